Source: an optimization exercise on an open RTL-to-GDS flow (aim: small area). Production flows keep margins and buffers that such runs may drop.
At most, simulation tests tie the RTL to the original design; equivalence was not proved.
Order is by start time. A run may have started before the one above it ended, and the first run may already hold edits.
Not every run is shown, and edits may drop behaviour that the tests do not exercise.
No functional check of the RTL was part of runs 3 to 5.
The clock port is modelled as an ideal driver; clocking choices that lean on that would not hold on a real chip.
Power figures rest on the tool's default switching activity, not on a simulated workload.

==> flow/design.v <==
module irtx (
    input  wire        clk,
    input  wire        rst,         
    input  wire        cmd_valid,
    input  wire [39:0] cmd_word,
    input  wire [3:0]  trig,
    output wire        ir_out,
    output wire        busy,
    output wire        cmd_ready
);
    localparam [31:0] MS_T_HIGH       = 32'd13;
    localparam [31:0] MS_T_LOW        = 32'd13;
    localparam [15:0] MS_START_PULSES = 16'd346;
    localparam [31:0] MS_START_SPACE  = 32'd4500;
    localparam [15:0] MS_MARK_PULSES  = 16'd22;
    localparam [31:0] MS_SPACE_ZERO   = 32'd562;
    localparam [31:0] MS_SPACE_ONE    = 32'd1686;
    localparam [15:0] MS_STOP_PULSES  = 16'd22;
    localparam [31:0] PC_T_HIGH       = 32'd12;
    localparam [31:0] PC_T_LOW        = 32'd13;
    localparam [15:0] PC_START_PULSES = 16'd96;
    localparam [15:0] PC_ZERO_PULSES  = 16'd24;
    localparam [15:0] PC_ONE_PULSES   = 16'd48;
    localparam [31:0] PC_INTER_BIT    = 32'd600;
    localparam [4:0]  PC_CMD_BITS     = 5'd7;
    localparam [4:0]  PC_ADDR_BITS    = 5'd5;
    localparam [4:0]  MS_BITS         = 5'd8;
    localparam [16:0] CMDTAB0 = {1'b0, 8'h02, 8'h04};
    localparam [16:0] CMDTAB1 = {1'b0, 8'h03, 8'h04};
    localparam [16:0] CMDTAB2 = {1'b1, 8'h15, 8'h01};
    localparam [16:0] CMDTAB3 = {1'b0, 8'h3C, 8'hA5};
    localparam [3:0] ST_IDLE   = 4'd0;
    localparam [3:0] ST_START  = 4'd1;
    localparam [3:0] ST_ADDR   = 4'd2;
    localparam [3:0] ST_ADDRC  = 4'd3;
    localparam [3:0] ST_CMD    = 4'd4;
    localparam [3:0] ST_CMDC   = 4'd5;
    localparam [3:0] ST_STOP   = 4'd6;
    localparam [3:0] ST_CARR   = 4'd7;
    localparam [3:0] ST_SPACE  = 4'd8;
    localparam [1:0] PH_GAP  = 2'd0;
    localparam [1:0] PH_HIGH = 2'd1;
    localparam [1:0] PH_LOW  = 2'd2;
    reg [3:0]  st;
    reg [1:0]  ph;
    reg [31:0] tcnt;
    reg [15:0] pcnt;
    reg [4:0]  bcnt;
    reg [7:0]  sh;         
    reg [7:0]  areg;       
    reg [7:0]  creg;       
    reg        strat;
    reg        gsel;
    assign ir_out    = (ph == PH_HIGH);    
    assign busy      = (st != ST_IDLE);
    assign cmd_ready = (st == ST_IDLE);
    reg        sel_valid;
    reg [39:0] sel_word;
    always @(*) begin
        sel_valid = 1'b1;
        if (cmd_valid)
            sel_word = cmd_word;
        else if (trig[0])
            sel_word = {8'h40, 16'h0000, 16'd0};
        else if (trig[1])
            sel_word = {8'h40, 16'h0000, 16'd1};
        else if (trig[2])
            sel_word = {8'h40, 16'h0000, 16'd2};
        else if (trig[3])
            sel_word = {8'h40, 16'h0000, 16'd3};
        else begin
            sel_valid = 1'b0;
            sel_word  = 40'd0;
        end
    end
    wire [7:0]  sel_op = sel_word[39:32];
    wire [15:0] sel_a  = sel_word[31:16];
    wire [15:0] sel_b  = sel_word[15:0];
    reg [16:0] tab_entry;
    always @(*) begin
        case (sel_b[1:0])
            2'd0:    tab_entry = CMDTAB0;
            2'd1:    tab_entry = CMDTAB1;
            2'd2:    tab_entry = CMDTAB2;
            default: tab_entry = CMDTAB3;
        endcase
    end
    reg [3:0]  n_st;
    reg [1:0]  n_ph;
    reg [31:0] n_tcnt;
    reg [15:0] n_pcnt;
    reg [4:0]  n_bcnt;
    reg [7:0]  n_sh;
    reg [7:0]  n_areg;
    reg [7:0]  n_creg;
    reg        n_strat;
    reg        n_gsel;
    reg        tx_go;
    reg        tx_s;
    reg [7:0]  tx_a;
    reg [7:0]  tx_c;
    reg        fld_go;
    reg [3:0]  fld_st;
    reg [7:0]  fld_v;      
    reg [4:0]  fld_w;
    reg        to_reset;
    reg [31:0] gap;
    reg        cell_end;
    wire [31:0] th_cur = gsel ? PC_T_HIGH : MS_T_HIGH;
    wire [31:0] tl_cur = gsel ? PC_T_LOW  : MS_T_LOW;
    wire [7:0]  sh_nxt = sh >> 1;
    wire [4:0]  bcnt_nxt = bcnt - 5'd1;
    always @(*) begin
        n_st    = st;
        n_ph    = ph;
        n_tcnt  = tcnt;
        n_pcnt  = pcnt;
        n_bcnt  = bcnt;
        n_sh    = sh;
        n_areg  = areg;
        n_creg  = creg;
        n_strat = strat;
        n_gsel  = gsel;
        tx_go    = 1'b0;
        tx_s     = 1'b0;
        tx_a     = 8'd0;
        tx_c     = 8'd0;
        fld_go   = 1'b0;
        fld_st   = ST_IDLE;
        fld_v    = 8'd0;
        fld_w    = 5'd0;
        to_reset = 1'b0;
        gap      = 32'd0;
        cell_end = 1'b0;
        if (st == ST_IDLE) begin
            if (sel_valid) begin
                if (sel_op == 8'h10 && sel_a == 16'd0) begin
                    if (sel_b != 16'd0) begin
                        n_st   = ST_CARR;
                        n_gsel = 1'b0;
                        n_pcnt = sel_b;
                        n_ph   = PH_HIGH;
                        n_tcnt = MS_T_HIGH;
                    end
                end else if (sel_op == 8'h11 && sel_a == 16'd0) begin
                    if (sel_b != 16'd0) begin
                        n_st   = ST_CARR;
                        n_gsel = 1'b1;
                        n_pcnt = sel_b;
                        n_ph   = PH_HIGH;
                        n_tcnt = PC_T_HIGH;
                    end
                end else if (sel_op == 8'h20) begin
                    if ({sel_a, sel_b} != 32'd0) begin
                        n_st   = ST_SPACE;
                        n_ph   = PH_GAP;
                        n_tcnt = {sel_a, sel_b};
                    end
                end else if (sel_op == 8'h30 || sel_op == 8'h31) begin
                    tx_go = 1'b1;
                    tx_s  = sel_op[0];
                    tx_a  = sel_a[7:0];
                    tx_c  = sel_b[7:0];
                end else if (sel_op == 8'h40 && sel_a == 16'd0 && sel_b < 16'd4) begin
                    tx_go = 1'b1;
                    tx_s  = tab_entry[16];
                    tx_a  = tab_entry[7:0];
                    tx_c  = tab_entry[15:8];
                end
            end
        end else if (tcnt > 32'd1) begin
            n_tcnt = tcnt - 32'd1;
        end else begin
            case (ph)
                PH_HIGH: begin
                    n_ph   = PH_LOW;
                    n_tcnt = tl_cur;
                end
                PH_LOW: begin
                    if (pcnt > 16'd1) begin
                        n_pcnt = pcnt - 16'd1;
                        n_ph   = PH_HIGH;
                        n_tcnt = th_cur;
                    end else begin
                        case (st)
                            ST_START:
                                gap = strat ? PC_INTER_BIT : MS_START_SPACE;
                            ST_ADDR, ST_ADDRC, ST_CMD, ST_CMDC:
                                gap = strat ? PC_INTER_BIT
                                            : (sh[0] ? MS_SPACE_ONE : MS_SPACE_ZERO);
                            default:
                                gap = 32'd0;
                        endcase
                        if (gap != 32'd0) begin
                            n_ph   = PH_GAP;
                            n_tcnt = gap;
                        end else begin
                            cell_end = 1'b1;
                        end
                    end
                end
                default: begin  
                    cell_end = 1'b1;
                end
            endcase
            if (cell_end) begin
                case (st)
                    ST_START: begin
                        fld_go = 1'b1;
                        if (strat) begin
                            fld_st = ST_CMD;
                            fld_v  = creg & ((8'd1 << PC_CMD_BITS) - 8'd1);
                            fld_w  = PC_CMD_BITS;
                        end else begin
                            fld_st = ST_ADDR;
                            fld_v  = areg;
                            fld_w  = MS_BITS;
                        end
                    end
                    ST_ADDR, ST_ADDRC, ST_CMD, ST_CMDC: begin
                        if (bcnt_nxt != 5'd0) begin
                            n_sh   = sh_nxt;
                            n_bcnt = bcnt_nxt;
                            n_pcnt = strat ? (sh_nxt[0] ? PC_ONE_PULSES : PC_ZERO_PULSES)
                                           : MS_MARK_PULSES;
                            n_ph   = PH_HIGH;
                            n_tcnt = th_cur;
                        end else if (!strat) begin
                            case (st)
                                ST_ADDR: begin
                                    fld_go = 1'b1;
                                    fld_st = ST_ADDRC;
                                    fld_v  = ~areg;
                                    fld_w  = MS_BITS;
                                end
                                ST_ADDRC: begin
                                    fld_go = 1'b1;
                                    fld_st = ST_CMD;
                                    fld_v  = creg;
                                    fld_w  = MS_BITS;
                                end
                                ST_CMD: begin
                                    fld_go = 1'b1;
                                    fld_st = ST_CMDC;
                                    fld_v  = ~creg;
                                    fld_w  = MS_BITS;
                                end
                                default: begin  
                                    if (MS_STOP_PULSES != 16'd0) begin
                                        n_st   = ST_STOP;
                                        n_pcnt = MS_STOP_PULSES;
                                        n_ph   = PH_HIGH;
                                        n_tcnt = MS_T_HIGH;
                                    end else begin
                                        to_reset = 1'b1;
                                    end
                                end
                            endcase
                        end else begin
                            if (st == ST_CMD) begin
                                fld_go = 1'b1;
                                fld_st = ST_ADDR;
                                fld_v  = areg & ((8'd1 << PC_ADDR_BITS) - 8'd1);
                                fld_w  = PC_ADDR_BITS;
                            end else begin
                                to_reset = 1'b1;
                            end
                        end
                    end
                    default: begin  
                        to_reset = 1'b1;
                    end
                endcase
            end
        end
        if (tx_go) begin
            n_st    = ST_START;
            n_strat = tx_s;
            n_gsel  = tx_s;
            n_areg  = tx_a;
            n_creg  = tx_c;
            n_pcnt  = tx_s ? PC_START_PULSES : MS_START_PULSES;
            n_ph    = PH_HIGH;
            n_tcnt  = tx_s ? PC_T_HIGH : MS_T_HIGH;
        end
        if (fld_go) begin
            n_st   = fld_st;
            n_sh   = fld_v;
            n_bcnt = fld_w;
            n_pcnt = strat ? (fld_v[0] ? PC_ONE_PULSES : PC_ZERO_PULSES)
                           : MS_MARK_PULSES;
            n_ph   = PH_HIGH;
            n_tcnt = th_cur;
        end
        if (to_reset) begin
            n_st = ST_IDLE;
            n_ph = PH_GAP;
        end
    end
    always @(posedge clk) begin
        if (rst) begin
            st <= ST_IDLE;
            ph <= PH_GAP;
        end else begin
            st <= n_st;
            ph <= n_ph;
        end
        tcnt  <= n_tcnt;
        pcnt  <= n_pcnt;
        bcnt  <= n_bcnt;
        sh    <= n_sh;
        areg  <= n_areg;
        creg  <= n_creg;
        strat <= n_strat;
        gsel  <= n_gsel;
    end
endmodule
==> flow/run.sh <==
#!/bin/bash
# synth_recipe.tcl (not shown) runs the flow's synth.tcl, then flattens the netlist and writes it again
# the make line also repeats each setting of config.mk as NAME=value (left out here)
make -C /OpenROAD-flow-scripts/flow DESIGN_CONFIG=/design/flow/config.mk WORK_HOME=/design/flow/orfs CLKGATE_MAP_FILE= SYNTH_SCRIPT=/design/flow/synth_recipe.tcl finish
==> flow/config.mk <==
export PLATFORM = sky130hd
export DESIGN_NAME = irtx
export DESIGN_NICKNAME = irtx
export VERILOG_FILES = /design/flow/design.v
export SDC_FILE = /design/flow/constraint.sdc
export NUM_CORES = 4
export LEC_CHECK = 0
export CAP_MARGIN = 20
export CORE_MARGIN = 2
export CORE_UTILIZATION = 40
export SLEW_MARGIN = 20
==> flow/constraint.sdc <==
create_clock -name core_clock -period 10.0 [get_ports {clk}]
set_input_delay 2.0000 -clock core_clock [delete_from_list [all_inputs] [get_ports {clk}]]
set_output_delay 2.0000 -clock core_clock [all_outputs]
set_load 0.01 [all_outputs]
==> results of run 1 <==
routing by layer:
metal | vias to the layer above | routed length, µm | global-route usage, %
met4 | 0 | 661 | 9.463
met3 | 45 | 1543 | 4.294
li1 | 2832 | - | -
met1 | 2943 | 8859 | 34.45
met2 | 292 | 9453 | 40.28
met5 | - | 0 | 0
final cells by class:
class,instances,share of cell area (%)
multi-input cells,583,48.76
well taps,211,3.629
inverters,24,1.238
clock inverters,7,1.445
repair buffers,57,7.568
flip-flops and latches,85,34.26
clock buffers,9,3.096
worst max-delay path: cells and delay by family:
family / cells / cell delay (ns)
buf+inv: 2 / 1.39
compound gates: 3 / 1.17
simple gates: 2 / 1.07
how the worst max path moves through the flow:
stage | from | to | slack, ns | cells past startpoint
2_1_floorplan | cmd_word[29] | tcnt[0] | 4.53 | 5
4_1_cts | cmd_valid | pcnt[5] | 4.38 | 7
3_5_place_dp | cmd_valid | pcnt[2] | 4.02 | 7
5_1_grt | cmd_valid | pcnt[5] | 4.01 | 7
6_report | cmd_valid | pcnt[5] | 4.35 | 7
3_3_place_gp | cmd_valid | pcnt[3] | 4.05 | 7
cell families after synthesis:
logic type	count (synthesis)	synth area share, %
AOI/OAI and AO/OA	212	22.25
xor gates and xnor gates	41	5.723
adders and majority gates	12	2.393
buffers and inverters	64	4.068
DFF	85	39.72
muxes	2	0.3390
and+or+nand+nor	316	25.50
state kept, by name, summed over array words and instances, names as in the netlist:
| register | flops |
|---|---|
| tcnt | 32 |
| pcnt | 16 |
| areg | 8 |
| creg | 8 |
| sh | 8 |
| bcnt | 5 |
| st | 4 |
| ph | 2 |
| gsel | 1 |
| strat | 1 |
metrics by stage:
stage	setup WS [ns]	std cells
final	4.350	976
after detailed placement	4.018	960
after global routing	4.011	976
after global placement	4.051	960
after floorplan	4.533	732
after CTS	4.384	976
cell usage after synthesis, types with 5 or more instances:
library cell  number
buf_2              6
or2_2              6
or3_1             12
or4_1             20
o21ai_0           34
clkbuf_1          31
o211ai_1           6
inv_1             24
nor3_1            26
a31oi_1            7
nand2_1           61
dfxtp_1            6
o22ai_1           12
nor2b_1           10
a22oi_1           28
ha_1              12
edfxtp_1          79
a211oi_1           6
a22o_1             9
xor2_1            30
nor4_1            23
nor2_1           102
nand3_1           10
o31ai_1            5
xnor2_1           11
and3_1             8
a21oi_1           62
nand4_1           11
power groups by stage:
stage	clock network, µW	registers (µW)	logic [µW]
finish	385	777	1090
global route	404	796	1190
CTS	390	770	1070
detailed placement	0	777	1060
global placement	0	771	1060
floorplan	0	714	769
==> impl_metrics.csv, run 1 <==
group,metric,value,unit
die,start_util,41.12,%
worst_setup_path,path_cells,"clkdlybuf4s50_1 -> nor4bb_1 -> and3_1 -> a21oi_1 -> a21oi_1 -> buf_4 -> a21boi_0",
worst_setup_path,crit_fanout,28,
clock_tree,htreeDepth,3,
worst_setup_path,cp_slowest_cell,"clkdlybuf4s50_1",
synth,synth-seq-area-share,39.72,%
finish,layout_commonest_cell,"nor2_1",
global_route,grt_usage,25.23,%
worst_setup_path,crit_path_frequent_cell,"a21oi_1",
synth,yosysWarnings,1,
finish,drive_above_1_share,6.013,%
synth,synth_cells,732,
power_and_ir_drop,seqPwrFrac,34.5,%
synth,syn-cell-area,6275,µm²
worst_setup_path,end_kind,"flip-flop",
die,core_area,15260,µm²
clock_tree,cts_resized,0,
finish,antenna_cells,0,
die,dieWidth,129.2,µm
worst_setup_path,reg2reg_depth,7,
power_and_ir_drop,swShare,46.27,%
timing,setup_viol,0,
power_and_ir_drop,p_total,2253,µW
worst_setup_path,cp.required,9.98,ns
timing,worst_slew_pin_slew,1.091,ns
worst_setup_path,cp.arrival,5.63,ns
timing,slew_violations,0,
hold_path,worstHoldPathType,"reg2reg",
synth,async_reset_ff_share,0,%
timing,fin_skew,0.01031,ns
finish,seqCellArea,2492,µm²
synth,synth.net_count,791,
global_route,antenna_found_initial,0,
routing,route.detailed.drc,0,
routing,detail-route-antenna-nets,0,
timing,setup-tns-final,0,ns
global_route,grt_max_degree,43,
clock_tree,cts.clk_slew.worst_paths,0.07,ns
placed_design,dpl_cell_area,6932,µm²
timing,period_needed,5.650,ns
placed_design,hpwl,15.27,mm
hold_path,holdPathEnd,"sh[3]",
finish,layout.nets,819,
global_route,grt_pass1_wl,32.38,mm
timing,fmax,0.1770,GHz
placed_design,gp_congestion,0.9614,
placed_design,io_buffers,49,
finish,syn_to_final_growth,15.93,%
power_and_ir_drop,power_density,309.7,nW/µm²
clock_tree,cts-root-buf,"clkbuf_16",
hold_path,hold_start,"sh[4]",
finish,post-route-util,47.68,%
worst_setup_path,critPathKind,"in2reg",
synth,synth.area.top_cells,"edfxtp_1 38%, nor2_1 6.1%, a21oi_1 4.9%",
routing,vias,6112,
power_and_ir_drop,p_leak,0.002556,µW
clock_tree,numCtsBuffers,9,
clock_tree,clkLatencyLatePin,0.36,ns
worst_setup_path,critPathMaxStageDelay,1.14,ns
synth,syn_avg_cell_area,8.572,µm²
hold_path,worstHoldPathCells,2,
clock_tree,tritoncts,"done",
run,drv_cap,0,
finish,final_area,7274,µm²
timing,period_share,56.50,%
clock_tree,post_cts_buffers,0,
synth,ys_ff_latch,85,
global_route,grt_overflow,0,
power_and_ir_drop,p_int,1210,µW
timing,relSlewSlack,26.67,%
synth,ys_types,68,
routing,dr.pass1.iters,6,
synth,dominantRegCellSynth,"edfxtp_1",
timing,rsz0062_at_grt,"no",
routing,drt_first_iter_violations,597,
worst_setup_path,r2r_slack,5.52,ns
global_route,grt_pass1_vias,5806,
die,die-height,129.2,µm
die,ios,50,
synth,synth-edff-count,79,
worst_setup_path,r2r_end,"tcnt[0]",
power_and_ir_drop,ir_worst_vdd,0.0002071,V
finish,mostFrequentLayoutCells,"101 x nor2_1, 79 x edfxtp_1, 62 x a21oi_1, 61 x nand2_1, 49 x clkdlybuf4s50_1",
worst_setup_path,startpoint_type,"input pin",
power_and_ir_drop,pwr-share-comb,48.4,%
die,die_area,16700,µm²
die,fp-row-count,45,
worst_setup_path,r2r-start,"tcnt[10]",
routing,viasPerCell,6.262,
timing,finalHoldViolations,0,
routing,totalWireLength,20.52,mm
power_and_ir_drop,switchingPower,1042,µW
finish,fillCellCount,1479,
run_status,status,"complete, no violations",
synth,synth_area_leader_cell,"edfxtp_1",
routing,wl_per_cell,21.02,µm
power_and_ir_drop,clock_power_share,17.1,%
synth,netlist.area_leader.share,37.81,%
clock_tree,cts_buffer_depth,2,
clock_tree,cts.sinks,85,
finish,multi_input_area,3547,µm²
timing,hold_ws,0.5326,ns
clock_tree,cts_hold_buffers,0,
==> run 2, diff against run 1 <==
==> flow/design.v (replaced) <==
module irtx (
    input  wire        clk,
    input  wire        rst,         
    input  wire        cmd_valid,
    input  wire [39:0] cmd_word,
    input  wire [3:0]  trig,
    output wire        ir_out,
    output wire        busy,
    output wire        cmd_ready
);
    reg        bsy;
    reg        s;        
    reg        fr;       
    reg        g1;       
    reg [5:0]  p;
    reg [31:0] c;
    wire [4:0] lt = c[31:27];
    wire lt0 = (lt == 5'd0);
    wire lt1 = (lt == 5'd1);
    assign ir_out    = bsy & ~s & (lt0 | lt[4] | (lt[3] & lt[2] & lt[1]));
    assign busy      = bsy;
    assign cmd_ready = ~bsy;
    wire [7:0]  op = cmd_word[39:32];
    wire        az = (cmd_word[31:16] == 16'd0);
    wire        bz = (cmd_word[15:0] == 16'd0);
    wire        bk = (cmd_word[15:2] == 14'd0);
    wire d_carr  = (op[7:1] == 7'b0001000) & az & ~bz;
    wire d_space = (op == 8'h20) & ~(az & bz);
    wire d_tx    = (op[7:1] == 7'b0011000);
    wire d_sendk = (op == 8'h40) & az & bk;
    wire t_any   = |trig;
    wire [1:0] t_k = trig[0] ? 2'd0 : trig[1] ? 2'd1 : trig[2] ? 2'd2 : 2'd3;
    wire go    = cmd_valid ? (d_carr | d_space | d_tx | d_sendk) : t_any;
    wire acc   = ~bsy & ~rst & go;
    wire sendk = cmd_valid ? d_sendk : 1'b1;
    wire [1:0] k = cmd_valid ? cmd_word[1:0] : t_k;
    wire frn   = sendk | d_tx;
    wire g1n   = sendk ? (k == 2'd2) : op[0];
    reg [7:0] ta, tc;
    always @(*) begin
        case (k)
            2'd0:    begin ta = 8'h04; tc = 8'h02; end
            2'd1:    begin ta = 8'h04; tc = 8'h03; end
            2'd2:    begin ta = 8'h01; tc = 8'h15; end
            default: begin ta = 8'hA5; tc = 8'h3C; end
        endcase
    end
    wire [31:0] ld;
    assign ld[6:0]   = sendk ? tc[6:0] : cmd_word[6:0];
    assign ld[15:7]  = frn ? (g1n ? 9'd96 : 9'd346) : cmd_word[15:7];
    assign ld[23:16] = sendk ? ta : cmd_word[23:16];
    assign ld[24]    = sendk ? tc[7] : (d_tx ? cmd_word[7] : cmd_word[24]);
    assign ld[26:25] = cmd_word[26:25];
    assign ld[31:27] = frn ? 5'd0 : cmd_word[31:27];
    wire plain = ~fr & s;
    wire pls   = ~plain;
    wire       b0 = ~fr & (plain | lt1);
    wire [7:0] lo = {1'b0, c[6:0]} - {7'd0, b0};
    wire       b7 = fr ? lt1 : lo[7];
    wire [9:0] hn = {1'b0, c[15:7]} - {9'd0, b7};
    wire       b16 = plain & hn[9];
    wire [11:0] mn = {1'b0, c[26:16]} - {11'd0, b16};
    wire       b27 = pls | mn[11];
    wire [4:0] ln0 = lt - {4'd0, b27};
    wire [4:0] ln  = (pls & lt0) ? (g1 ? 5'd24 : 5'd25) : ln0;
    wire [31:0] dec = {ln, mn[10:0], hn[8:0], lo[6:0]};
    wire zl  = (c[6:1] == 6'd0);
    wire zh  = (c[15:8] == 8'd0);
    wire zm  = (c[26:16] == 11'd0);
    wire fin = fr ? (c[7] & zh & lt1)
                  : (c[0] & zl & ~c[7] & zh & (s ? (zm & lt0) : lt1));
    wire last = g1 ? (s & p[2] & ~p[3] & ~p[4])
                   : (~s & p[5] & ~p[0]);
    wire nxc = fin & fr & ~last;
    wire [5:0] pn = s ? ((g1 & p[4] & p[2] & p[1]) ? 6'd0 : p + 6'd1) : p;
    wire [7:0] fv = pn[4] ? {c[24], c[6:0]} : c[23:16];
    wire bit_ = fv[pn[2:0]] ^ pn[3];
    wire st_ms = p[5] & p[0];
    reg [8:0] hk;
    reg [4:0] lk;
    always @(*) begin
        lk = 5'd0;
        if (s) begin
            hk = g1 ? (bit_ ? 9'd48 : 9'd24) : 9'd22;
        end else if (g1) begin
            hk = 9'd24;                   
        end else if (st_ms) begin
            hk = 9'd174; lk = 5'd2;       
        end else if (bit_) begin
            hk = 9'd65;  lk = 5'd22;      
        end else begin
            hk = 9'd22;  lk = 5'd16;      
        end
    end
    always @(posedge clk) begin
        if (rst)
            bsy <= 1'b0;
        else if (acc)
            bsy <= 1'b1;
        else if (fin & ~nxc)
            bsy <= 1'b0;
        if (acc) begin
            s  <= d_space & cmd_valid;
            fr <= frn;
            g1 <= g1n;
            p  <= {~g1n, ~g1n, 4'b1111};
            c  <= ld;
        end else begin
            c <= dec;
            if (nxc) begin
                s <= ~s;
                p <= pn;
                c[15:7]  <= hk;
                c[31:27] <= lk;
            end
        end
    end
endmodule
==> impl_metrics.csv, run 2 <==
group,metric,value,unit
worst_setup_path,critPathKind,"in2reg",
finish,largest_reg_flops,32,
timing,period_needed,4.998,ns
routing,vias,3234,
timing,fin_skew,0.01250,ns
global_route,grt_overflow,0,
clock_tree,htreeDepth,2,
synth,yosysWarnings,1,
finish,antenna_cells,0,
timing,slew_violations,0,
timing,finalHoldViolations,0,
clock_tree,cts_hold_buffers,0,
timing,period_share,49.98,%
hold_path,worstHoldPathCells,2,
timing,setup_slack,5.002,ns
synth,netlist.area_leader.share,23.33,%
placed_design,gp_congestion,0.8454,
synth,synth.top_cells.by_count,"37 x dfxtp_1, 36 x nand2_1, 35 x nor2_1",
worst_setup_path,r2r-start,"c[28]",
synth,synth_area_leader_cell,"dfxtp_1",
finish,top_register,"c",
worst_setup_path,crit_fanout,17,
power_and_ir_drop,ir_worst_vdd,0.00009411,V
finish,top_regs,"c (32), p (6)",
synth,synth-seq-area-share,28.05,%
global_route,grt_pass1_wl,15.73,mm
synth,dominantRegCellSynth,"dfxtp_1",
routing,drt_first_iter_violations,259,
clock_tree,cts_resized,0,
die,fp-row-count,32,
routing,route.detailed.drc,0,
finish,layout_commonest_cell,"clkdlybuf4s50_1",
clock_tree,cts_buffer_depth,2,
synth,synth.net_count,468,
hold_path,hold_start,"bsy",
run_status,status,"complete, no violations",
worst_setup_path,r2r_end,"c[28]",
routing,dr.pass1.iters,5,
routing,totalWireLength,9.428,mm
synth,synth.area.top_cells,"dfxtp_1 23%, edfxtp_1 4.7%, ha_1 4.7%",
clock_tree,tritoncts,"done",
routing,detail-route-antenna-nets,0,
global_route,grt_usage,23.12,%
worst_setup_path,reg2reg_depth,18,
finish,layout.nets,510,
clock_tree,numCtsBuffers,5,
timing,setup_viol,0,
synth,syn_avg_cell_area,7.764,µm²
synth,synthMostInstantiatedCell,"dfxtp_1",
finish,syn_to_final_growth,21.43,%
synth,synth-edff-count,5,
worst_setup_path,cp.arrival,5.20,ns
die,start_util,41.09,%
synth,async_reset_ff_share,0,%
run,drv_cap,0,
worst_setup_path,end_kind,"flip-flop",
timing,setup-tns-final,0,ns
global_route,grt_max_degree,40,
placed_design,place_ws,4.674,ns
global_route,antenna_found_initial,0,
finish,post-route-util,49.90,%
finish,fillCellCount,765,
synth,ys_ff_latch,42,
clock_tree,clkLatencyLatePin,0.30,ns
finish,drive_above_1_share,5.088,%
power_and_ir_drop,p_total,631.7,µW
hold_path,worstHoldPathType,"reg2reg",
die,die_area,8668,µm²
finish,mostFrequentLayoutCells,"49 x clkdlybuf4s50_1, 37 x dfxtp_1, 36 x nand2_1, 35 x nor2_1, 26 x o21ai_0",
clock_tree,post_cts_buffers,0,
timing,relSlewSlack,51.50,%
worst_setup_path,cp.required,10.20,ns
worst_setup_path,r2r_slack,5.69,ns
routing,wl_per_cell,17.02,µm
routing,viasPerCell,5.838,
die,die-height,93.10,µm
die,dieWidth,93.10,µm
die,core_area,7727,µm²
timing,worst_slew_pin_slew,0.7232,ns
timing,rsz0062_at_grt,"no",
clock_tree,cts.sinks,42,
clock_tree,cts.clk_slew.worst_paths,0.09,ns
global_route,grt_pass1_vias,3131,
clock_tree,cts-root-buf,"clkbuf_8",
worst_setup_path,startpoint_type,"input pin",
timing,fmax,0.2001,GHz
power_and_ir_drop,p_leak,0.001456,µW
placed_design,io_buffers,49,
synth,ys_types,64,
die,ios,50,
placed_design,hpwl,7.501,mm
hold_path,holdPathEnd,"bsy",
power_and_ir_drop,power_density,163.8,nW/µm²
synth,synth_cells,409,
synth,syn-cell-area,3176,µm²
-- run 2: cell count changes after synthesis, moves of 10 or more --
cell / delta
o22ai_1: -10
nand3_1: +13
nor2_1: -67
nor4_1: -10
a22oi_1: -27
xor2_1: -16
nor3_1: -11
a21oi_1: -38
dfxtp_1: +31
or4_1: -18
nand2_1: -25
clkbuf_1: -21
inv_1: -10
edfxtp_1: -74
-- run 2: final cells by class --
type	instances	area [µm²]	share of cell area, %
well taps	102	127.6	3.310
clock inverters	3	40.04	1.038
clock buffers	5	68.82	1.785
repair buffers	51	505.5	13.11
multi-input cells	337	2171	56.29
flip-flops and latches	42	890.9	23.10
inverters	14	52.55	1.363
-- run 2: worst max-delay path, stage by stage --
cell	delay, ns
clkdlybuf4s50_1	0.44
nor4_1	0.51
nand4_1	0.31
o31a_1	0.54
a31oi_4	0.53
nor2_1	0.24
inv_1	0.23
o21ai_0	0.12
a311o_1	0.27
-- run 2: logic make-up after synthesis --
| logic type | synth area share (%) |
|---|---|
| AO/OA/AOI/OAI | 21.83 |
| multiplexers | 3.704 |
| flip-flops | 28.05 |
| AND/OR/NAND/NOR | 29.87 |
| adder cells (fa/ha/maj) | 4.728 |
| XOR/XNOR | 7.762 |
| buffers and inverters | 4.059 |
-- run 2: routing by layer --
| metal | share of wire, % | GRT usage (%) | wire length (µm) | vias to the layer above |
|---|---|---|---|---|
| li1 | - | - | - | 1597 |
| met1 | 46 | 32.23 | 4342 | 1524 |
| met2 | 47 | 37.92 | 4449 | 105 |
| met3 | 5.5 | 3.626 | 521 | 8 |
| met4 | 1.2 | 4.779 | 114 | 0 |
| met5 | 0 | 0 | 0 | - |
-- run 2: power by group --
group / leakage [µW] / switching, µW / internal (µW) / total (µW)
logic: 0.00104 / 116 / 114 / 229
clock network: 0.0000579 / 64.0 / 73.6 / 138
registers: 0.000355 / 50.3 / 215 / 265
total: 0.00146 / 230 / 402 / 632
-- run 2: how the worst max path moves through the flow --
stage	start	slack, ns	to
after floorplan	cmd_word[17]	5.81	p[5]
after global placement	cmd_word[2]	4.70	c[10]
after detailed placement	cmd_word[2]	4.67	c[10]
after CTS	cmd_word[2]	4.97	c[10]
after global routing	cmd_word[2]	4.83	c[10]
final	cmd_word[2]	5.00	c[10]
-- run 2: per-stage QoR --
step	cell area (µm²)	hold WS [ns]	instances
global placement	3747	0.5358	546
CTS	3856	0.5541	554
detailed placement	3747	0.5414	546
global route	3856	0.6047	554
floorplan	3176	0.5121	409
finish	3856	0.5628	554
==> run 3, diff against run 2 <==
--- a/flow/design.v
+++ b/flow/design.v
@@ -11,10 +11,11 @@
     reg        bsy;
     reg        s;        
     reg        fr;       
-    reg        g1;       
     reg [5:0]  p;
     reg [31:0] c;
     wire [4:0] lt = c[31:27];
+    wire       g1 = c[26];   
+    wire       tab = c[25];  
     wire lt0 = (lt == 5'd0);
     wire lt1 = (lt == 5'd1);
     assign ir_out    = bsy & ~s & (lt0 | lt[4] | (lt[3] & lt[2] & lt[1]));
@@ -36,21 +37,14 @@
     wire [1:0] k = cmd_valid ? cmd_word[1:0] : t_k;
     wire frn   = sendk | d_tx;
     wire g1n   = sendk ? (k == 2'd2) : op[0];
-    reg [7:0] ta, tc;
-    always @(*) begin
-        case (k)
-            2'd0:    begin ta = 8'h04; tc = 8'h02; end
-            2'd1:    begin ta = 8'h04; tc = 8'h03; end
-            2'd2:    begin ta = 8'h01; tc = 8'h15; end
-            default: begin ta = 8'hA5; tc = 8'h3C; end
-        endcase
-    end
     wire [31:0] ld;
-    assign ld[6:0]   = sendk ? tc[6:0] : cmd_word[6:0];
+    assign ld[1:0]   = k;
+    assign ld[6:2]   = cmd_word[6:2];
     assign ld[15:7]  = frn ? (g1n ? 9'd96 : 9'd346) : cmd_word[15:7];
-    assign ld[23:16] = sendk ? ta : cmd_word[23:16];
-    assign ld[24]    = sendk ? tc[7] : (d_tx ? cmd_word[7] : cmd_word[24]);
-    assign ld[26:25] = cmd_word[26:25];
+    assign ld[23:16] = cmd_word[23:16];
+    assign ld[24]    = d_tx ? cmd_word[7] : cmd_word[24];
+    assign ld[25]    = d_space ? cmd_word[25] : sendk;
+    assign ld[26]    = d_space ? cmd_word[26] : g1n;
     assign ld[31:27] = frn ? 5'd0 : cmd_word[31:27];
     wire plain = ~fr & s;
     wire pls   = ~plain;
@@ -69,12 +63,21 @@
     wire zm  = (c[26:16] == 11'd0);
     wire fin = fr ? (c[7] & zh & lt1)
                   : (c[0] & zl & ~c[7] & zh & (s ? (zm & lt0) : lt1));
-    wire last = g1 ? (s & p[2] & ~p[3] & ~p[4])
+    wire last = g1 ? (s & p[2] & p[0] & ~p[4])
                    : (~s & p[5] & ~p[0]);
     wire nxc = fin & fr & ~last;
-    wire [5:0] pn = s ? ((g1 & p[4] & p[2] & p[1]) ? 6'd0 : p + 6'd1) : p;
-    wire [7:0] fv = pn[4] ? {c[24], c[6:0]} : c[23:16];
-    wire bit_ = fv[pn[2:0]] ^ pn[3];
+    wire [5:0] pn = s ? p : ((g1 & p[4] & p[2] & p[1]) ? 6'd0 : p + 6'd1);
+    reg [7:0] ta, tc;
+    always @(*) begin
+        case (c[1:0])
+            2'd0:    begin ta = 8'h04; tc = 8'h02; end
+            2'd1:    begin ta = 8'h04; tc = 8'h03; end
+            2'd2:    begin ta = 8'h01; tc = 8'h15; end
+            default: begin ta = 8'hA5; tc = 8'h3C; end
+        endcase
+    end
+    wire [7:0] fv = tab ? (p[4] ? tc : ta) : (p[4] ? {c[24], c[6:0]} : c[23:16]);
+    wire bit_ = fv[p[2:0]] ^ p[3];
     wire st_ms = p[5] & p[0];
     reg [8:0] hk;
     reg [4:0] lk;
@@ -102,7 +105,6 @@
         if (acc) begin
             s  <= d_space & cmd_valid;
             fr <= frn;
-            g1 <= g1n;
             p  <= {~g1n, ~g1n, 4'b1111};
             c  <= ld;
         end else begin
==> flow/flow/run.sh (new file) <==
#!/bin/bash
# Standard layout, unchanged; each tool's output goes to its own log.
bash standard.sh > standard.log 2>&1
==> flow/standard.sh (new file) <==
#!/bin/bash
# synth_recipe.tcl (not shown) runs the flow's synth.tcl, then flattens the netlist and writes it again
# the make line also repeats each setting of config.mk as NAME=value (left out here)
make -C /OpenROAD-flow-scripts/flow DESIGN_CONFIG=/design/flow/config.mk WORK_HOME=/design/flow/orfs CLKGATE_MAP_FILE= SYNTH_SCRIPT=/design/flow/synth_recipe.tcl "${@:-finish}"
removed: flow/run.sh
==> impl_metrics.csv, run 3 <==
group,metric,value,unit
synth,dominantRegCellSynth,"dfxtp_1",
hold_path,worstHoldPathCells,2,
global_route,grt_usage,21.06,%
finish,syn_to_final_growth,20.85,%
finish,drive_above_1_share,5.036,%
timing,worst_slew_pin_slew,1.047,ns
finish,top_register,"c",
clock_tree,numCtsBuffers,5,
clock_tree,cts_buffer_depth,2,
timing,fin_skew,0.01108,ns
clock_tree,cts_resized,0,
die,core_area,7253,µm²
finish,largest_reg_flops,32,
power_and_ir_drop,seqPwrFrac,44.2,%
worst_setup_path,critPathKind,"in2reg",
clock_tree,cts-root-buf,"clkbuf_8",
power_and_ir_drop,ir_worst_vdd,0.00008931,V
worst_setup_path,r2r-start,"c[28]",
worst_setup_path,r2r_slack,6.03,ns
synth,syn-cell-area,3000,µm²
die,die-height,90.61,µm
power_and_ir_drop,swShare,37.85,%
power_and_ir_drop,p_leak,0.001388,µW
synth,ys_ff_latch,41,
timing,slew_violations,0,
die,ios,50,
timing,fmax,0.1813,GHz
synth,async_reset_ff_share,0,%
run_status,status,"complete, no violations",
routing,viasPerCell,5.552,
routing,drt_first_iter_violations,171,
global_route,grt_pass1_wl,13.99,mm
placed_design,io_buffers,49,
worst_setup_path,critPathMaxStageDelay,0.80,ns
synth,ys_types,64,
die,die_area,8209,µm²
global_route,grt_pass1_vias,2790,
global_route,antenna_found_initial,0,
placed_design,gp_congestion,0.8687,
synth,yosysWarnings,1,
finish,antenna_cells,0,
routing,route.detailed.drc,0,
routing,wl_per_cell,16.16,µm
timing,period_share,55.17,%
finish,layout_commonest_cell,"clkdlybuf4s50_1",
worst_setup_path,r2r_end,"c[31]",
hold_path,holdPathEnd,"bsy",
power_and_ir_drop,clock_power_share,17.3,%
timing,relSlewSlack,30.05,%
clock_tree,clkLatencyLatePin,0.30,ns
timing,rsz0062_at_grt,"no",
synth,netlist.area_leader.share,24.69,%
power_and_ir_drop,pwr-share-comb,38.5,%
clock_tree,cts.clk_slew.worst_paths,0.07,ns
routing,vias,2865,
placed_design,hpwl,6.421,mm
run,drv_cap,0,
worst_setup_path,cp.arrival,5.54,ns
routing,totalWireLength,8.336,mm
power_and_ir_drop,p_int,378.6,µW
synth,synthMostInstantiatedCell,"nand2_1",
die,start_util,41.37,%
hold_path,hold_start,"bsy",
finish,mostFrequentLayoutCells,"49 x clkdlybuf4s50_1, 43 x nand2_1, 37 x dfxtp_1, 35 x nor2_1, 24 x a21oi_1",
clock_tree,tritoncts,"done",
clock_tree,cts_hold_buffers,0,
timing,period_needed,5.517,ns
hold_path,worstHoldPathType,"reg2reg",
clock_tree,post_cts_buffers,0,
placed_design,dpl_cell_area,3548,µm²
power_and_ir_drop,power_density,168.0,nW/µm²
finish,fillCellCount,735,
worst_setup_path,startpoint_type,"input pin",
power_and_ir_drop,p_total,609.1,µW
worst_setup_path,cp_slowest_cell,"clkinv_1",
global_route,grt_max_degree,36,
synth,synth.area.top_cells,"dfxtp_1 25%, ha_1 5.8%, nand2_1 5.4%",
synth,synth.top_cells.by_count,"43 x nand2_1, 37 x dfxtp_1, 35 x nor2_1",
worst_setup_path,crit_fanout,35,
finish,multi_input_area,2006,µm²
worst_setup_path,path_buf_inv,3,
worst_setup_path,crit_start,"cmd_word[2]",
finish,top_regs,"c (32), p (6)",
global_route,grt_overflow,0,
routing,detail-route-antenna-nets,0,
clock_tree,cts.sinks,41,
worst_setup_path,end_kind,"flip-flop",
synth,synth-seq-area-share,28.69,%
synth,synth-edff-count,4,
finish,seqCellArea,860.8,µm²
worst_setup_path,reg2reg_depth,21,
die,fp-row-count,31,
routing,dr.pass1.iters,4,
worst_setup_path,path_delay_family,"simple AND/OR/NAND/NOR gates",
synth,syn_avg_cell_area,7.938,µm²
finish,final_area,3626,µm²
finish,layout.nets,478,
timing,setup-tns-final,0,ns
synth,synth.net_count,439,
worst_setup_path,path_cells,"clkdlybuf4s50_1 -> nor4_1 -> nand4_1 -> nor2_1 -> a21oi_1 -> o21ai_2 -> buf_4 -> clkinv_1 -> nand3_1 -> o21ai_0",
timing,setup_viol,0,
worst_setup_path,cp.required,10.02,ns
clock_tree,htreeDepth,2,
synth,synth_cells,378,
die,dieWidth,90.61,µm
power_and_ir_drop,switchingPower,230.6,µW
synth,synth_area_leader_cell,"dfxtp_1",
timing,finalHoldViolations,0,
-- run 3: changes by cell type after synthesis, moves of 4 or more --
cell	delta
a211o_1	-6
o21ai_0	-4
o21ai_1	-4
and3_1	-4
nor2b_1	+5
nor3_1	-4
mux2i_1	+6
nand3_1	-17
nand2_1	+7
and2_1	-5
nand2b_1	-9
-- run 3: worst max path at each step --
| stage | endpoint | slack, ns | cells past startpoint |
|---|---|---|---|
| 3_5_place_dp | s | 4.18 | 10 |
| 3_3_place_gp | s | 4.23 | 10 |
| 5_1_grt | s | 4.22 | 10 |
| 2_1_floorplan | s | 6.02 | 9 |
| 6_report | s | 4.48 | 10 |
| 4_1_cts | s | 4.50 | 10 |
-- run 3: metrics by stage --
stage	hold WS (ns)	setup slack [ns]	utilization (%)	instances
finish	0.5496	4.483	49.99	516
global route	0.5831	4.215	49.99	516
CTS	0.5492	4.504	49.99	516
detailed placement	0.5329	4.176	48.92	509
global placement	0.5215	4.232	48.92	509
floorplan	0.4916	6.021	-	378
-- run 3: worst reg2reg max path: cells and delay by family, from the launching register on --
kind                       cells  cell delay (ns)
and+or+nand+nor               10             1.56
adders and majority gates      5             0.98
xor gates and xnor gates       1             0.13
DFF                            1             0.36
AOI/OAI and AO/OA              5             0.84
-- run 3: power groups by stage --
stage               Sequential (µW)  Clock [µW]  Combinational [µW]
finish                          269         105                 235
global route                    277         113                 269
CTS                             268         108                 234
detailed placement              272           0                 233
global placement                272           0                 230
floorplan                       251           0                 180
-- run 3: layout make-up --
class	instances	area share (%)
Clock buffer	6	2.001
Clock inverter	1	0.1380
Inverter	16	1.656
Multi-Input combinational cell	303	55.31
Sequential cell	41	23.74
Tap cell	99	3.416
Timing Repair Buffer	50	13.73
-- run 3: cell families after synthesis --
group | after synthesis | synth area share (%)
AND/OR/NAND/NOR | 157 | 27.15
flip-flops | 41 | 28.69
adder cells (fa/ha/maj) | 14 | 5.838
XOR/XNOR | 25 | 7.298
buffers and inverters | 34 | 4.462
AO/OA/AOI/OAI | 91 | 21.02
multiplexers | 16 | 5.546
-- run 3: metal layers --
metal  GRT usage, %  part of all wire [%]  up-vias  wire length (µm)
li1               -                     -     1453                 -
met1          29.31                    49     1334              4054
met2          33.89                    45       65              3710
met3          2.838                   4.5       13               377
met4          6.282                   2.3        0               194
met5              0                     0        -                 0
==> run 4, diff against run 3 <==
--- a/flow/design.v
+++ b/flow/design.v
@@ -10,9 +10,9 @@
 );
     reg        bsy;
     reg        s;        
-    reg        fr;       
-    reg [5:0]  p;
+    reg [5:0]  p;        
     reg [31:0] c;
+    wire       fr = ~(p[5] & p[4] & ~p[3]);    
     wire [4:0] lt = c[31:27];
     wire       g1 = c[26];   
     wire       tab = c[25];  
@@ -67,15 +67,9 @@
                    : (~s & p[5] & ~p[0]);
     wire nxc = fin & fr & ~last;
     wire [5:0] pn = s ? p : ((g1 & p[4] & p[2] & p[1]) ? 6'd0 : p + 6'd1);
-    reg [7:0] ta, tc;
-    always @(*) begin
-        case (c[1:0])
-            2'd0:    begin ta = 8'h04; tc = 8'h02; end
-            2'd1:    begin ta = 8'h04; tc = 8'h03; end
-            2'd2:    begin ta = 8'h01; tc = 8'h15; end
-            default: begin ta = 8'hA5; tc = 8'h3C; end
-        endcase
-    end
+    wire k0 = c[0], k1 = c[1];
+    wire [7:0] ta = {k1, 1'b0, k1, 2'b00, ~(k1 & ~k0), 1'b0, k1};
+    wire [7:0] tc = {2'b00, k1 & k0, k1, k1 & k0, k1, ~k1, k0 ^ k1};
     wire [7:0] fv = tab ? (p[4] ? tc : ta) : (p[4] ? {c[24], c[6:0]} : c[23:16]);
     wire bit_ = fv[p[2:0]] ^ p[3];
     wire st_ms = p[5] & p[0];
@@ -104,8 +98,7 @@
             bsy <= 1'b0;
         if (acc) begin
             s  <= d_space & cmd_valid;
-            fr <= frn;
-            p  <= {~g1n, ~g1n, 4'b1111};
+            p  <= {~(g1n & frn), ~(g1n & frn), {4{frn}}};
             c  <= ld;
         end else begin
             c <= dec;
==> flow/flow/run.sh (replaced) <==
#!/bin/bash
# Layout flow: the standard synthesis, then its combinational logic
# re-mapped by ABC with area-oriented scripts (the smallest of their results is
# kept; every register of the standard synthesis is kept as it is: same
# instance, name and cell type), then the standard floorplan-to-finish
# steps, with the port buffers made of the smallest buffer cell and the clock
# tree made by flow/clkbuf.tcl. Each tool writes its full output to a log here.
set -euo pipefail
R=orfs/results/$FLOW_PLATFORM/irtx/base
LIB=$FLOW_HOME/platforms/$FLOW_PLATFORM/lib/sky130_fd_sc_hd__tt_025C_1v80.lib
YOSYS=$(command -v yosys || echo "$FLOW_HOME/../tools/install/yosys/bin/yosys")

# 1. standard synthesis
bash standard.sh synth > synth.log 2>&1
cp $R/1_2_yosys.v std_1_2_yosys.v

# 2. re-map the combinational logic; registers are black boxes
python3 flow/mkmodels.py "$LIB" models.v > mkmodels.log 2>&1
DU=$(sed 's/^/-dont_use /' flow/dont_use.txt | tr '\n' ' ')
best=""; best_area=""
for s in flow/area*.abc; do
  n=$(basename $s .abc)
  if "$YOSYS" -l resyn_$n.log -p "read_verilog models.v; read_verilog std_1_2_yosys.v; \
      hierarchy -top $FLOW_TOP; flatten; opt -purge; techmap; opt -purge; \
      abc -script $PWD/$s -liberty $LIB $DU; \
      splitnets; opt_clean -purge; \
      hilomap -singleton -hicell sky130_fd_sc_hd__conb_1 HI -locell sky130_fd_sc_hd__conb_1 LO; \
      insbuf -buf sky130_fd_sc_hd__buf_1 A X; opt_clean -purge; \
      select -module $FLOW_TOP; write_verilog -noattr -nohex -nodec -selected resyn_$n.v; \
      tee -o resyn_$n.stat stat -liberty $LIB" > resyn_$n.out 2>&1; then
    a=$(awk '/Chip area/ {print $NF}' resyn_$n.stat)
    echo "$n $a" >> resyn_areas.txt
    if [[ -n "$a" ]] && { [[ -z "$best_area" ]] || awk -v x="$a" -v y="$best_area" 'BEGIN{exit !(x < y)}'; }; then
      best=$n; best_area=$a
    fi
  fi
done
echo "kept $best $best_area" >> resyn_areas.txt
if [[ -n "$best" ]]; then
  cp resyn_$best.v $R/1_2_yosys.v
  rm -f $R/1_synth.odb $R/1_synth.sdc
fi

# 3. the rest of the standard flow
bash standard.sh "BUFFER_PORTS_ARGS=-buffer_cell sky130_fd_sc_hd__buf_1" \
  "PRE_CTS_TCL=$PWD/flow/clkbuf.tcl" finish > make.log 2>&1
==> flow/flow/area1.abc (new file) <==
strash
balance
 rewrite
 refactor
 balance
 rewrite
 rewrite -z
 balance
 refactor -z
 rewrite -z
 balance
balance
 resub -K 6
 rewrite
 resub -K 6 -N 2
 refactor
 resub -K 8
 balance
 resub -K 8 -N 2
 rewrite
 resub -K 10
 rewrite -z
 resub -K 10 -N 2
 balance
 resub -K 12
 refactor -z
 resub -K 12 -N 2
 rewrite -z
 balance
balance -l
 resub -K 6 -l
 rewrite -l
 resub -K 6 -N 2 -l
 refactor -l
 resub -K 8 -l
 balance -l
 resub -K 8 -N 2 -l
 rewrite -l
 resub -K 10 -l
 rewrite -z -l
 resub -K 10 -N 2 -l
 balance -l
 resub -K 12 -l
 refactor -z -l
 resub -K 12 -N 2 -l
 rewrite -z -l
 balance -l
&get -n
&dch -f
&nf -a -R 1000
&put
==> flow/flow/area2.abc (new file) <==
strash
balance
 rewrite
 refactor
 balance
 rewrite
 rewrite -z
 balance
 refactor -z
 rewrite -z
 balance
balance
 resub -K 6
 rewrite
 resub -K 6 -N 2
 refactor
 resub -K 8
 balance
 resub -K 8 -N 2
 rewrite
 resub -K 10
 rewrite -z
 resub -K 10 -N 2
 balance
 resub -K 12
 refactor -z
 resub -K 12 -N 2
 rewrite -z
 balance
balance -l
 resub -K 6 -l
 rewrite -l
 resub -K 6 -N 2 -l
 refactor -l
 resub -K 8 -l
 balance -l
 resub -K 8 -N 2 -l
 rewrite -l
 resub -K 10 -l
 rewrite -z -l
 resub -K 10 -N 2 -l
 balance -l
 resub -K 12 -l
 refactor -z -l
 resub -K 12 -N 2 -l
 rewrite -z -l
 balance -l
&get -n
&dch -f
&nf -a -R 1000
&put
strash
balance -l
 resub -K 6 -l
 rewrite -l
 resub -K 6 -N 2 -l
 refactor -l
 resub -K 8 -l
 balance -l
 resub -K 8 -N 2 -l
 rewrite -l
 resub -K 10 -l
 rewrite -z -l
 resub -K 10 -N 2 -l
 balance -l
 resub -K 12 -l
 refactor -z -l
 resub -K 12 -N 2 -l
 rewrite -z -l
 balance -l
&get -n
&dch -f
&nf -a -R 1000
&put
==> flow/flow/area3.abc (new file) <==
strash
balance
 rewrite
 refactor
 balance
 rewrite
 rewrite -z
 balance
 refactor -z
 rewrite -z
 balance
balance
 resub -K 6
 rewrite
 resub -K 6 -N 2
 refactor
 resub -K 8
 balance
 resub -K 8 -N 2
 rewrite
 resub -K 10
 rewrite -z
 resub -K 10 -N 2
 balance
 resub -K 12
 refactor -z
 resub -K 12 -N 2
 rewrite -z
 balance
balance -l
 resub -K 6 -l
 rewrite -l
 resub -K 6 -N 2 -l
 refactor -l
 resub -K 8 -l
 balance -l
 resub -K 8 -N 2 -l
 rewrite -l
 resub -K 10 -l
 rewrite -z -l
 resub -K 10 -N 2 -l
 balance -l
 resub -K 12 -l
 refactor -z -l
 resub -K 12 -N 2 -l
 rewrite -z -l
 balance -l
&get -n
&dch
&nf -a -R 1000
&put
==> flow/flow/area4.abc (new file) <==
strash
balance
 rewrite
 refactor
 balance
 rewrite
 rewrite -z
 balance
 refactor -z
 rewrite -z
 balance
balance
 resub -K 6
 rewrite
 resub -K 6 -N 2
 refactor
 resub -K 8
 balance
 resub -K 8 -N 2
 rewrite
 resub -K 10
 rewrite -z
 resub -K 10 -N 2
 balance
 resub -K 12
 refactor -z
 resub -K 12 -N 2
 rewrite -z
 balance
balance -l
 resub -K 6 -l
 rewrite -l
 resub -K 6 -N 2 -l
 refactor -l
 resub -K 8 -l
 balance -l
 resub -K 8 -N 2 -l
 rewrite -l
 resub -K 10 -l
 rewrite -z -l
 resub -K 10 -N 2 -l
 balance -l
 resub -K 12 -l
 refactor -z -l
 resub -K 12 -N 2 -l
 rewrite -z -l
 balance -l
&get -n
&dch -f
&nf -a -R 1000 -E 1000
&put
==> flow/flow/area5.abc (new file) <==
strash
&get -n
&syn2
&syn3
&dch -f
&nf -a -R 1000
&put
==> flow/flow/area6.abc (new file) <==
strash
balance
 rewrite
 refactor
 balance
 rewrite
 rewrite -z
 balance
 refactor -z
 rewrite -z
 balance
balance
 resub -K 6
 rewrite
 resub -K 6 -N 2
 refactor
 resub -K 8
 balance
 resub -K 8 -N 2
 rewrite
 resub -K 10
 rewrite -z
 resub -K 10 -N 2
 balance
 resub -K 12
 refactor -z
 resub -K 12 -N 2
 rewrite -z
 balance
balance -l
 resub -K 6 -l
 rewrite -l
 resub -K 6 -N 2 -l
 refactor -l
 resub -K 8 -l
 balance -l
 resub -K 8 -N 2 -l
 rewrite -l
 resub -K 10 -l
 rewrite -z -l
 resub -K 10 -N 2 -l
 balance -l
 resub -K 12 -l
 refactor -z -l
 resub -K 12 -N 2 -l
 rewrite -z -l
 balance -l
&get -n
&dch -f
&nf -a
&put
==> flow/flow/clkbuf.tcl (new file) <==
# Run before CTS: the register clock pins are split by position into NB
# groups; the clock port drives one clock buffer per group, which drives the
# group's clock pins. CTS is then told to leave those nets as they are.
set nb 2
set cell sky130_fd_sc_hd__clkbuf_16
set block [ord::get_db_block]
set clknet [$block findNet clk]
set master [[ord::get_db] findMaster $cell]
set sinks {}
foreach it [$clknet getITerms] {
  set bb [[$it getInst] getBBox]
  lappend sinks [list $it [$bb xMin] [$bb yMin]]
}
set sinks [lsort -integer -index 1 $sinks]
set n [llength $sinks]
set skip [list clk]
for {set g 0} {$g < $nb} {incr g} {
  set lo [expr {$g * $n / $nb}]; set hi [expr {($g + 1) * $n / $nb}]
  set inst [odb::dbInst_create $block $master clkroot_buf_$g]
  set net [odb::dbNet_create $block clk_root_$g]
  $net setSigType CLOCK
  set xs 0; set ys 0
  foreach s [lrange $sinks $lo [expr {$hi - 1}]] {
    set it [lindex $s 0]
    set xs [expr {$xs + [lindex $s 1]}]; set ys [expr {$ys + [lindex $s 2]}]
    $it disconnect
    $it connect $net
  }
  [$inst findITerm A] connect $clknet
  [$inst findITerm X] connect $net
  set k [expr {$hi - $lo}]
  $inst setLocation [expr {$xs / $k}] [expr {$ys / $k}]
  $inst setPlacementStatus PLACED
  lappend skip clk_root_$g
}
puts "clock buffers: $nb x $cell for $n clock pins"
set_cts_config -skip_nets $skip
==> flow/flow/dont_use.txt (new file) <==
sky130_fd_sc_hd__probe_p_8
sky130_fd_sc_hd__probec_p_8
sky130_fd_sc_hd__lpflow_bleeder_1
sky130_fd_sc_hd__lpflow_clkbufkapwr_1
sky130_fd_sc_hd__lpflow_clkbufkapwr_16
sky130_fd_sc_hd__lpflow_clkbufkapwr_2
sky130_fd_sc_hd__lpflow_clkbufkapwr_4
sky130_fd_sc_hd__lpflow_clkbufkapwr_8
sky130_fd_sc_hd__lpflow_clkinvkapwr_1
sky130_fd_sc_hd__lpflow_clkinvkapwr_16
sky130_fd_sc_hd__lpflow_clkinvkapwr_2
sky130_fd_sc_hd__lpflow_clkinvkapwr_4
sky130_fd_sc_hd__lpflow_clkinvkapwr_8
sky130_fd_sc_hd__lpflow_decapkapwr_12
sky130_fd_sc_hd__lpflow_decapkapwr_3
sky130_fd_sc_hd__lpflow_decapkapwr_4
sky130_fd_sc_hd__lpflow_decapkapwr_6
sky130_fd_sc_hd__lpflow_decapkapwr_8
sky130_fd_sc_hd__lpflow_inputiso0n_1
sky130_fd_sc_hd__lpflow_inputiso0p_1
sky130_fd_sc_hd__lpflow_inputiso1n_1
sky130_fd_sc_hd__lpflow_inputiso1p_1
sky130_fd_sc_hd__lpflow_inputisolatch_1
sky130_fd_sc_hd__lpflow_isobufsrc_1
sky130_fd_sc_hd__lpflow_isobufsrc_16
sky130_fd_sc_hd__lpflow_isobufsrc_2
sky130_fd_sc_hd__lpflow_isobufsrc_4
sky130_fd_sc_hd__lpflow_isobufsrc_8
sky130_fd_sc_hd__lpflow_isobufsrckapwr_16
sky130_fd_sc_hd__lpflow_lsbuf_lh_hl_isowell_tap_1
sky130_fd_sc_hd__lpflow_lsbuf_lh_hl_isowell_tap_2
sky130_fd_sc_hd__lpflow_lsbuf_lh_hl_isowell_tap_4
sky130_fd_sc_hd__lpflow_lsbuf_lh_isowell_4
sky130_fd_sc_hd__lpflow_lsbuf_lh_isowell_tap_1
sky130_fd_sc_hd__lpflow_lsbuf_lh_isowell_tap_2
sky130_fd_sc_hd__lpflow_lsbuf_lh_isowell_tap_4
==> flow/flow/mkmodels.py (new file) <==
# Write Verilog functional models of the combinational cells of a liberty
# file, and blackbox stubs of its sequential cells.
import re, sys
lib = open(sys.argv[1]).read()
out = open(sys.argv[2], 'w')
def conv(f):
    f = f.replace('!', '~').replace('*', '&').replace('+', '|')
    # liberty uses space or juxtaposition for AND in some libs; sky130 uses & |
    f = re.sub(r'\)\s*\(', ') & (', f)
    return f
pos = 0
cells = re.finditer(r'\n\s*cell\s*\(\s*"?([\w]+)"?\s*\)\s*\{', lib)
starts = [(m.group(1), m.start()) for m in cells]
for i, (name, st) in enumerate(starts):
    en = starts[i + 1][1] if i + 1 < len(starts) else len(lib)
    body = lib[st:en]
    pins = re.findall(r'\n\s*pin\s*\(\s*"?(\w+)"?\s*\)\s*\{(.*?)\n\s{8}\}', body, re.S)
    seq = re.search(r'\b(ff|latch|statetable)\s*\(', body) is not None
    ins, outs = [], []
    seen = set()
    for pn, pb in pins:
        if pn in seen: continue
        seen.add(pn)
        d = re.search(r'direction\s*:\s*"?(\w+)"?', pb)
        if not d: continue
        fn = re.search(r'\bfunction\s*:\s*"([^"]*)"', pb)
        if d.group(1) == 'input': ins.append(pn)
        elif d.group(1) == 'output': outs.append((pn, fn.group(1) if fn else None))
    if not outs: continue
    ports = ins + [o for o, _ in outs]
    if seq or any(f is None for _, f in outs):
        out.write('(* blackbox *)\nmodule %s(%s);\n' % (name, ', '.join(ports)))
        for p in ins: out.write('  input %s;\n' % p)
        for o, _ in outs: out.write('  output %s;\n' % o)
        out.write('endmodule\n')
    else:
        out.write('module %s(%s);\n' % (name, ', '.join(ports)))
        for p in ins: out.write('  input %s;\n' % p)
        for o, f in outs: out.write('  output %s;\n  assign %s = %s;\n' % (o, o, conv(f)))
        out.write('endmodule\n')
==> impl_metrics.csv, run 4 <==
group,metric,value,unit
clock_tree,cts_hold_buffers,0,
timing,period_needed,5.595,ns
worst_setup_path,cp.required,10.06,ns
power_and_ir_drop,seqPwrFrac,52.6,%
finish,antenna_cells,0,
finish,top_register,"c",
placed_design,gp_congestion,0.9011,
clock_tree,post_cts_buffers,0,
finish,finalNonFillerCells,454,
synth,syn_avg_cell_area,7.565,µm²
worst_setup_path,path_depth,18,
hold_path,hold_start,"c[13]",
synth,synth.net_count,374,
worst_setup_path,critPathKind,"reg2reg",
run_status,status,"complete, no violations",
die,core_area,5956,µm²
global_route,grt_pass1_wl,12.30,mm
clock_tree,cts.clk_slew.worst_paths,0.09,ns
finish,largest_reg_flops,32,
worst_setup_path,reg2reg_depth,18,
global_route,grt_overflow,0,
finish,mostFrequentLayoutCells,"49 x nor2_1, 49 x buf_1, 33 x dfxtp_1, 32 x nand2_1, 32 x o21ai_0",
worst_setup_path,critPathMaxStageDelay,0.59,ns
worst_setup_path,crit_path_frequent_cell,"or3_1",
timing,setup_viol,0,
finish,multi_input_area,1580,µm²
routing,vias,2660,
global_route,grt_pass1_vias,2416,
global_route,antenna_found_initial,0,
global_route,grt.met3_usage,0.9783,%
power_and_ir_drop,clock_power_share,16.6,%
synth,yosysWarnings,1,
synth,synth_cells,327,
finish,layout.nets,428,
hold_path,worstHoldPathType,"reg2reg",
timing,fmax,0.1787,GHz
routing,totalWireLength,7.744,mm
hold_path,worstHoldPathCells,2,
timing,relSlewSlack,39.94,%
synth,syn-cell-area,2474,µm²
worst_setup_path,r2r-start,"c[29]",
die,fp-row-count,28,
clock_tree,cts_resized,0,
clock_tree,clkLatencyLatePin,0.15,ns
routing,detail-route-antenna-nets,0,
power_and_ir_drop,swShare,35.67,%
die,dieWidth,82.64,µm
worst_setup_path,end_kind,"flip-flop",
power_and_ir_drop,ir_worst_vdd,0.0001111,V
timing,setup-tns-final,0,ns
power_and_ir_drop,switchingPower,172.6,µW
placed_design,hpwl,6.152,mm
power_and_ir_drop,p_int,311.3,µW
worst_setup_path,cp_slowest_cell,"or4_1",
worst_setup_path,startpoint_type,"flip-flop",
routing,wl_per_cell,17.06,µm
finish,seqCellArea,870.8,µm²
placed_design,placedCellCount,452,
power_and_ir_drop,power_density,172.3,nW/µm²
timing,rsz0062_at_grt,"no",
die,ios,50,
die,die_area,6829,µm²
global_route,grtUsageMet1,35.13,%
routing,dr.pass1.iters,5,
worst_setup_path,path_buf_inv,0,
finish,syn_to_final_growth,13.56,%
global_route,grt_max_degree,37,
timing,fin_skew,0.006394,ns
power_and_ir_drop,p_leak,0.0009827,µW
worst_setup_path,crit_start,"c[29]",
timing,worst_slew_pin_slew,0.8915,ns
worst_setup_path,path_delay_family,"simple AND/OR/NAND/NOR gates",
global_route,top_usage_layer,"met2",
global_route,use_met2,37.66,%
global_route,grt_usage,23.17,%
power_and_ir_drop,pwr-share-comb,30.8,%
finish,drive_above_1_share,0.7916,%
routing,drt_first_iter_violations,206,
timing,slew_violations,0,
finish,fillCellCount,634,
routing,viasPerCell,5.859,
timing,finalHoldViolations,0,
run,drv_cap,0,
die,die-height,82.64,µm
die,start_util,41.53,%
routing,route.detailed.drc,0,
worst_setup_path,crit_fanout,9,
timing,period_share,55.95,%
worst_setup_path,path_cells,"or3_1 -> nor3b_1 -> nor2_1 -> or3_1 -> nor3_1 -> nand2_1 -> a21o_1 -> or4_1 -> or2_0 -> or3_1 -> nor3_1 -> nand3_1 -> nor2_1 -> nor2_1 -> or3_1 -> o21ai_0 -> a21oi_1 -> a21o_1",
finish,top_regs,"c (32), p (6)",
placed_design,io_buffers,49,
worst_setup_path,cp.arrival,5.65,ns
-- run 4: power groups by stage --
stage	logic, µW	registers, µW	clock network, µW
after floorplan	114	242	0
after global placement	148	256	0
after detailed placement	147	257	0
after CTS	148	257	59.9
after global routing	169	261	88.2
final	149	255	80.4
-- run 4: layout make-up --
type	count	area share [%]
Tap cell	75	3.341
Timing Repair Buffer	50	6.815
Multi-Input combinational cell	281	56.26
Buffer	2	1.782
Sequential cell	40	31.00
Inverter	6	0.8018
-- run 4: through the flow --
stage          cell area [µm²]  util, %  total power (µW)  setup slack, ns  hold WS [ns]
6_report                  2809    47.16             483.8            4.405        0.5037
5_1_grt                   2809    47.16             518.0            3.979        0.5231
4_1_cts                   2809    47.16             465.3            4.436        0.4942
3_5_place_dp              2759    46.32             403.4            4.473        0.4897
3_3_place_gp              2759    46.32             404.1            4.531        0.4955
2_1_floorplan             2474        -             356.2            4.781        0.4685
-- run 4: worst min-delay path: stages (launching register included) --
cell and delay [ns]:
dfxtp_1 0.31, o21ai_0 0.07, a31oi_1 0.08
-- run 4: path summary, 6_finish.rpt --
kind | to | slack (ns)
max | c[30] | 4.40
max reg2reg | c[30] | 4.40
min reg2reg | c[13] | 0.50
min | c[13] | 0.50
-- run 4: per-layer routing --
layer	part of all wire (%)	routed length, µm
met1	48	3743
met2	44	3423
met3	6.3	489
met4	1.1	89
met5	0	0
==> run 5, diff against run 4 <==
--- a/flow/flow/clkbuf.tcl
+++ b/flow/flow/clkbuf.tcl
@@ -1,8 +1,8 @@
 # Run before CTS: the register clock pins are split by position into NB
 # groups; the clock port drives one clock buffer per group, which drives the
 # group's clock pins. CTS is then told to leave those nets as they are.
-set nb 2
-set cell sky130_fd_sc_hd__clkbuf_16
+set nb 3
+set cell sky130_fd_sc_hd__clkbuf_8
 set block [ord::get_db_block]
 set clknet [$block findNet clk]
 set master [[ord::get_db] findMaster $cell]
==> impl_metrics.csv, run 5 <==
group,metric,value,unit
placed_design,dpl_cell_area,2759,µm²
timing,fmax,0.1785,GHz
clock_tree,cts_hold_buffers,0,
placed_design,hpwl,6.152,mm
worst_setup_path,end_kind,"flip-flop",
global_route,grt_overflow,0,
synth,yosysWarnings,1,
synth,synth.net_count,374,
timing,slew_violations,0,
synth,syn-cell-area,2474,µm²
run_status,status,"complete, no violations",
finish,final_area,2800,µm²
timing,finalHoldViolations,0,
die,ios,50,
routing,wl_per_cell,17.22,µm
clock_tree,cts.clk_slew.worst_paths,0.09,ns
timing,rsz0062_at_grt,"no",
power_and_ir_drop,power_density,170.4,nW/µm²
die,core_area,5956,µm²
worst_setup_path,startpoint_type,"flip-flop",
timing,worst_slew_pin_slew,0.8874,ns
global_route,grt_max_degree,37,
worst_setup_path,critPathKind,"reg2reg",
hold_path,worstHoldPathType,"reg2reg",
die,die_area,6829,µm²
worst_setup_path,cp.required,10.05,ns
timing,fin_skew,0.008853,ns
routing,totalWireLength,7.834,mm
placed_design,io_buffers,49,
die,fp-row-count,28,
die,dieWidth,82.64,µm
finish,mostFrequentLayoutCells,"49 x nor2_1, 49 x buf_1, 33 x dfxtp_1, 32 x nand2_1, 32 x o21ai_0",
placed_design,gp_congestion,0.9011,
routing,detail-route-antenna-nets,0,
hold_path,worstHoldPathCells,2,
power_and_ir_drop,p_leak,0.0009796,µW
finish,post-route-util,47.02,%
global_route,grt_usage,23.26,%
worst_setup_path,cp_slowest_cell,"or4_1",
synth,synth_cells,327,
clock_tree,cts_resized,0,
worst_setup_path,crit_fanout,9,
worst_setup_path,path_cells,"or3_1 -> nor3b_1 -> nor2_1 -> or3_1 -> nor3_1 -> nand2_1 -> a21o_1 -> or4_1 -> or2_0 -> or3_1 -> nor3_1 -> nand3_1 -> nor2_1 -> nor2_1 -> or3_1 -> o21ai_0 -> a21oi_1 -> a21o_1",
finish,drive_above_1_share,1.053,%
worst_setup_path,cp.arrival,5.65,ns
timing,setup-tns-final,0,ns
finish,fillCellCount,639,
routing,drt_first_iter_violations,195,
worst_setup_path,critPathMaxStageDelay,0.59,ns
timing,relSlewSlack,40.21,%
die,start_util,41.53,%
clock_tree,clkLatencyLatePin,0.15,ns
clock_tree,post_cts_buffers,0,
finish,syn_to_final_growth,13.20,%
finish,layout.nets,429,
run,drv_cap,0,
routing,dr.pass1.iters,5,
synth,syn_avg_cell_area,7.565,µm²
finish,antenna_cells,0,
finish,largest_reg_flops,32,
timing,period_share,56.03,%
global_route,antenna_found_initial,0,
power_and_ir_drop,ir_worst_vdd,0.0001614,V
routing,viasPerCell,5.958,
worst_setup_path,reg2reg_depth,18,
finish,top_register,"c",
die,die-height,82.64,µm
routing,vias,2711,
timing,period_needed,5.603,ns
timing,setup_viol,0,
finish,top_regs,"c (32), p (6)",
routing,route.detailed.drc,0,
global_route,grt_pass1_wl,12.36,mm
worst_setup_path,crit_path_frequent_cell,"or3_1",
global_route,grt_pass1_vias,2428,
[run 5: changes by cell type in the layout (fill, tap and decap cells not counted), sizes merged]
cell | before | now
clkbuf | 2 | 3
[run 5: critical path: cells and delay by family, from the launching register on]
family / cells / cell delay (ns)
compound gates: 4 / 0.72
flops: 1 / 0.35
simple gates: 14 / 4.42
[run 5: routing by layer]
metal	vias to the layer above	wire, µm	global-route usage [%]
li1	1338	-	-
met1	1272	3836	35.06
met2	92	3516	38.06
met3	9	397	0.9783
met4	0	84	2.295
met5	-	0	0
[run 5: area by class of cell]
cell class | instances | area (µm²) | share of cell area (%)
sequential | 40 | 870.8 | 31.10
tap | 75 | 93.84 | 3.351
timing repair buffer | 50 | 191.4 | 6.836
multi-input combinational | 281 | 1580 | 56.43
inverter | 6 | 22.52 | 0.8043
buffer | 3 | 41.29 | 1.475
[run 5: where the power goes]
group	total, µW	switching (µW)	internal, µW
logic	150	79.1	70.6
clock network	72.7	45.0	27.7
registers	255	50.5	204
total	477	175	302
[run 5: worst paths after layout]
check	start	to	slack, ns
worst max register to register	c[29]	c[30]	4.40
worst min register to register	c[13]	c[13]	0.51
worst min-delay path	c[13]	c[13]	0.51
worst max-delay path	c[29]	c[30]	4.40
[run 5: stage by stage]
stage | hold WS, ns | setup slack [ns] | std cells | total power, µW
2_1_floorplan | 0.4685 | 4.781 | 327 | 356.2
3_3_place_gp | 0.4955 | 4.531 | 452 | 404.1
3_5_place_dp | 0.4897 | 4.473 | 452 | 403.4
4_1_cts | 0.4942 | 4.436 | 455 | 456.8
5_1_grt | 0.5235 | 3.978 | 455 | 510.8
6_report | 0.5090 | 4.397 | 455 | 477.0
==> run 6, diff against run 5 <==
--- a/flow/design.v
+++ b/flow/design.v
@@ -31,6 +31,7 @@
     wire d_sendk = (op == 8'h40) & az & bk;
     wire t_any   = |trig;
     wire [1:0] t_k = trig[0] ? 2'd0 : trig[1] ? 2'd1 : trig[2] ? 2'd2 : 2'd3;
+    wire sp    = cmd_valid & d_space;
     wire go    = cmd_valid ? (d_carr | d_space | d_tx | d_sendk) : t_any;
     wire acc   = ~bsy & ~rst & go;
     wire sendk = cmd_valid ? d_sendk : 1'b1;
@@ -43,8 +44,8 @@
     assign ld[15:7]  = frn ? (g1n ? 9'd96 : 9'd346) : cmd_word[15:7];
     assign ld[23:16] = cmd_word[23:16];
     assign ld[24]    = d_tx ? cmd_word[7] : cmd_word[24];
-    assign ld[25]    = d_space ? cmd_word[25] : sendk;
-    assign ld[26]    = d_space ? cmd_word[26] : g1n;
+    assign ld[25]    = sp ? cmd_word[25] : sendk;
+    assign ld[26]    = sp ? cmd_word[26] : g1n;
     assign ld[31:27] = frn ? 5'd0 : cmd_word[31:27];
     wire plain = ~fr & s;
     wire pls   = ~plain;
@@ -97,7 +98,7 @@
         else if (fin & ~nxc)
             bsy <= 1'b0;
         if (acc) begin
-            s  <= d_space & cmd_valid;
+            s  <= sp;
             p  <= {~(g1n & frn), ~(g1n & frn), {4{frn}}};
             c  <= ld;
         end else begin
==> flow/flow/run.sh (replaced) <==
#!/bin/bash
# Layout flow: the standard synthesis, then its combinational logic
# re-mapped by ABC with area-oriented scripts, some of them with ABC's deep
# synthesis (the smallest of their results is kept; every register of the standard synthesis is kept as it is: same
# instance, name and cell type), then the standard floorplan-to-finish
# steps, with the port buffers made of the smallest buffer cell and the clock
# tree made by flow/clkbuf.tcl. Each tool writes its full output to a log here.
set -euo pipefail
R=orfs/results/$FLOW_PLATFORM/irtx/base
LIB=$FLOW_HOME/platforms/$FLOW_PLATFORM/lib/sky130_fd_sc_hd__tt_025C_1v80.lib
YOSYS=$(command -v yosys || echo "$FLOW_HOME/../tools/install/yosys/bin/yosys")

# 1. standard synthesis
bash standard.sh synth > synth.log 2>&1
cp $R/1_2_yosys.v std_1_2_yosys.v

# 2. re-map the combinational logic; registers are black boxes
python3 flow/mkmodels.py "$LIB" models.v > mkmodels.log 2>&1
DU=$(sed 's/^/-dont_use /' flow/dont_use.txt | tr '\n' ' ')
resyn() {
  local s=$1 n
  n=$(basename $s .abc)
  "$YOSYS" -l resyn_$n.log -p "read_verilog models.v; read_verilog std_1_2_yosys.v; \
      hierarchy -top $FLOW_TOP; flatten; opt -purge; techmap; opt -purge; \
      abc -script $PWD/$s -liberty $LIB $DU; \
      splitnets; opt_clean -purge; \
      hilomap -singleton -hicell sky130_fd_sc_hd__conb_1 HI -locell sky130_fd_sc_hd__conb_1 LO; \
      insbuf -buf sky130_fd_sc_hd__buf_1 A X; opt_clean -purge; \
      select -module $FLOW_TOP; write_verilog -noattr -nohex -nodec -selected resyn_$n.v; \
      tee -o resyn_$n.stat stat -liberty $LIB" > resyn_$n.out 2>&1 || true
}
# ABC's deep synthesis, with a range of random seeds
mkdir -p abc
cp flow/area*.abc abc/
for seed in $(seq 1 16); do
  printf "strash\n&get -n\n&deepsyn -T 20 -S $seed\n&dch -f\n&nf -a -R 1000\n&put\n" > abc/deep$seed.abc
done
# the scripts run side by side
jobs_max=${NUM_CORES:-4}
for s in abc/*.abc; do
  while (( $(jobs -rp | wc -l) >= jobs_max )); do sleep 1; done
  resyn $s &
done
wait
best=""; best_area=""
for s in abc/*.abc; do
  n=$(basename $s .abc)
  a=$(awk '/Chip area/ {print $NF}' resyn_$n.stat 2>/dev/null || true)
  echo "$n $a" >> resyn_areas.txt
  if [[ -n "$a" ]] && { [[ -z "$best_area" ]] || awk -v x="$a" -v y="$best_area" 'BEGIN{exit !(x < y)}'; }; then
    best=$n; best_area=$a
  fi
done
echo "kept $best $best_area" >> resyn_areas.txt
if [[ -n "$best" ]]; then
  cp resyn_$best.v $R/1_2_yosys.v
  rm -f $R/1_synth.odb $R/1_synth.sdc
fi

# 3. the rest of the standard flow
bash standard.sh "BUFFER_PORTS_ARGS=-buffer_cell sky130_fd_sc_hd__buf_1" \
  "PRE_CTS_TCL=$PWD/flow/clkbuf.tcl" finish > make.log 2>&1
removed: flow/flow/area5.abc
removed: flow/flow/area6.abc
==> impl_metrics.csv, run 6 <==
group,metric,value,unit
run_status,status,"complete, no violations",
placed_design,gp_congestion,0.9042,
routing,vias,2592,
timing,rsz0062_at_grt,"no",
routing,wl_per_cell,16.76,µm
global_route,grt_usage,23.17,%
die,die-height,81.62,µm
die,start_util,40.94,%
finish,final_area,2730,µm²
finish,antenna_cells,0,
synth,synth.net_count,364,
synth,syn-cell-area,2410,µm²
finish,fillCellCount,627,
timing,slew_violations,0,
die,core_area,5886,µm²
finish,post-route-util,46.39,%
power_and_ir_drop,ir_worst_vdd,0.00009766,V
placed_design,io_buffers,49,
finish,syn_to_final_growth,13.29,%
timing,relSlewSlack,54.37,%
timing,period_needed,4.966,ns
global_route,antenna_found_initial,0,
placed_design,placedCellCount,441,
power_and_ir_drop,p_total,467.8,µW
synth,syn_avg_cell_area,7.602,µm²
die,die_area,6661,µm²
routing,dr.pass1.iters,4,
finish,top_regs,"c (32), p (6)",
finish,layout.nets,418,
worst_setup_path,end_kind,"flip-flop",
clock_tree,post_cts_buffers,0,
timing,setup-tns-final,0,ns
power_and_ir_drop,p_leak,0.0009178,µW
global_route,grt_pass1_wl,12.37,mm
global_route,grt_max_degree,37,
clock_tree,clkLatencyLatePin,0.15,ns
timing,finalHoldViolations,0,
die,ios,50,
die,fp-row-count,28,
synth,synth_cells,317,
worst_setup_path,cp.required,9.80,ns
placed_design,hpwl,5.827,mm
finish,top_register,"c",
global_route,grt_overflow,0,
die,dieWidth,81.62,µm
finish,finalNonFillerCells,444,
timing,period_share,49.66,%
worst_setup_path,startpoint_type,"input pin",
power_and_ir_drop,power_density,171.4,nW/µm²
global_route,grt_pass1_vias,2453,
run,drv_cap,0,
clock_tree,cts_resized,0,
clock_tree,cts_hold_buffers,0,
finish,layout_commonest_cell,"buf_1",
routing,detail-route-antenna-nets,0,
worst_setup_path,cp.arrival,4.76,ns
routing,drt_first_iter_violations,196,
routing,viasPerCell,5.838,
routing,route.detailed.drc,0,
hold_path,worstHoldPathType,"reg2reg",
worst_setup_path,critPathKind,"in2reg",
routing,totalWireLength,7.442,mm
finish,mostFrequentLayoutCells,"49 x buf_1, 39 x nor2_1, 39 x nand2_1, 33 x dfxtp_1, 29 x o21ai_0",
timing,fmax,0.2014,GHz
finish,largest_reg_flops,32,
placed_design,dpl_cell_area,2688,µm²
synth,yosysWarnings,1,
worst_setup_path,crit_fanout,12,
timing,worst_slew_pin_slew,0.6819,ns
timing,setup_viol,0,
clock_tree,cts.clk_slew.worst_paths,0.09,ns
finish,drive_above_1_share,1.084,%
timing,fin_skew,0.003190,ns
==> run 6: power by group <==
part           switching, µW  internal [µW]
logic                   77.6           67.1
clock network           45.5           27.8
registers               46.8            203
==> run 6: path summary, 6_finish.rpt <==
check                             startpoint     to  slack, ns  depth (start not counted)
worst max register to register         c[31]  c[26]       5.13                         17
worst min register to register         c[21]  c[21]       0.53                          2
worst max-delay path            cmd_word[15]   p[2]       5.03                         10
worst min-delay path                   c[21]  c[21]       0.53                          2
==> run 6: area by class of cell <==
class | count | area (µm²) | area share [%]
Buffer | 3 | 41.29 | 1.512
Sequential cell | 40 | 870.8 | 31.90
Multi-Input combinational cell | 269 | 1510 | 55.32
Tap cell | 75 | 93.84 | 3.437
Timing Repair Buffer | 49 | 183.9 | 6.737
Inverter | 8 | 30.03 | 1.100
==> run 6: routing by layer <==
| layer | global-route usage, % | vias up | share of wire (%) |
|---|---|---|---|
| met5 | 0 | - | 0 |
| met3 | 2.088 | 6 | 6.0 |
| met1 | 33.54 | 1206 | 47 |
| li1 | - | 1293 | - |
| met2 | 38.44 | 87 | 46 |
| met4 | 3.333 | 0 | 1.0 |
==> run 6: critical path, cell delays in order <==
cell and delay, ns:
buf_1 0.12, nor4_1 0.47, nand4_1 0.20, nor3_1 0.25, nand2b_1 0.15, nand2b_1 0.28, nand2_1 0.20, nand2_1 0.42
nor2_1 0.19, a21oi_1 0.48
==> run 6: metrics by stage <==
| stage | worst slack, ns | hold WS (ns) |
|---|---|---|
| 6_report | 5.034 | 0.5256 |
| 5_1_grt | 4.620 | 0.5621 |
| 4_1_cts | 4.716 | 0.5139 |
| 3_5_place_dp | 4.724 | 0.5140 |
| 3_3_place_gp | 4.845 | 0.5067 |
| 2_1_floorplan | 5.390 | 0.4701 |
==> run 7, diff against run 6 <==
==> flow/config.mk (replaced) <==
export PLATFORM = sky130hd
export DESIGN_NAME = irtx
export DESIGN_NICKNAME = irtx
export VERILOG_FILES = /design/flow/design.v
export SDC_FILE = /design/flow/constraint.sdc
export NUM_CORES = 4
export LEC_CHECK = 0
export CAP_MARGIN = 0
export CORE_MARGIN = 2
export CORE_UTILIZATION = 65
export SLEW_MARGIN = 0
==> impl_metrics.csv, run 7 <==
group,metric,value,unit
run_status,status,"complete, no violations",
finish,seqCellArea,870.8,µm²
placed_design,io_buffers,49,
hold_path,hold_start,"c[6]",
routing,wl_per_cell,16.45,µm
global_route,grt_overflow,0,
clock_tree,cts.clk_slew.worst_paths,0.09,ns
worst_setup_path,crit_fanout,7,
global_route,grt_usage,33.73,%
die,die-height,64.89,µm
die,ios,50,
clock_tree,post_cts_buffers,0,
finish,mostFrequentLayoutCells,"49 x buf_1, 39 x nor2_1, 39 x nand2_1, 33 x dfxtp_1, 29 x o21ai_0",
timing,setup-tns-final,0,ns
worst_setup_path,reg2reg_depth,17,
timing,period_needed,4.973,ns
power_and_ir_drop,ir_worst_vdd,0.0001224,V
finish,syn_to_final_growth,12.15,%
routing,vias,2689,
timing,rsz0062_at_grt,"no",
timing,setup_viol,0,
finish,antenna_cells,0,
finish,multi_input_area,1509,µm²
global_route,antenna_found_initial,0,
synth,syn-cell-area,2410,µm²
global_route,grt_pass1_vias,2454,
timing,relSlewSlack,56.24,%
worst_setup_path,end_kind,"flip-flop",
timing,worst_slew_pin_slew,0.6540,ns
routing,route.detailed.drc,0,
synth,synth.net_count,364,
routing,drt_first_iter_violations,220,
global_route,grt_max_degree,36,
synth,syn_avg_cell_area,7.602,µm²
timing,fin_skew,0.01422,ns
clock_tree,cts_hold_buffers,0,
power_and_ir_drop,p_leak,0.0009216,µW
hold_path,holdPathEnd,"c[6]",
synth,synth_cells,317,
timing,slew_violations,0,
die,core_area,3606,µm²
routing,detail-route-antenna-nets,0,
finish,layout_commonest_cell,"buf_1",
clock_tree,clkLatencyLatePin,0.15,ns
timing,period_share,49.73,%
timing,fmax,0.2011,GHz
worst_setup_path,r2r-start,"c[31]",
die,die_area,4211,µm²
die,dieWidth,64.89,µm
clock_tree,cts_resized,0,
timing,finalHoldViolations,0,
hold_path,worstHoldPathCells,2,
synth,yosysWarnings,1,
worst_setup_path,r2r_slack,5.03,ns
placed_design,gp_congestion,0.9565,
die,start_util,66.83,%
routing,viasPerCell,6.433,
die,fp-row-count,22,
global_route,grt_pass1_wl,11.38,mm
finish,top_regs,"c (32), p (6)",
worst_setup_path,cp.required,10.09,ns
finish,top_register,"c",
finish,largest_reg_flops,32,
worst_setup_path,startpoint_type,"flip-flop",
routing,totalWireLength,6.875,mm
finish,fillCellCount,307,
finish,post-route-util,74.95,%
worst_setup_path,cp.arrival,5.06,ns
finish,drive_above_1_share,1.081,%
hold_path,worstHoldPathType,"reg2reg",
worst_setup_path,r2r_end,"c[26]",
power_and_ir_drop,power_density,171.6,nW/µm²
finish,layout.nets,419,
routing,dr.pass1.iters,5,
worst_setup_path,critPathKind,"reg2reg",
run,drv_cap,0,
placed_design,hpwl,5.370,mm
## run 7: cell count changes in the layout (fill, tap and decap cells not counted)
cell | before | now
and2_2 | 1 | 0
buf_4 | 0 | 1
and2_0 | 3 | 4
## run 7: final cells by class
cell class / count / share of cell area [%]
Buffer: 3 / 1.528
Inverter: 8 / 1.111
Multi-Input combinational cell: 269 / 55.83
Sequential cell: 40 / 32.22
Tap cell: 48 / 2.222
Timing Repair Buffer: 50 / 7.083
## run 7: worst max-delay path, stage by stage, from the launching register on
cell	delay (ns)
dfxtp_1	0.36
nand2b_1	0.15
nor4_1	0.49
o21ai_0	0.24
or2_0	0.36
nor3_1	0.50
nand2_1	0.23
nand2_1	0.12
nand2_1	0.16
or4_1	0.55
nor3_1	0.30
nand2b_1	0.17
nor3_1	0.26
nand2b_1	0.18
or4_1	0.48
o21ai_0	0.17
a21oi_1	0.06
a21oi_1	0.14
## run 7: power by group
| group | internal [µW] | total (µW) | leakage, µW | switching (µW) |
|---|---|---|---|---|
| clock network | 27.6 | 68.4 | 0.0000216 | 40.7 |
| registers | 203 | 251 | 0.000341 | 47.9 |
| logic | 67.3 | 144 | 0.000559 | 77.1 |
| total | 298 | 464 | 0.000922 | 166 |
## run 7: worst max path at each step
stage                      start     to  cells after the start
finish                     c[31]  c[26]                     17
global route               c[31]  c[26]                     17
CTS                 cmd_word[15]   p[5]                     10
detailed placement  cmd_word[15]   p[5]                     10
global placement    cmd_word[15]   p[2]                     10
floorplan           cmd_word[26]   p[0]                      8
## run 7: layer usage
metal	vias up	part of all wire [%]	global-route usage, %
li1	1292	-	-
met1	1210	42	46.90
met2	171	45	57.47
met3	16	11	4.167
met4	0	1.7	4.787
met5	-	0	0
## run 7: through the flow
stage	instance area (µm²)	worst slack [ns]	hold WS, ns	total power (µW)	std cells
after floorplan	2410	5.390	0.4701	347.5	317
after global placement	2661	5.103	0.4987	389.7	415
after detailed placement	2661	5.029	0.4966	393.4	415
after CTS	2703	5.028	0.5022	446.9	418
after global routing	2703	4.501	0.5385	494.1	418
final	2703	5.027	0.5134	463.6	418
==> run 8, diff against run 7 <==
--- a/flow/flow/clkbuf.tcl
+++ b/flow/flow/clkbuf.tcl
@@ -1,7 +1,7 @@
 # Run before CTS: the register clock pins are split by position into NB
 # groups; the clock port drives one clock buffer per group, which drives the
 # group's clock pins. CTS is then told to leave those nets as they are.
-set nb 3
+set nb 2
 set cell sky130_fd_sc_hd__clkbuf_8
 set block [ord::get_db_block]
 set clknet [$block findNet clk]
--- a/flow/config.mk
+++ b/flow/config.mk
@@ -7,5 +7,5 @@
 export LEC_CHECK = 0
 export CAP_MARGIN = 0
 export CORE_MARGIN = 2
-export CORE_UTILIZATION = 65
+export CORE_UTILIZATION = 80
 export SLEW_MARGIN = 0
==> impl_metrics.csv, run 8 <==
group,metric,value,unit
synth,synth.net_count,364,
run_status,haltStage,"3_1_place_gp_skip_io",
synth,synth_cells,317,
die,die-height,58.89,µm
die,start_util,85.91,%
synth,syn_avg_cell_area,7.602,µm²
run_status,tool.error,"[ERROR GPL-0301] Utilization 100.630 % exceeds 100%.",
synth,syn-cell-area,2410,µm²
run_status,status,"stopped before the end",
die,fp-row-count,19,
synth,yosysWarnings,1,
die,dieWidth,58.89,µm
==> run 9, diff against run 8 <==
--- a/flow/design.v
+++ b/flow/design.v
@@ -97,7 +97,7 @@
             bsy <= 1'b1;
         else if (fin & ~nxc)
             bsy <= 1'b0;
-        if (acc) begin
+        if (~bsy) begin
             s  <= sp;
             p  <= {~(g1n & frn), ~(g1n & frn), {4{frn}}};
             c  <= ld;
--- a/flow/flow/clkbuf.tcl
+++ b/flow/flow/clkbuf.tcl
@@ -1,7 +1,7 @@
 # Run before CTS: the register clock pins are split by position into NB
 # groups; the clock port drives one clock buffer per group, which drives the
 # group's clock pins. CTS is then told to leave those nets as they are.
-set nb 2
+set nb 3
 set cell sky130_fd_sc_hd__clkbuf_8
 set block [ord::get_db_block]
 set clknet [$block findNet clk]
--- a/flow/config.mk
+++ b/flow/config.mk
@@ -7,5 +7,5 @@
 export LEC_CHECK = 0
 export CAP_MARGIN = 0
 export CORE_MARGIN = 2
-export CORE_UTILIZATION = 80
+export CORE_UTILIZATION = 65
 export SLEW_MARGIN = 0
==> impl_metrics.csv, run 9 <==
group,metric,value,unit
clock_tree,cts_hold_buffers,0,
finish,post-route-util,74.50,%
power_and_ir_drop,power_density,144.3,nW/µm²
routing,wl_per_cell,16.67,µm
timing,period_share,61.46,%
timing,setup_viol,0,
worst_setup_path,critPathMaxStageDelay,0.41,ns
timing,period_needed,6.146,ns
finish,antenna_cells,0,
clock_tree,cts_resized,0,
routing,route.detailed.drc,0,
run_status,status,"complete, no violations",
die,start_util,66.38,%
synth,syn_avg_cell_area,7.575,µm²
worst_setup_path,cp.arrival,6.23,ns
finish,mostFrequentLayoutCells,"51 x nor2_1, 49 x buf_1, 36 x nand2_1, 33 x dfxtp_1, 28 x o21ai_0",
worst_setup_path,path_delay_family,"simple AND/OR/NAND/NOR gates",
finish,fillCellCount,295,
finish,largest_reg_flops,32,
routing,vias,2673,
worst_setup_path,end_kind,"flip-flop",
worst_setup_path,crit_fanout,5,
hold_path,worstHoldPathCells,2,
clock_tree,clkLatencyLatePin,0.15,ns
finish,syn_to_final_growth,12.23,%
placed_design,gp_congestion,0.9299,
finish,top_register,"c",
synth,synth_cells,316,
worst_setup_path,cp_slowest_cell,"or3_1",
worst_setup_path,r2r_end,"c[29]",
die,dieWidth,64.68,µm
routing,totalWireLength,6.951,mm
die,die-height,64.68,µm
worst_setup_path,critPathKind,"reg2reg",
timing,setup-tns-final,0,ns
timing,rsz0062_at_grt,"no",
die,core_area,3606,µm²
global_route,grt_overflow,0,
die,fp-row-count,22,
synth,yosysWarnings,1,
global_route,grt_usage,33.70,%
worst_setup_path,cp.required,10.09,ns
worst_setup_path,path_buf_inv,0,
global_route,antenna_found_initial,0,
timing,slew_violations,0,
synth,synth.net_count,363,
power_and_ir_drop,ir_worst_vdd,0.0001231,V
finish,layout.nets,418,
routing,drt_first_iter_violations,408,
finish,drive_above_1_share,1.355,%
clock_tree,post_cts_buffers,0,
synth,syn-cell-area,2394,µm²
timing,relSlewSlack,29.43,%
worst_setup_path,startpoint_type,"flip-flop",
timing,fmax,0.1627,GHz
worst_setup_path,r2r-start,"c[29]",
routing,viasPerCell,6.410,
hold_path,holdPathEnd,"c[4]",
timing,fin_skew,0.008533,ns
global_route,grt_max_degree,31,
worst_setup_path,r2r_slack,3.85,ns
timing,worst_slew_pin_slew,1.048,ns
timing,finalHoldViolations,0,
finish,top_regs,"c (32), p (6)",
routing,dr.pass1.iters,6,
worst_setup_path,path_cells,"or3_1 -> nor2_1 -> nand2_1 -> o31a_1 -> nor3_1 -> nand2_1 -> or2_0 -> nor3_1 -> nor2_1 -> or2_0 -> nor3_1 -> nand2b_1 -> or2_0 -> nor3_1 -> nand2b_1 -> nor3_1 -> nand2_1 -> or2_0 -> nor2_1 -> nor2_1 -> or2_0 -> or3_1 -> a221o_1 -> nand3_1",
clock_tree,cts.clk_slew.worst_paths,0.09,ns
run,drv_cap,0,
routing,detail-route-antenna-nets,0,
finish,layout_commonest_cell,"nor2_1",
die,ios,50,
die,die_area,4184,µm²
global_route,grt_pass1_vias,2338,
power_and_ir_drop,p_leak,0.0008938,µW
hold_path,hold_start,"c[4]",
hold_path,worstHoldPathType,"reg2reg",
worst_setup_path,reg2reg_depth,24,
placed_design,hpwl,5.451,mm
placed_design,io_buffers,49,
global_route,grt_pass1_wl,11.14,mm
==> run 9: area by class of cell <==
| class | instances | area (µm²) | share of cell area (%) |
|---|---|---|---|
| multi-input cells | 268 | 1493 | 55.57 |
| flip-flops and latches | 40 | 870.8 | 32.42 |
| repair buffers | 50 | 191.4 | 7.126 |
| inverters | 8 | 30.03 | 1.118 |
| plain buffers | 3 | 41.29 | 1.537 |
| well taps | 48 | 60.06 | 2.236 |
==> run 9: metal layers <==
metal  wire length [µm]  global-route usage (%)  vias to the layer above
li1                   -                       -                     1282
met4                201                   10.64                        0
met3                662                   4.688                       25
met2               3171                   55.60                      168
met1               2915                   45.81                     1198
met5                  0                       0                        -
==> run 9: worst max path at each step <==
stage	startpoint	to	slack, ns	cells after the start
after floorplan	c[29]	c[29]	4.64	24
after global placement	c[29]	c[29]	4.22	24
after detailed placement	c[29]	c[29]	4.00	24
after CTS	c[29]	c[29]	3.96	24
after global routing	c[29]	c[29]	3.44	24
final	c[29]	c[29]	3.85	24
==> run 9: report_power, final <==
group | internal (µW) | switching, µW | total [µW]
clock network | 27.7 | 42.9 | 70.6
logic | 42.1 | 57.5 | 99.6
registers | 186 | 31.5 | 217
==> run 9: tightest hold or removal path, delay by kind of cell (launching register included) <==
| kind | cells | cell delay [ns] |
|---|---|---|
| AOI/OAI and AO/OA | 1 | 0.07 |
| and+or+nand+nor | 1 | 0.06 |
| DFF | 1 | 0.35 |
==> run 9: per-stage QoR <==
stage                     total power [µW]  hold WS (ns)  std cells  instance area, µm²  setup slack [ns]
after floorplan                      279.8        0.4693        316                2394             4.640
after global placement               312.9        0.5077        414                2645             4.216
after detailed placement             316.6        0.5040        414                2645             3.997
after CTS                            368.6        0.5040        417                2686             3.964
after global routing                 405.1        0.5569        417                2686             3.438
final                                387.7        0.5243        417                2686             3.854
==> run 10, diff against run 9 <==
--- a/flow/design.v
+++ b/flow/design.v
@@ -12,7 +12,7 @@
     reg        s;        
     reg [5:0]  p;        
     reg [31:0] c;
-    wire       fr = ~(p[5] & p[4] & ~p[3]);    
+    wire       fr = ~(p[5] & p[4] & ~p[0]);    
     wire [4:0] lt = c[31:27];
     wire       g1 = c[26];   
     wire       tab = c[25];  
@@ -73,7 +73,7 @@
     wire [7:0] tc = {2'b00, k1 & k0, k1, k1 & k0, k1, ~k1, k0 ^ k1};
     wire [7:0] fv = tab ? (p[4] ? tc : ta) : (p[4] ? {c[24], c[6:0]} : c[23:16]);
     wire bit_ = fv[p[2:0]] ^ p[3];
-    wire st_ms = p[5] & p[0];
+    wire st_ms = p[5];    
     reg [8:0] hk;
     reg [4:0] lk;
     always @(*) begin
@@ -99,7 +99,7 @@
             bsy <= 1'b0;
         if (~bsy) begin
             s  <= sp;
-            p  <= {~(g1n & frn), ~(g1n & frn), {4{frn}}};
+            p  <= {~(g1n & frn), ~(g1n & frn), 3'b111, frn};
             c  <= ld;
         end else begin
             c <= dec;
==> impl_metrics.csv, run 10 <==
group,metric,value,unit
die,dieWidth,64.48,µm
synth,syn-cell-area,2377,µm²
power_and_ir_drop,power_density,138.3,nW/µm²
power_and_ir_drop,swShare,33.31,%
synth,syn_avg_cell_area,7.360,µm²
run_status,status,"complete, no violations",
timing,fmax,0.1976,GHz
hold_path,hold_start,"c[12]",
die,core_area,3416,µm²
power_and_ir_drop,clock_power_share,19.2,%
timing,hold_ws,0.5259,ns
hold_path,worstHoldPathCells,2,
die,start_util,69.60,%
routing,totalWireLength,7.048,mm
routing,dr.pass1.iters,6,
finish,largest_reg_flops,32,
placed_design,io_buffers,49,
die,die_area,4157,µm²
power_and_ir_drop,switchingPower,122.9,µW
clock_tree,cts_resized,0,
synth,yosysWarnings,1,
clock_tree,cts.clk_slew.worst_paths,0.09,ns
finish,layout.nets,425,
global_route,grt_overflow,0,
finish,mostFrequentLayoutCells,"49 x buf_1, 46 x nor2_1, 39 x nand2_1, 36 x dfxtp_1",
timing,relSlewSlack,52.30,%
hold_path,holdPathEnd,"c[12]",
worst_setup_path,r2r-start,"p[4]",
clock_tree,cts_hold_buffers,0,
synth,synth_cells,323,
power_and_ir_drop,ir_worst_vdd,0.0001088,V
timing,rsz0062_at_grt,"no",
clock_tree,clkLatencyLatePin,0.15,ns
routing,drt_first_iter_violations,280,
placed_design,hpwl,5.391,mm
timing,setup-tns-final,0,ns
global_route,grt_usage,34.36,%
timing,finalHoldViolations,0,
die,die-height,64.48,µm
worst_setup_path,end_kind,"flip-flop",
global_route,grt_max_degree,42,
worst_setup_path,reg2reg_depth,16,
routing,vias,2748,
worst_setup_path,crit_fanout,14,
power_and_ir_drop,pwr-share-comb,24.3,%
die,ios,50,
hold_path,worstHoldPathType,"reg2reg",
finish,top_register,"c",
finish,antenna_cells,0,
timing,slew_violations,0,
timing,setup_viol,0,
timing,period_needed,5.061,ns
finish,syn_to_final_growth,12.21,%
global_route,grt_pass1_vias,2412,
routing,viasPerCell,6.512,
timing,period_share,50.61,%
run,drv_cap,0,
routing,detail-route-antenna-nets,0,
worst_setup_path,cp.arrival,5.09,ns
routing,route.detailed.drc,0,
power_and_ir_drop,p_leak,0.0009007,µW
global_route,grt_pass1_wl,11.34,mm
finish,drive_above_1_share,1.064,%
timing,worst_slew_pin_slew,0.7089,ns
power_and_ir_drop,seqPwrFrac,56.5,%
clock_tree,post_cts_buffers,0,
routing,wl_per_cell,16.70,µm
worst_setup_path,r2r_end,"c[23]",
worst_setup_path,startpoint_type,"flip-flop",
power_and_ir_drop,p_int,246.1,µW
finish,fillCellCount,287,
worst_setup_path,cp.required,10.02,ns
die,fp-row-count,21,
finish,layout_commonest_cell,"buf_1",
worst_setup_path,critPathKind,"reg2reg",
global_route,antenna_found_initial,0,
placed_design,gp_congestion,0.9329,
finish,top_regs,"c (32), p (6)",
worst_setup_path,r2r_slack,4.94,ns
synth,synth.net_count,370,
timing,fin_skew,0.007681,ns
-- run 10: how the worst max path moves through the flow --
stage	startpoint	endpoint	slack, ns	cells after the start
global route	p[4]	c[23]	4.49	16
detailed placement	p[4]	c[23]	5.15	16
finish	p[4]	c[23]	4.94	16
global placement	p[4]	c[23]	5.35	16
CTS	p[4]	c[23]	5.11	16
floorplan	p[4]	c[23]	5.70	16
-- run 10: per-layer routing --
| layer | vias up | GRT usage (%) | routed length [µm] |
|---|---|---|---|
| met4 | 0 | 9.043 | 199 |
| met5 | - | 0 | 0 |
| li1 | 1305 | - | - |
| met3 | 18 | 3.125 | 681 |
| met2 | 162 | 58.07 | 3131 |
| met1 | 1263 | 47.44 | 3036 |
-- run 10: power groups by stage --
stage | Clock [µW] | Combinational (µW) | Sequential, µW
after floorplan | 0 | 59.1 | 205
after global placement | 0 | 85.4 | 210
after detailed placement | 0 | 86.1 | 210
after CTS | 51.4 | 87.0 | 211
after global routing | 74.2 | 99.4 | 210
final | 70.7 | 89.8 | 208
-- run 10: layout make-up --
cell class	count	area, µm²	area share [%]
Buffer	3	41.29	1.548
Inverter	8	30.03	1.126
Multi-Input combinational cell	275	1506	56.47
Sequential cell	40	840.8	31.52
Tap cell	46	57.56	2.158
Timing Repair Buffer	50	191.4	7.176
-- run 10: stage by stage --
| stage | cells | setup slack (ns) | utilization [%] | power (µW) | cell area, µm² |
|---|---|---|---|---|---|
| global route | 422 | 4.488 | 78.10 | 384.0 | 2668 |
| global placement | 419 | 5.354 | 76.89 | 295.0 | 2626 |
| CTS | 422 | 5.114 | 78.10 | 349.2 | 2668 |
| detailed placement | 419 | 5.152 | 76.89 | 296.5 | 2626 |
| finish | 422 | 4.939 | 78.10 | 369.0 | 2668 |
| floorplan | 323 | 5.696 | - | 264.0 | 2377 |
-- run 10: worst max-delay path: stages, from the launching register on --
cell      delay, ns
edfxtp_1       0.62
nor2b_1        0.48
and3_1         0.25
nand2_1        0.07
a21oi_1        0.21
and2_0         0.27
nand2_1        0.13
or2_0          0.30
nor3_1         0.23
nor2_1         0.10
or2_0          0.30
nor4_1         0.63
nand2b_1       0.22
or3_1          0.43
or3_1          0.38
o21ai_0        0.19
a31oi_1        0.11
==> run 11, diff against run 10 <==
--- a/flow/flow/run.sh
+++ b/flow/flow/run.sh
@@ -32,7 +32,7 @@
 # ABC's deep synthesis, with a range of random seeds
 mkdir -p abc
 cp flow/area*.abc abc/
-for seed in $(seq 1 16); do
+for seed in $(seq 1 48); do
   printf "strash\n&get -n\n&deepsyn -T 20 -S $seed\n&dch -f\n&nf -a -R 1000\n&put\n" > abc/deep$seed.abc
 done
 # the scripts run side by side
==> impl_metrics.csv, run 11 <==
group,metric,value,unit
worst_setup_path,r2r-start,"p[4]",
routing,drt_first_iter_violations,341,
routing,route.detailed.drc,0,
routing,viasPerCell,6.619,
die,dieWidth,64.33,µm
die,die_area,4138,µm²
power_and_ir_drop,power_density,137.6,nW/µm²
clock_tree,cts.clk_slew.worst_paths,0.10,ns
routing,wl_per_cell,16.71,µm
worst_setup_path,cp.required,10.03,ns
global_route,antenna_found_initial,0,
hold_path,worstHoldPathType,"reg2reg",
finish,fillCellCount,284,
routing,met3_length,683,µm
clock_tree,clkLatencyLatePin,0.15,ns
finish,layout_commonest_cell,"buf_1",
routing,dr.pass1.iters,5,
placed_design,gp_congestion,0.9130,
finish,drive_above_1_share,1.084,%
timing,setup_viol,0,
synth,yosysWarnings,1,
synth,synth.net_count,363,
worst_setup_path,critPathKind,"reg2reg",
power_and_ir_drop,p_total,365.5,µW
die,fp-row-count,21,
placed_design,hpwl,5.093,mm
finish,top_register,"c",
routing,totalWireLength,6.934,mm
worst_setup_path,r2r_end,"c[30]",
synth,syn_avg_cell_area,7.487,µm²
global_route,grt_usage,34.04,%
synth,syn-cell-area,2366,µm²
worst_setup_path,path_buf_inv,1,
timing,setup-tns-final,0,ns
finish,syn_to_final_growth,12.27,%
die,ios,50,
worst_setup_path,end_kind,"flip-flop",
worst_setup_path,path_delay_family,"simple AND/OR/NAND/NOR gates",
timing,finalHoldViolations,0,
timing,relSlewSlack,34.98,%
global_route,grt_overflow,0,
timing,period_share,54.01,%
timing,worst_slew_pin_slew,0.9671,ns
clock_tree,cts_resized,0,
routing,wl_met1,2.901,mm
routing,highest_layer,"met4",
timing,slew_violations,0,
finish,mostFrequentLayoutCells,"49 x buf_1, 45 x nor2_1, 36 x dfxtp_1, 34 x a21oi_1, 34 x o21ai_0",
power_and_ir_drop,p_leak,0.0008966,µW
finish,final_area,2656,µm²
worst_setup_path,crit_fanout,12,
run,drv_cap,0,
finish,top_regs,"c (32), p (6)",
routing,vias,2747,
timing,fmax,0.1851,GHz
worst_setup_path,cp_slowest_cell,"edfxtp_1",
clock_tree,cts_hold_buffers,0,
global_route,grt_pass1_wl,11.53,mm
timing,fin_skew,0.009777,ns
worst_setup_path,r2r_slack,4.60,ns
worst_setup_path,reg2reg_depth,20,
worst_setup_path,crit_path_frequent_cell,"nor2_1",
die,core_area,3416,µm²
timing,rsz0062_at_grt,"no",
clock_tree,post_cts_buffers,0,
hold_path,worstHoldPathCells,2,
worst_setup_path,critPathMaxStageDelay,0.57,ns
hold_path,holdPathEnd,"c[23]",
hold_path,hold_start,"c[23]",
routing,wl_met2,3.102,mm
placed_design,io_buffers,49,
finish,layout.nets,418,
finish,largest_reg_flops,32,
power_and_ir_drop,ir_worst_vdd,0.0001237,V
finish,post-route-util,77.77,%
timing,hold_ws,0.5318,ns
synth,synth_cells,316,
global_route,grt_pass1_vias,2492,
worst_setup_path,startpoint_type,"flip-flop",
worst_setup_path,cp.arrival,5.43,ns
worst_setup_path,path_cells,"clkinv_1 -> nor2_1 -> nand2_1 -> or3_1 -> nor2_1 -> nand3_1 -> a21o_1 -> nor4_1 -> nand2b_1 -> nor3_1 -> nand2b_1 -> nor2_1 -> nand2_1 -> or3_1 -> nor2_1 -> nor2_1 -> or2_0 -> or3_1 -> a21oi_1 -> o21ai_0",
placed_design,dpl_cell_area,2615,µm²
run_status,status,"complete, no violations",
die,start_util,69.27,%
global_route,grt_max_degree,47,
routing,detail-route-antenna-nets,0,
finish,antenna_cells,0,
die,die-height,64.33,µm
timing,period_needed,5.401,ns
## run 11: worst reg2reg max path: stages (launching register included)
cell and delay (ns):
edfxtp_1 0.57, clkinv_1 0.20, nor2_1 0.30, nand2_1 0.16
or3_1 0.42, nor2_1 0.21, nand3_1 0.16, a21o_1 0.31
nor4_1 0.43, nand2b_1 0.20, nor3_1 0.29, nand2b_1 0.19
nor2_1 0.19, nand2_1 0.15, or3_1 0.39, nor2_1 0.12
nor2_1 0.08, or2_0 0.29, or3_1 0.37, a21oi_1 0.16
o21ai_0 0.08
## run 11: worst max path at each step
| stage | start | endpoint | cells after the start |
|---|---|---|---|
| 6_report | p[4] | c[30] | 20 |
| 5_1_grt | p[4] | c[30] | 20 |
| 4_1_cts | p[4] | c[30] | 20 |
| 3_5_place_dp | p[4] | c[30] | 20 |
| 3_3_place_gp | p[4] | c[30] | 20 |
| 2_1_floorplan | p[4] | c[30] | 20 |
## run 11: stage by stage
stage          setup WS (ns)  instances
3_3_place_gp           5.107        412
5_1_grt                4.221        415
3_5_place_dp           4.811        412
4_1_cts                4.764        415
6_report               4.599        415
2_1_floorplan          5.470        316
## run 11: metal layers
metal / vias up / GRT usage (%)
met5: - / 0
met4: 0 / 11.97
met3: 19 / 2.641
met2: 194 / 57.29
met1: 1229 / 45.87
li1: 1305 / -
## run 11: area by class of cell
type,instances,area (µm²),area share [%]
buffer,3,41.29,1.554
inverter,7,26.28,0.9892
timing repair buffer,50,191.4,7.207
sequential,40,840.8,31.65
tap,46,57.56,2.167
multi-input combinational,269,1499,56.43
## run 11: power by group
part           total [µW]  internal [µW]  switching (µW)
clock network        70.8           27.7            43.1
registers             207            181            25.9
logic                87.8           36.0            51.8
total                 366            245             121
==> run 12, diff against run 11 <==
--- a/flow/flow/run.sh
+++ b/flow/flow/run.sh
@@ -32,8 +32,8 @@
 # ABC's deep synthesis, with a range of random seeds
 mkdir -p abc
 cp flow/area*.abc abc/
-for seed in $(seq 1 48); do
-  printf "strash\n&get -n\n&deepsyn -T 20 -S $seed\n&dch -f\n&nf -a -R 1000\n&put\n" > abc/deep$seed.abc
+for seed in $(seq 1 64); do
+  printf "strash\n&get -n\n&deepsyn -T 40 -S $seed\n&dch -f\n&nf -a -R 1000\n&put\n" > abc/deep$seed.abc
 done
 # the scripts run side by side
 jobs_max=${NUM_CORES:-4}
==> impl_metrics.csv, run 12 <==
group,metric,value,unit
global_route,grt_usage,32.51,%
clock_tree,clkLatencyLatePin,0.15,ns
timing,period_needed,6.302,ns
timing,hold_ws,0.5314,ns
placed_design,gp_congestion,0.9303,
routing,vias,2626,
worst_setup_path,cp_slowest_cell,"or4_1",
power_and_ir_drop,p_total,371.2,µW
timing,finalHoldViolations,0,
finish,top_register,"c",
finish,layout.nets,413,
routing,wl_per_cell,15.93,µm
finish,top_regs,"c (32), p (6)",
worst_setup_path,path_cells,"clkinv_1 -> nor2_1 -> and2_0 -> nand2_1 -> or3_1 -> nor3_1 -> nand2b_1 -> nor3_1 -> nor2_1 -> or2_0 -> or4_1 -> nor4_1 -> nand2b_1 -> or2_0 -> or3_1 -> or3_1 -> nor2_1 -> nor2_1 -> or2_0 -> or3_1 -> a21oi_1 -> o21ai_0",
finish,mostFrequentLayoutCells,"49 x buf_1, 45 x nor2_1, 36 x dfxtp_1, 35 x nand2_1, 29 x o21ai_0",
die,die-height,64.16,µm
global_route,grt_pass1_vias,2329,
routing,route.detailed.drc,0,
synth,synth.net_count,358,
clock_tree,cts_hold_buffers,0,
synth,yosysWarnings,1,
timing,setup_viol,0,
synth,syn_avg_cell_area,7.564,µm²
finish,seqCellArea,840.8,µm²
power_and_ir_drop,power_density,140.5,nW/µm²
run,drv_cap,0,
timing,fmax,0.1587,GHz
worst_setup_path,path_delay_family,"simple AND/OR/NAND/NOR gates",
global_route,grt_max_degree,46,
worst_setup_path,end_kind,"flip-flop",
global_route,grt_overflow,0,
timing,fin_skew,0.009117,ns
routing,viasPerCell,6.405,
timing,rsz0062_at_grt,"no",
placed_design,hpwl,4.952,mm
die,ios,50,
routing,drt_first_iter_violations,356,
timing,worst_slew_pin_slew,0.7211,ns
routing,totalWireLength,6.531,mm
worst_setup_path,r2r_slack,3.70,ns
worst_setup_path,path_buf_inv,1,
finish,drive_above_1_share,1.648,%
power_and_ir_drop,ir_worst_vdd,0.0001296,V
worst_setup_path,critPathMaxStageDelay,0.62,ns
worst_setup_path,critPathKind,"reg2reg",
die,fp-row-count,21,
worst_setup_path,cp.required,10.03,ns
finish,syn_to_final_growth,12.34,%
timing,setup_slack,3.698,ns
routing,dr.pass1.iters,6,
placed_design,io_buffers,49,
finish,multi_input_area,1481,µm²
timing,relSlewSlack,51.75,%
finish,largest_reg_flops,32,
worst_setup_path,cp.arrival,6.34,ns
finish,antenna_cells,0,
clock_tree,post_cts_buffers,0,
die,start_util,68.86,%
worst_setup_path,startpoint_type,"flip-flop",
timing,period_share,63.02,%
timing,slew_violations,0,
clock_tree,cts_resized,0,
power_and_ir_drop,p_leak,0.0008938,µW
finish,layout_commonest_cell,"buf_1",
synth,syn-cell-area,2352,µm²
worst_setup_path,crit_fanout,11,
finish,fillCellCount,267,
die,core_area,3416,µm²
synth,synth_cells,311,
routing,detail-route-antenna-nets,0,
die,die_area,4116,µm²
placed_design,place_ws,3.775,ns
clock_tree,cts.clk_slew.worst_paths,0.09,ns
timing,setup-tns-final,0,ns
hold_path,worstHoldPathType,"reg2reg",
die,dieWidth,64.16,µm
global_route,antenna_found_initial,0,
global_route,grt_pass1_wl,10.91,mm
run_status,status,"complete, no violations",
[run 12: through the flow]
stage / instances / util, % / instance area (µm²)
global route: 410 / 77.36 / 2643
finish: 410 / 77.36 / 2643
CTS: 410 / 77.36 / 2643
floorplan: 311 / - / 2352
global placement: 407 / 76.15 / 2601
detailed placement: 407 / 76.15 / 2601
[run 12: final timing paths]
kind | from | endpoint | cells past startpoint
max | p[4] | c[30] | 22
min | c[15] | c[15] | 2
max reg2reg | p[4] | c[30] | 22
min reg2reg | c[15] | c[15] | 2
[run 12: per-layer routing]
metal / vias to the layer above / part of all wire (%) / track usage (%)
met5: - / 0 / 0
met4: 0 / 1.9 / 3.989
met3: 15 / 11 / 2.289
met2: 154 / 46 / 55.86
met1: 1198 / 42 / 46.26
li1: 1259 / - / -
[run 12: worst register-to-register path: stages (launching register included)]
cell	delay [ns]
edfxtp_1	0.59
clkinv_1	0.15
nor2_1	0.21
and2_0	0.23
nand2_1	0.13
or3_1	0.39
nor3_1	0.34
nand2b_1	0.18
nor3_1	0.23
nor2_1	0.10
or2_0	0.32
or4_1	0.62
nor4_1	0.40
nand2b_1	0.17
or2_0	0.30
or3_1	0.40
or3_1	0.39
nor2_1	0.11
nor2_1	0.07
or2_0	0.27
or3_1	0.37
a21oi_1	0.15
o21ai_0	0.08
[run 12: power breakdown]
| group | internal (µW) | switching (µW) |
|---|---|---|
| Clock | 27.7 | 42.4 |
| Combinational | 40.4 | 51.4 |
| Sequential | 182 | 27.5 |
| Total | 250 | 121 |
[run 12: cell type report]
cell class / count / area share [%]
plain buffers: 3 / 1.563
inverters: 8 / 1.136
multi-input cells: 263 / 56.06
flip-flops and latches: 40 / 31.82
well taps: 46 / 2.178
repair buffers: 50 / 7.244
==> run 13, diff against run 12 <==
--- a/flow/flow/run.sh
+++ b/flow/flow/run.sh
@@ -32,8 +32,8 @@
 # ABC's deep synthesis, with a range of random seeds
 mkdir -p abc
 cp flow/area*.abc abc/
-for seed in $(seq 1 64); do
-  printf "strash\n&get -n\n&deepsyn -T 40 -S $seed\n&dch -f\n&nf -a -R 1000\n&put\n" > abc/deep$seed.abc
+for seed in $(seq 1 8); do
+  printf "strash\n&get -n\n&deepsyn -T 10 -S $seed\n&dch -f\n&nf -a -R 1000\n&put\n" > abc/deep$seed.abc
 done
 # the scripts run side by side
 jobs_max=${NUM_CORES:-4}
==> flow/flow/clkbuf.tcl (replaced) <==
# Run before CTS: the register clock pins are split by position into two
# groups (cut across x or across y, whichever gives the smaller groups); the
# clock port drives one clock buffer per group, placed at the middle of its
# group, which drives the group's clock pins. CTS is then told to leave those
# nets as they are.
set cell sky130_fd_sc_hd__clkbuf_8
set block [ord::get_db_block]
set clknet [$block findNet clk]
set master [[ord::get_db] findMaster $cell]
set sinks {}
foreach it [$clknet getITerms] {
  set bb [[$it getInst] getBBox]
  lappend sinks [list $it [expr {([$bb xMin] + [$bb xMax]) / 2}] [expr {([$bb yMin] + [$bb yMax]) / 2}]]
}
set n [llength $sinks]
proc hpwl {ss} {
  set x0 1e12; set x1 -1e12; set y0 1e12; set y1 -1e12
  foreach s $ss {
    set x [lindex $s 1]; set y [lindex $s 2]
    set x0 [expr {min($x0, $x)}]; set x1 [expr {max($x1, $x)}]
    set y0 [expr {min($y0, $y)}]; set y1 [expr {max($y1, $y)}]
  }
  return [list [expr {$x1 - $x0 + $y1 - $y0}] [expr {($x0 + $x1) / 2}] [expr {($y0 + $y1) / 2}]]
}
set best {}
set bestcost 1e18
foreach idx {1 2} {
  set sorted [lsort -integer -index $idx $sinks]
  set h [expr {$n / 2}]
  set g0 [lrange $sorted 0 [expr {$h - 1}]]
  set g1 [lrange $sorted $h end]
  set cost [expr {max([lindex [hpwl $g0] 0], [lindex [hpwl $g1] 0])}]
  if {$cost < $bestcost} { set bestcost $cost; set best [list $g0 $g1] }
}
set skip [list clk]
set g 0
foreach grp $best {
  set inst [odb::dbInst_create $block $master clkroot_buf_$g]
  set net [odb::dbNet_create $block clk_root_$g]
  $net setSigType CLOCK
  foreach s $grp {
    set it [lindex $s 0]
    $it disconnect
    $it connect $net
  }
  [$inst findITerm A] connect $clknet
  [$inst findITerm X] connect $net
  set c [hpwl $grp]
  $inst setLocation [lindex $c 1] [lindex $c 2]
  $inst setPlacementStatus PLACED
  lappend skip clk_root_$g
  incr g
}
puts "clock buffers: 2 x $cell for $n clock pins, largest group hpwl $bestcost"
set_cts_config -skip_nets $skip
==> impl_metrics.csv, run 13 <==
group,metric,value,unit
run_status,status,"complete, no violations",
routing,vias,2666,
global_route,grt_max_degree,46,
worst_setup_path,r2r_slack,4.13,ns
worst_setup_path,cp.arrival,5.93,ns
clock_tree,cts_resized,0,
clock_tree,post_cts_buffers,0,
die,ios,50,
run,drv_cap,0,
finish,layout.nets,421,
placed_design,hpwl,5.143,mm
finish,post-route-util,77.73,%
worst_setup_path,cp.required,10.06,ns
finish,finalNonFillerCells,418,
timing,fin_skew,0.008426,ns
timing,finalHoldViolations,0,
synth,yosysWarnings,1,
placed_design,placedCellCount,416,
power_and_ir_drop,power_density,135.0,nW/µm²
routing,viasPerCell,6.378,
global_route,grt_pass1_wl,11.04,mm
placed_design,gp_congestion,0.9279,
timing,slew_violations,0,
finish,drive_above_1_share,0.8065,%
synth,synth.net_count,367,
worst_setup_path,end_kind,"flip-flop",
clock_tree,clkLatencyLatePin,0.17,ns
timing,period_share,58.70,%
timing,relSlewSlack,35.67,%
die,dieWidth,64.49,µm
routing,detail-route-antenna-nets,0,
finish,syn_to_final_growth,11.63,%
die,die-height,64.49,µm
worst_setup_path,startpoint_type,"flip-flop",
timing,period_needed,5.870,ns
finish,antenna_cells,0,
placed_design,io_buffers,49,
worst_setup_path,reg2reg_depth,20,
global_route,grt_pass1_vias,2377,
timing,rsz0062_at_grt,"no",
finish,layout_commonest_cell,"nor2_1",
power_and_ir_drop,p_total,358.5,µW
finish,mostFrequentLayoutCells,"52 x nor2_1, 49 x buf_1, 36 x dfxtp_1, 32 x nand2_1, 28 x a21oi_1",
power_and_ir_drop,p_leak,0.0009354,µW
die,fp-row-count,21,
die,die_area,4159,µm²
finish,largest_reg_flops,32,
timing,setup-tns-final,0,ns
routing,drt_first_iter_violations,229,
synth,syn_avg_cell_area,7.433,µm²
global_route,grt_usage,32.93,%
timing,worst_slew_pin_slew,0.9549,ns
routing,dr.pass1.iters,5,
routing,wl_per_cell,15.85,µm
clock_tree,cts.clk_slew.worst_paths,0.12,ns
synth,syn-cell-area,2379,µm²
worst_setup_path,crit_fanout,6,
worst_setup_path,r2r-start,"c[31]",
worst_setup_path,crit_end,"c[30]",
die,start_util,69.63,%
timing,hold_ws,0.5179,ns
power_and_ir_drop,ir_worst_vdd,0.00007375,V
finish,top_regs,"c (32), p (6)",
finish,top_register,"c",
synth,synth_cells,320,
timing,setup_viol,0,
finish,fillCellCount,263,
worst_setup_path,critPathKind,"reg2reg",
timing,fmax,0.1704,GHz
clock_tree,cts_hold_buffers,0,
worst_setup_path,r2r_end,"c[30]",
routing,route.detailed.drc,0,
worst_setup_path,crit_start,"c[31]",
global_route,antenna_found_initial,0,
hold_path,worstHoldPathType,"reg2reg",
global_route,grt_overflow,0,
die,core_area,3416,µm²
routing,totalWireLength,6.624,mm
-- run 13: per-stage QoR --
stage | worst slack, ns | cell area (µm²)
2_1_floorplan | 5.009 | 2379
3_3_place_gp | 4.486 | 2628
3_5_place_dp | 4.211 | 2628
4_1_cts | 4.182 | 2655
5_1_grt | 3.617 | 2655
6_report | 4.130 | 2655
-- run 13: final cells by class --
type / count / area, µm² / share of cell area (%)
inverter: 8 / 30.03 / 1.131
buffer: 2 / 27.53 / 1.037
tap: 46 / 57.56 / 2.168
sequential: 40 / 840.8 / 31.67
multi-input combinational: 272 / 1508 / 56.79
timing repair buffer: 50 / 191.4 / 7.210
-- run 13: worst min-delay path by stage --
stage           from    end  slack [ns]  cells after the start
3_5_place_dp   c[16]  c[16]        0.50                      2
6_report       c[16]  c[16]        0.52                      2
3_3_place_gp   c[16]  c[16]        0.50                      2
5_1_grt        c[17]  c[17]        0.55                      2
2_1_floorplan  c[16]  c[16]        0.47                      2
4_1_cts        c[16]  c[16]        0.50                      2
-- run 13: power by group --
part	total [µW]	switching [µW]	internal, µW
Clock	60.2	41.4	18.8
Combinational	91.7	53.3	38.4
Sequential	207	25.4	181
Total	358	120	238
-- run 13: metal layers --
| metal | track usage [%] | share of wire [%] | up-vias |
|---|---|---|---|
| li1 | - | - | 1305 |
| met1 | 43.98 | 42 | 1182 |
| met2 | 60.03 | 47 | 161 |
| met3 | 1.389 | 8.4 | 18 |
| met4 | 5.585 | 1.8 | 0 |
| met5 | 0 | 0 | - |
-- run 13: worst max-delay path: stages (launching register included) --
cell and delay, ns:
dfxtp_1 0.36, nor4_1 0.66, a21oi_1 0.21, nor4_1 0.58, nand2_1 0.21, nor2_1 0.14
nor2_1 0.06, or2_0 0.32, nor4_1 0.43, nand2b_1 0.19, nor3_1 0.28, nand2b_1 0.14
or2_0 0.28, or3_1 0.39, or3_1 0.37, nor2_1 0.15, nor2_1 0.08, or2_0 0.29
or3_1 0.35, a21oi_1 0.17, o21ai_0 0.09
==> run 14, diff against run 13 <==
--- a/flow/flow/run.sh
+++ b/flow/flow/run.sh
@@ -32,8 +32,8 @@
 # ABC's deep synthesis, with a range of random seeds
 mkdir -p abc
 cp flow/area*.abc abc/
-for seed in $(seq 1 8); do
-  printf "strash\n&get -n\n&deepsyn -T 10 -S $seed\n&dch -f\n&nf -a -R 1000\n&put\n" > abc/deep$seed.abc
+for seed in $(seq 1 128); do
+  printf "strash\n&get -n\n&deepsyn -T 40 -S $seed\n&dch -f\n&nf -a -R 1000\n&put\n" > abc/deep$seed.abc
 done
 # the scripts run side by side
 jobs_max=${NUM_CORES:-4}
==> flow/flow/clkbuf.tcl (replaced) <==
# Run before CTS: the register clock pins are split by position into NB
# groups; the clock port drives one clock buffer per group, which drives the
# group's clock pins. CTS is then told to leave those nets as they are.
set nb 3
set cell sky130_fd_sc_hd__clkbuf_8
set block [ord::get_db_block]
set clknet [$block findNet clk]
set master [[ord::get_db] findMaster $cell]
set sinks {}
foreach it [$clknet getITerms] {
  set bb [[$it getInst] getBBox]
  lappend sinks [list $it [$bb xMin] [$bb yMin]]
}
set sinks [lsort -integer -index 1 $sinks]
set n [llength $sinks]
set skip [list clk]
for {set g 0} {$g < $nb} {incr g} {
  set lo [expr {$g * $n / $nb}]; set hi [expr {($g + 1) * $n / $nb}]
  set inst [odb::dbInst_create $block $master clkroot_buf_$g]
  set net [odb::dbNet_create $block clk_root_$g]
  $net setSigType CLOCK
  set xs 0; set ys 0
  foreach s [lrange $sinks $lo [expr {$hi - 1}]] {
    set it [lindex $s 0]
    set xs [expr {$xs + [lindex $s 1]}]; set ys [expr {$ys + [lindex $s 2]}]
    $it disconnect
    $it connect $net
  }
  [$inst findITerm A] connect $clknet
  [$inst findITerm X] connect $net
  set k [expr {$hi - $lo}]
  $inst setLocation [expr {$xs / $k}] [expr {$ys / $k}]
  $inst setPlacementStatus PLACED
  lappend skip clk_root_$g
}
puts "clock buffers: $nb x $cell for $n clock pins"
set_cts_config -skip_nets $skip
==> impl_metrics.csv, run 14 <==
group,metric,value,unit
power_and_ir_drop,p_leak,0.0009302,µW
die,start_util,68.79,%
timing,rsz0062_at_grt,"no",
finish,layout_commonest_cell,"buf_1",
hold_path,hold_start,"c[5]",
synth,syn_avg_cell_area,7.483,µm²
die,fp-row-count,21,
worst_setup_path,critPathMaxStageDelay,0.61,ns
worst_setup_path,crit_start,"p[4]",
routing,route.detailed.drc,0,
routing,viasPerCell,6.541,
placed_design,gp_congestion,0.8989,
clock_tree,cts_hold_buffers,0,
worst_setup_path,crit_fanout,13,
timing,period_needed,4.324,ns
placed_design,dpl_cell_area,2606,µm²
finish,seqCellArea,840.8,µm²
synth,synth.net_count,361,
worst_setup_path,r2r-start,"p[4]",
worst_setup_path,path_delay_family,"simple AND/OR/NAND/NOR gates",
clock_tree,post_cts_buffers,0,
synth,yosysWarnings,1,
routing,drt_first_iter_violations,234,
worst_setup_path,path_buf_inv,1,
power_and_ir_drop,ir_worst_vdd,0.0001015,V
worst_setup_path,cp.required,10.02,ns
run_status,status,"complete, no violations",
die,die_area,4112,µm²
finish,drive_above_1_share,1.359,%
clock_tree,cts.clk_slew.worst_paths,0.09,ns
synth,synth_cells,314,
timing,setup_viol,0,
routing,wl_per_cell,16.32,µm
clock_tree,clkLatencyLatePin,0.15,ns
timing,fmax,0.2313,GHz
routing,detail-route-antenna-nets,0,
finish,mostFrequentLayoutCells,"49 x buf_1, 41 x nor2_1, 36 x nand2_1, 36 x dfxtp_1",
worst_setup_path,cp_slowest_cell,"edfxtp_1",
worst_setup_path,crit_path_frequent_cell,"nand2_1",
global_route,grt_usage,33.77,%
global_route,grt_pass1_wl,11.36,mm
die,ios,50,
finish,finalNonFillerCells,414,
clock_tree,cts_resized,0,
global_route,grt_pass1_vias,2533,
timing,finalHoldViolations,0,
hold_path,worstHoldPathType,"reg2reg",
timing,worst_slew_pin_slew,0.8324,ns
timing,slew_violations,0,
worst_setup_path,end_kind,"flip-flop",
timing,period_share,43.24,%
power_and_ir_drop,power_density,134.6,nW/µm²
finish,fillCellCount,286,
finish,layout.nets,417,
timing,fin_skew,0.008148,ns
timing,setup_slack,5.676,ns
routing,dr.pass1.iters,5,
global_route,grt_max_degree,23,
routing,totalWireLength,6.756,mm
routing,vias,2708,
timing,setup-tns-final,0,ns
finish,antenna_cells,0,
finish,largest_reg_flops,32,
worst_setup_path,startpoint_type,"flip-flop",
timing,relSlewSlack,43.92,%
placed_design,placedCellCount,411,
finish,multi_input_area,1475,µm²
global_route,grt_overflow,0,
die,core_area,3416,µm²
finish,final_area,2648,µm²
worst_setup_path,cp.arrival,4.34,ns
run,drv_cap,0,
die,die-height,64.13,µm
global_route,antenna_found_initial,0,
die,dieWidth,64.13,µm
placed_design,io_buffers,49,
finish,top_register,"c",
worst_setup_path,path_cells,"nand2_1 -> nor2_1 -> nand2_1 -> a21oi_1 -> nor2b_1 -> nand2_1 -> or2_0 -> nand2_1 -> nand2_1 -> nor3_1 -> nand3_1 -> a21oi_1 -> clkinv_1 -> or3_1 -> o21a_1 -> a21oi_1 -> o211ai_1",
placed_design,place_ws,5.639,ns
finish,syn_to_final_growth,12.67,%
synth,syn-cell-area,2350,µm²
placed_design,hpwl,5.268,mm
finish,top_regs,"c (32), p (6)",
worst_setup_path,critPathKind,"reg2reg",
run 14: cell count changes in the layout (fill, tap and decap cells not counted), moves of 4 or more:
cell / delta
a31oi_1: +10
xor2_1: -6
nand2_1: +4
nor3_1: +5
a221oi_1: +6
a21oi_1: -5
nor2_1: -11
nor4_1: -7
run 14: where the power goes:
part	switching (µW)	internal, µW
combinational	48.0	34.3
sequential	24.6	181
clock	41.1	27.6
total	114	243
run 14: through the flow:
stage	total power, µW	hold slack (ns)	util, %
after floorplan	256.5	0.4634	-
after global placement	285.2	0.4824	76.30
after detailed placement	288.2	0.4897	76.30
after CTS	340.4	0.4911	77.51
after global routing	374.8	0.5349	77.51
final	356.4	0.5051	77.51
run 14: cell type report:
| type | count | share of cell area, % |
|---|---|---|
| Inverter | 9 | 1.276 |
| Multi-Input combinational cell | 265 | 55.72 |
| Buffer | 3 | 1.560 |
| Tap cell | 46 | 2.174 |
| Timing Repair Buffer | 51 | 7.514 |
| Sequential cell | 40 | 31.76 |
run 14: worst paths after layout:
kind         endpoint  slack (ns)  depth (start not counted)
max             c[31]        5.68                         17
min              c[5]        0.51                          2
max reg2reg     c[31]        5.68                         17
min reg2reg      c[5]        0.51                          2
run 14: tightest hold or removal path, cell delays in order, from the launching register on:
cell and delay [ns]:
dfxtp_1 0.34, nand2_1 0.06, a31oi_1 0.07
run 14: layer usage:
layer  GRT usage, %  share of wire, %  vias to the layer above  routed length (µm)
li1               -                 -                     1301                   -
met1          46.09                42                     1244                2823
met2          59.64                48                      154                3211
met3          2.113               9.7                        9                 653
met4          5.851               1.0                        0                  68
met5              0                 0                        -                   0

-- what the ideal ports hide --
The results above use ideal ports. As a check the final layouts listed here were re-extracted and re-timed, cells and wires unchanged.
Step 1 sets driving cells, clkbuf_16 on the clock port and buf_2 on the other inputs (assumed; they add their load-dependent delay and slew).
Step 2 adds t to the input delays and takes it off the output delays; t is the mean of the earliest and latest rising clock arrival at the registers after step 1. Input paths then give back, and output paths get back, about the clock's delay inside the block.
Three values: no drivers, after step 1, after step 2; two values: the first two.
run | t (ns) | slack for setup (ns) | worst setup path after step 2 | worst register clock-pin slew, ns | cell pins on the clock port's net
run 1 | 0.402 | 4.350 / 4.367 / 3.964 | input to register | 0.07 / 0.07 | 1
run 2 | 0.324 | 5.002 / 5.008 / 4.684 | input to register | 0.09 / 0.09 | 1
run 3 | 0.326 | 4.483 / 4.490 / 4.164 | input to register | 0.08 / 0.08 | 1
run 4 | 0.197 | 4.405 / 4.405 / 4.405 | register to register | 0.09 / 0.09 | 2
run 5 | 0.199 | 4.397 / 4.397 / 4.397 | register to register | 0.10 / 0.10 | 3
run 6 | 0.196 | 5.034 / 5.059 / 4.864 | input to register | 0.09 / 0.09 | 3
run 7 | 0.192 | 5.027 / 5.027 / 4.889 | input to register | 0.09 / 0.09 | 3
run 9 | 0.197 | 3.854 / 3.854 / 3.854 | register to register | 0.09 / 0.09 | 3
run 10 | 0.196 | 4.939 / 4.939 / 4.939 | register to register | 0.09 / 0.09 | 3
run 11 | 0.194 | 4.599 / 4.599 / 4.599 | register to register | 0.10 / 0.10 | 3
run 12 | 0.196 | 3.698 / 3.698 / 3.698 | register to register | 0.09 / 0.09 | 3
run 13 | 0.207 | 4.130 / 4.130 / 4.130 | register to register | 0.12 / 0.12 | 2
run 14 | 0.194 | 5.676 / 5.677 / 5.534 | input to register | 0.09 / 0.09 | 3
After both steps every run listed still meets setup and hold. The setup slack of run 1, which loses most, moves by +0.017 ns with the drivers and by -0.386 ns with both steps.
